Background: an optimization exercise with open tools, aiming at small area. Do not read the settings as production practice. In this exercise RTL edits were held to simulation tests only and were not proved equivalent to the original. Order is by start time. A run may have started before the one above it ended, and the first run may already hold edits. The series may have gaps, and a smaller design here may also do less where the tests do not look. The clock input has no modelled driver; a real chip could not lean on it and would need a root buffer or a full tree. Power figures rest on the tool's default switching activity, not on a simulated workload.

**config.mk**
```make
export PLATFORM = sky130hd
export DESIGN_NAME = crc8u
export DESIGN_NICKNAME = crc8u
export VERILOG_FILES = /design/flow/design.v
export SDC_FILE = /design/flow/constraint.sdc
export NUM_CORES = 4
export LEC_CHECK = 0
export CAP_MARGIN = 20
export CORE_AREA = 10 10 110 110
export DIE_AREA = 0 0 120 120
export SLEW_MARGIN = 20
export SYNTH_HIERARCHICAL = 1
export SYNTH_MINIMUM_KEEP_SIZE = 0
```
**constraint.sdc**
```tcl
create_clock -name core_clock -period 10.0 [get_ports {clk}]
set_input_delay 2.0000 -clock core_clock [delete_from_list [all_inputs] [get_ports {clk}]]
set_output_delay 2.0000 -clock core_clock [all_outputs]
set_load 0.01 [all_outputs]
```
**design.v**
```verilog
module crc8u (
  input  wire       clk,
  input  wire       rst,
  input  wire [1:0] op,
  input  wire [7:0] din,
  output reg  [7:0] crc,     
  output wire       zero,    
  output wire       eq       
);
  localparam [7:0] POLY = 8'hD5;
  localparam [7:0] INIT = 8'h00;
  localparam [1:0] OP_HOLD   = 2'b00;
  localparam [1:0] OP_CLEAR  = 2'b01;
  localparam [1:0] OP_UPDATE = 2'b10;
  localparam [1:0] OP_START  = 2'b11;
  function automatic [7:0] crc_round(input [7:0] a);
    crc_round = a[7] ? ((a << 1) ^ POLY) : (a << 1);
  endfunction
  function automatic [7:0] step8(input [7:0] v);
    integer i;
    reg [7:0] a;
    begin
      a = v;
      for (i = 0; i < 8; i = i + 1)
        a = crc_round(a);
      step8 = a;
    end
  endfunction
  always @(posedge clk) begin
    if (rst)
      crc <= INIT;
    else begin
      case (op)
        OP_HOLD:   crc <= crc;
        OP_CLEAR:  crc <= INIT;
        OP_UPDATE: crc <= step8(crc ^ din);
        OP_START:  crc <= step8(INIT ^ din);
      endcase
    end
  end
  assign zero = (crc == 8'h00);
  assign eq   = (crc == din);
endmodule
```
**run.sh**
```bash
#!/bin/bash
# synth_recipe.tcl (not shown) runs the flow's synth.tcl, then flattens the netlist and writes it again
# the make line also repeats each setting of config.mk as NAME=value (left out here)
make -C /OpenROAD-flow-scripts/flow DESIGN_CONFIG=/design/flow/config.mk WORK_HOME=/design/flow/orfs CLKGATE_MAP_FILE= SYNTH_SCRIPT=/design/flow/synth_recipe.tcl finish
```
==> impl_metrics.env, run 1 <==
export IMPL_setup_viol=0
export IMPL_crit_top_cell="clkdlybuf4s50_1"
export IMPL_vias=745
export IMPL_rsz0062_at_grt="false"
export IMPL_grt_pass1_vias=798
export IMPL_async_flop_share_pct=0
export IMPL_clk_latency_ns=0.23
export IMPL_syn_to_final_growth_pct=41.6
export IMPL_crit_path_top_delay_cell="clkdlybuf4s50_1"
export IMPL_slowest_delay_ns=0.61
export IMPL_final_core_util_pct=13.1
export IMPL_power_density_mw_per_mm2=242
export IMPL_drv_cap=0
export IMPL_drc_errors=0
export IMPL_antennaDiodeCount=0
export IMPL_initial_core_util_pct=9.23
export IMPL_grt_ovfl_total=0
export IMPL_critPathRequiredTime_ns=8.00
export IMPL_grt_use_total_pct=3.89
export IMPL_cts_repair_resized=0
export IMPL_synth_xor_area_share_pct=52.6
export IMPL_cts_setup_buffers=0
export IMPL_synth_edf_count=0
export IMPL_grt_pass1_wl_um=4420
export IMPL_cts_sinks=8
export IMPL_tns_ns=0
export IMPL_netlist_area_um2=902
export IMPL_hold_class="flop to flop"
export IMPL_drt_first_pass_iters=4
export IMPL_skew_ns=0.00226
export IMPL_ys_ff_latch=8
export IMPL_ys_seq_area_share_pct=17.8
export IMPL_cts_max_level=1
export IMPL_report_final_slew_viol_count=0
export IMPL_place_congestion=0.853
export IMPL_largest_reg_flops=8
export IMPL_start_kind="input pin"
export IMPL_cts_root_buf="clkbuf_8"
export IMPL_cts_made_buffers=3
export IMPL_critical_path_arrival_ns=4.12
export IMPL_critPathKind="input pin to primary output"
export IMPL_finalWorstSetupSlack_ns=3.88
export IMPL_yosysTopAreaCell="xnor2_1"
export IMPL_fin_nets=130
export IMPL_cts_tree="done"
export IMPL_period_share_pct=61.2
export IMPL_top_regs="crc (8)"
export IMPL_ys_types=31
export IMPL_wl_per_cell_um=11.2
export IMPL_antenna_found_initial=0
export IMPL_syn_nets=111
export IMPL_syn_instance_count=98
export IMPL_synth_compound_area_share_pct=10.4
export IMPL_cts_clk_slew_worst_paths_ns=0.04
export IMPL_avgSynthCellArea_um2=9.21
export IMPL_portBuffers=21
export IMPL_max_slew_margin_pct=68.0
export IMPL_cp_end_kind="primary output"
export IMPL_muxShareOfSynthArea_pct=0
export IMPL_synth_fa_ha_area_share_pct=1.39
export IMPL_yosys_area_share_simple_pct=12.8
export IMPL_cts_hold_buf=0
export IMPL_io_pins=22
export IMPL_tightest_slew_ns=0.479
export IMPL_ir_drop_mv=0.0499
export IMPL_dr_first_iter_drc_count=41
export IMPL_num_rows=36
export IMPL_p_leak_nw=0.401
export IMPL_min_period_ns=6.12
export IMPL_ant_nets=0
export IMPL_synth_flop_cell="dfxtp_1"
export IMPL_ys_top_cells_by_area="xnor2_1 (32%), dfxtp_1 (18%), xnor2_2 (9.0%)"
export IMPL_viasPerCell=3.00
export IMPL_drive_above_1_share_pct=9.57
export IMPL_wirelength_um=2770
export IMPL_regMostFlops="crc"
export IMPL_crit_fanout=4
export IMPL_die_h_um=120
export IMPL_die_x_um=120
export IMPL_synth_warnings=7
export IMPL_finalHoldViolCount=0
export IMPL_netlist_area_leader_share_pct=32.0
export IMPL_worstPathCellList="clkdlybuf4s50_1 -> xnor2_2 -> ha_1 -> nand4_1 -> nor4_1 -> clkdlybuf4s50_1"
export IMPL_fmax_mhz=163
export IMPL_synth_comb_area_leader="XOR/XNOR gates"
export IMPL_coreArea_mm2=0.00977
export IMPL_outcome="no timing/DRC/antenna violations"
export IMPL_place_ws_ns=3.75
export IMPL_cts_path_max_buffers=2
export IMPL_dp_hpwl_um=2370
export IMPL_grt_max_degree=12
export IMPL_fill_cells=1130
export IMPL_die_area_mm2=0.0144
==> layout by cell type, fill, tap and decap left out, drive strengths merged, types with 2 or more instances in the layout <==
| cell | instances |
|---|---|
| nor2 | 6 |
| xor2 | 6 |
| a21oi | 3 |
| xnor2 | 39 |
| nor3 | 2 |
| or4 | 2 |
| clkbuf | 3 |
| clkdlybuf4s50 | 21 |
| a22oi | 4 |
| a222oi | 2 |
| nand2 | 4 |
| dfxtp | 8 |
| and2 | 2 |
==> path summary, 6_finish.rpt <==
kind	start	endpoint	slack (ns)	depth (start not counted)
setup / recovery	din[7]	eq	3.88	6
setup reg to reg	crc[7]$_SDFFE_PP0P_	crc[2]$_SDFFE_PP0P_	7.74	7
hold / removal	crc[7]$_SDFFE_PP0P_	crc[7]$_SDFFE_PP0P_	0.55	2
hold reg to reg	crc[7]$_SDFFE_PP0P_	crc[7]$_SDFFE_PP0P_	0.55	2
==> per-layer routing <==
metal / GRT usage (%) / vias to the layer above / wire length (um)
met2: 5.95 / 28 / 1200
met4: 1.13 / 0 / 19
met1: 5.08 / 346 / 1390
met3: 1.27 / 4 / 167
li1: - / 367 / -
met5: 0 / - / 0
==> cell families (layout without fill, tap and decap cells) <==
| group | Yosys count | after routing |
|---|---|---|
| XOR/XNOR | 46 | 46 |
| AND/OR/NAND/NOR | 22 | 22 |
| AO/OA/AOI/OAI | 13 | 13 |
| flip-flops | 8 | 8 |
| buffers and inverters | 8 | 25 |
| adder cells (fa/ha/maj) | 1 | 1 |
==> worst max-delay path, delay by kind of cell <==
family / cells / cell delay, ns
xor gates and xnor gates: 1 / 0.30
buffers and inverters: 2 / 1.15
adders and majority gates: 1 / 0.19
and+or+nand+nor: 2 / 0.47
==> power breakdown <==
part / internal, mW / switching, mW
combinational: 0.116 / 0.0979
sequential: 0.0412 / 0.0156
clock: 0.0261 / 0.0125
==> area by class of cell <==
| cell class | count | area [um^2] | area share, % |
|---|---|---|---|
| tap | 133 | 166 | 13.0 |
| timing repair buffer | 21 | 210 | 16.5 |
| multi-input combinational | 82 | 696 | 54.5 |
| inverter | 1 | 3.75 | 0.294 |
| clock buffer | 3 | 41.3 | 3.23 |
| sequential | 8 | 160 | 12.5 |
==> per-stage QoR <==
stage                     power [mW]  cells  area [um^2]  hold slack [ns]
final                          0.309    248         1280            0.552
after global placement         0.271    245         1240            0.541
after floorplan                0.213     98          902            0.528
after detailed placement       0.271    245         1240            0.542
after global routing           0.332    248         1280            0.591
after CTS                      0.312    248         1280            0.550
==> synthesized netlist by cell type, drive strengths merged, types with 3 or more instances <==
master	number
dfxtp	8
a21oi	3
nor2	6
clkbuf	3
nand2	4
xnor2	39
xor2	6
buf	4
a22oi	4
==> run 2, diff against run 1 <==
==> design.v (replaced) <==
module crc8u_xor2  (input wire a, b, output wire y); assign y = a ^ b;    endmodule
module crc8u_xnor2 (input wire a, b, output wire y); assign y = ~(a ^ b); endmodule
module crc8u_mux2i (input wire s, a0, a1, output wire y); assign y = ~(s ? a1 : a0); endmodule
module crc8u_a22o  (input wire a1, a2, b1, b2, output wire y); assign y = (a1 & a2) | (b1 & b2); endmodule
module crc8u_nor4  (input wire a, b, c, d, output wire y); assign y = ~(a | b | c | d); endmodule
module crc8u_and2  (input wire a, b, output wire y); assign y = a & b; endmodule
module crc8u_nor3  (input wire a, b, c, output wire y); assign y = ~(a | b | c); endmodule
module crc8u_andn  (input wire a, bn, output wire y); assign y = a & ~bn; endmodule
module crc8u (
  input  wire       clk,
  input  wire       rst,
  input  wire [1:0] op,
  input  wire [7:0] din,
  output reg  [7:0] crc,     
  output wire       zero,    
  output wire       eq       
);
  wire [7:0] x, nv, f, nxt;
  wire upd, hold;
  crc8u_andn u_upd  (.a(op[1]), .bn(rst), .y(upd));
  crc8u_nor3 u_hold (.a(op[1]), .b(op[0]), .c(rst), .y(hold));
  genvar i;
  generate
    for (i = 0; i < 8; i = i + 1) begin : g_bit
      crc8u_xor2  u_x   (.a(crc[i]), .b(din[i]), .y(x[i]));
      crc8u_mux2i u_v   (.s(op[0]), .a0(x[i]), .a1(din[i]), .y(nv[i]));
      crc8u_a22o  u_nxt (.a1(upd), .a2(f[i]), .b1(hold), .b2(crc[i]), .y(nxt[i]));
    end
  endgenerate
  wire t0;
  crc8u_xor2 u_t0 (.a(nv[4]), .b(nv[7]), .y(t0));
  wire t1;
  crc8u_xor2 u_t1 (.a(nv[1]), .b(nv[2]), .y(t1));
  wire t2;
  crc8u_xor2 u_t2 (.a(t0), .b(t1), .y(t2));
  wire t3;
  crc8u_xnor2 u_t3 (.a(nv[0]), .b(t2), .y(t3));
  wire t4;
  crc8u_xor2 u_t4 (.a(nv[6]), .b(t3), .y(t4));
  wire t5;
  crc8u_xor2 u_t5 (.a(nv[4]), .b(t4), .y(t5));
  wire t6;
  crc8u_xnor2 u_t6 (.a(nv[5]), .b(t5), .y(t6));
  wire t7;
  crc8u_xor2 u_t7 (.a(nv[3]), .b(t5), .y(t7));
  wire t8;
  crc8u_xor2 u_t8 (.a(nv[0]), .b(t7), .y(t8));
  wire t9;
  crc8u_xnor2 u_t9 (.a(nv[1]), .b(t6), .y(t9));
  wire t10;
  crc8u_xor2 u_t10 (.a(nv[7]), .b(t4), .y(t10));
  wire t11;
  crc8u_xor2 u_t11 (.a(nv[2]), .b(t7), .y(t11));
  wire t12;
  crc8u_xor2 u_t12 (.a(nv[6]), .b(t8), .y(t12));
  wire t13;
  crc8u_xor2 u_t13 (.a(nv[5]), .b(t12), .y(t13));
  assign f[0] = t11;
  assign f[1] = t2;
  assign f[2] = t6;
  assign f[3] = t8;
  assign f[4] = t10;
  assign f[5] = t13;
  assign f[6] = t3;
  assign f[7] = t9;
  always @(posedge clk)
    crc <= nxt;
  wire zl, zh, el, eh;
  crc8u_nor4 u_zl (.a(crc[0]), .b(crc[1]), .c(crc[2]), .d(crc[3]), .y(zl));
  crc8u_nor4 u_zh (.a(crc[4]), .b(crc[5]), .c(crc[6]), .d(crc[7]), .y(zh));
  crc8u_and2 u_z  (.a(zl), .b(zh), .y(zero));
  crc8u_nor4 u_el (.a(x[0]), .b(x[1]), .c(x[2]), .d(x[3]), .y(el));
  crc8u_nor4 u_eh (.a(x[4]), .b(x[5]), .c(x[6]), .d(x[7]), .y(eh));
  crc8u_and2 u_e  (.a(el), .b(eh), .y(eq));
endmodule
==> run 2 against run 1 <==
Effect of this change:
- first-iteration DRC count shrank 51%
- highest routed layer is now met5
- clock-buffer cell count stayed put
- cell count down 15%
- maximum frequency rose by 7.9%
- still clean on timing, DRC and antenna
- synthesized area fell by 35%
- critical path depth shrank 1
- die area unchanged
==> impl_metrics.env, run 2 <==
export IMPL_yosysTopAreaCell="xor2_1"
export IMPL_grt_ovfl_total=0
export IMPL_cts_repair_resized=0
export IMPL_period_share_pct=56.7
export IMPL_cts_max_level=1
export IMPL_regMostFlops="crc"
export IMPL_num_rows=36
export IMPL_critPathKind="input pin to primary output"
export IMPL_viasPerCell=2.36
export IMPL_synth_xor_area_share_pct=32.7
export IMPL_crit_fanout=2
export IMPL_muxShareOfSynthArea_pct=13.6
export IMPL_synth_warnings=7
export IMPL_clk_latency_ns=0.23
export IMPL_rsz0062_at_grt="false"
export IMPL_synth_fa_ha_area_share_pct=0
export IMPL_tightest_slew_ns=0.535
export IMPL_ys_top_cells_by_area="xor2_1 (28%), dfxtp_1 (27%), mux2i_1 (14%)"
export IMPL_pwr_share_clk_pct=13.7
export IMPL_syn_instance_count=54
export IMPL_initial_core_util_pct=6.03
export IMPL_drv_cap=0
export IMPL_syn_to_final_growth_pct=70.9
export IMPL_p_sw_mw=0.117
export IMPL_p_leak_nw=0.356
export IMPL_setup_viol=0
export IMPL_seq_power_share_pct=20.9
export IMPL_dr_first_iter_drc_count=20
export IMPL_synth_flop_cell="dfxtp_1"
export IMPL_totalPowerFinal_mw=0.280
export IMPL_power_density_mw_per_mm2=278
export IMPL_fmax_mhz=176
export IMPL_layout_commonest_cell="clkdlybuf4s50_1"
export IMPL_ys_ff_latch=8
export IMPL_dp_cells=208
export IMPL_place_congestion=0.718
export IMPL_tns_ns=0
export IMPL_yosys_area_share_simple_pct=14.6
export IMPL_ys_seq_area_share_pct=27.2
export IMPL_p_int_mw=0.163
export IMPL_finalHoldViolCount=0
export IMPL_async_flop_share_pct=0
export IMPL_vias=498
export IMPL_final_cell_mix="clkdlybuf4s50_1 (21), xor2_1 (19), a22o_1 (8), mux2i_1 (8), dfxtp_1 (8)"
export IMPL_grt_pass1_wl_um=3110
export IMPL_cts_path_max_buffers=2
export IMPL_cp_end_kind="primary output"
export IMPL_report_final_slew_viol_count=0
export IMPL_drc_errors=0
export IMPL_portBuffers=21
export IMPL_ys_types=9
export IMPL_antenna_found_initial=1
export IMPL_max_slew_margin_pct=64.2
export IMPL_antennaDiodeCount=0
export IMPL_combPwrFrac_pct=65.4
export IMPL_fill_cells=1135
export IMPL_netlist_area_leader_share_pct=28.2
export IMPL_grt_use_total_pct=2.91
export IMPL_avgSynthCellArea_um2=10.9
export IMPL_io_pins=22
export IMPL_hold_class="flop to flop"
export IMPL_cts_root_buf="clkbuf_8"
export IMPL_grt_pass1_vias=555
export IMPL_swShare_pct=41.9
export IMPL_synth_commonest_cells="xor2_1 (19), a22o_1 (8), dfxtp_1 (8), mux2i_1 (8), nor4_2 (4)"
export IMPL_min_period_ns=5.67
export IMPL_wl_per_cell_um=9.75
export IMPL_cts_setup_buffers=0
export IMPL_synth_compound_area_share_pct=11.9
export IMPL_cts_made_buffers=3
export IMPL_cts_hold_buf=0
export IMPL_fin_cells=211
export IMPL_top_regs="crc (8)"
export IMPL_ant_nets=0
export IMPL_yosys_cell_count_top_type="xor2_1"
export IMPL_syn_nets=66
export IMPL_critical_path_arrival_ns=3.67
export IMPL_critPathRequiredTime_ns=8.00
export IMPL_wirelength_um=2060
export IMPL_final_core_util_pct=10.3
export IMPL_start_kind="input pin"
export IMPL_ir_drop_mv=0.0779
export IMPL_drive_above_1_share_pct=11.5
export IMPL_drt_first_pass_iters=4
export IMPL_outcome="no timing/DRC/antenna violations"
export IMPL_skew_ns=0.000921
export IMPL_die_h_um=120
export IMPL_whs_ns=0.584
export IMPL_fin_nets=92
export IMPL_cts_clk_slew_worst_paths_ns=0.04
export IMPL_synth_edf_count=0
export IMPL_die_x_um=120
export IMPL_grt_max_degree=10
export IMPL_synth_comb_area_leader="XOR/XNOR gates"
export IMPL_netlist_area_um2=589
export IMPL_die_area_mm2=0.0144
export IMPL_cts_tree="done"
export IMPL_cts_sinks=8
export IMPL_coreArea_mm2=0.00977
export IMPL_largest_reg_flops=8
-- run 2: changes by cell type in the layout (fill, tap and decap cells not counted), sizes merged, moves of 2 or more --
cell | before | now
mux2i | 0 | 8
a21oi | 3 | 0
a222oi | 2 | 0
nand2 | 4 | 0
nor4 | 1 | 4
xor2 | 6 | 19
nor2 | 6 | 0
a22oi | 4 | 0
xnor2 | 39 | 3
a22o | 0 | 8
or4 | 2 | 0
-- run 2: worst max-delay path, cell delays in order --
cell and delay (ns):
clkdlybuf4s50_1 0.45, xor2_1 0.20, nor4_2 0.31, and2_1 0.18
clkdlybuf4s50_1 0.54
-- run 2: path summary, 6_finish.rpt --
kind               endpoint            from  slack [ns]  depth (start not counted)
max reg2reg  crc[5]$_DFF_P_  crc[1]$_DFF_P_        6.73                         12
min reg2reg  crc[3]$_DFF_P_  crc[3]$_DFF_P_        0.58                          1
max                      eq          din[1]        4.33                          5
min          crc[3]$_DFF_P_  crc[3]$_DFF_P_        0.58                          1
-- run 2: cell type report --
| type | count | area (um^2) | area share, % |
|---|---|---|---|
| multi-input cells | 46 | 429 | 42.6 |
| repair buffers | 21 | 210 | 20.9 |
| well taps | 133 | 166 | 16.5 |
| flip-flops and latches | 8 | 160 | 15.9 |
| clock buffers | 3 | 41.3 | 4.10 |
-- run 2: metal layers --
layer  routed length, um  vias up  track usage [%]
met4                  11        2            0.905
met1                 844      229             2.86
met2                 975       17             4.78
li1                    -      246                -
met3                 213        4             2.06
met5                  13        -                0
-- run 2: power groups by stage --
stage                     Sequential [mW]  Clock (mW)  Combinational [mW]
after global routing               0.0604      0.0424               0.205
after detailed placement           0.0589           0               0.184
after floorplan                    0.0597           0               0.125
after CTS                          0.0586      0.0394               0.186
final                              0.0584      0.0384               0.183
after global placement             0.0585           0               0.182
-- run 2: cells by family after synthesis --
family	count (synthesis)
flops	8
xor+xnor	22
compound gates	8
simple gates	8
mux	8
-- run 2: per-module statistics from Yosys (local to each module, per instance) --
module	cell area [um^2]	cells
crc8u	160	8
crc8u_xnor2	8.76	1
crc8u_a22o	8.76	1
crc8u_xor2	8.76	1
crc8u_nor4	12.5	1
crc8u_nor3	10.0	1
crc8u_and2	6.26	1
crc8u_mux2i	10.0	1
crc8u_andn	13.8	1
-- run 2: metrics by stage --
stage	instance area, um^2	setup slack (ns)
finish	1010	4.33
floorplan	589	5.41
detailed placement	966	4.28
global placement	966	4.30
global route	1010	4.19
CTS	1010	4.27
==> run 3, diff against run 2 <==
==> flow/run.sh (new file) <==
#!/bin/bash
set -e
bash standard.sh > standard.log 2>&1
==> standard.sh (new file) <==
#!/bin/bash
# synth_recipe.tcl (not shown) runs the flow's synth.tcl, then flattens the netlist and writes it again
# the make line also repeats each setting of config.mk as NAME=value (left out here)
make -C /OpenROAD-flow-scripts/flow DESIGN_CONFIG=/design/flow/config.mk WORK_HOME=/design/flow/orfs CLKGATE_MAP_FILE= SYNTH_SCRIPT=/design/flow/synth_recipe.tcl "${@:-finish}"
removed: run.sh
==> run 3 against run 2 <==
Effect of this change:
- register-to-register slack about the same
- sequential power about the same
- die area unchanged
- critical endpoint unchanged
- core utilization unchanged
- wire length unchanged
- hold slack unchanged
- global-route usage unchanged
- still clean on timing, DRC and antenna
- power unchanged
- cell count unchanged
==> impl_metrics.env, run 3 <==
export IMPL_dp_cells=208
export IMPL_critPathRequiredTime_ns=8.00
export IMPL_async_flop_share_pct=0
export IMPL_cts_tree="done"
export IMPL_grt_max_degree=10
export IMPL_min_period_ns=5.67
export IMPL_ant_nets=0
export IMPL_layout_commonest_cell="clkdlybuf4s50_1"
export IMPL_regToRegSetupSlack_ns=6.73
export IMPL_place_congestion=0.718
export IMPL_synth_flop_cell="dfxtp_1"
export IMPL_critical_path_arrival_ns=3.67
export IMPL_viasPerCell=2.36
export IMPL_cts_setup_buffers=0
export IMPL_clk_latency_ns=0.23
export IMPL_cts_root_buf="clkbuf_8"
export IMPL_cp_startpoint="din[1]"
export IMPL_syn_instance_count=54
export IMPL_drive_above_1_share_pct=11.5
export IMPL_place_area_um2=966
export IMPL_finalHoldViolCount=0
export IMPL_critPathKind="input pin to primary output"
export IMPL_ys_top_cells_by_area="xor2_1 (28%), dfxtp_1 (27%), mux2i_1 (14%)"
export IMPL_num_rows=36
export IMPL_fin_nets=92
export IMPL_syn_nets=66
export IMPL_synth_edf_count=0
export IMPL_antennaDiodeCount=0
export IMPL_endpoint="eq"
export IMPL_synth_commonest_cells="xor2_1 (19), a22o_1 (8), dfxtp_1 (8), mux2i_1 (8), nor4_2 (4)"
export IMPL_avgSynthCellArea_um2=10.9
export IMPL_initial_core_util_pct=6.03
export IMPL_portBuffers=21
export IMPL_whs_ns=0.584
export IMPL_cts_hold_buf=0
export IMPL_period_share_pct=56.7
export IMPL_coreArea_mm2=0.00977
export IMPL_wirelength_um=2060
export IMPL_max_slew_margin_pct=64.2
export IMPL_netlist_area_um2=589
export IMPL_largest_reg_flops=8
export IMPL_fill_cells=1135
export IMPL_wl_per_cell_um=9.75
export IMPL_r2r_cells=12
export IMPL_grt_use_total_pct=2.91
export IMPL_cp_end_kind="primary output"
export IMPL_syn_to_final_growth_pct=70.9
export IMPL_io_pins=22
export IMPL_rsz0062_at_grt="false"
export IMPL_power_density_mw_per_mm2=278
export IMPL_crit_fanout=2
export IMPL_dr_first_iter_drc_count=20
export IMPL_totalPowerFinal_mw=0.280
export IMPL_ir_drop_mv=0.0779
export IMPL_yosysTopAreaCell="xor2_1"
export IMPL_final_cell_mix="clkdlybuf4s50_1 (21), xor2_1 (19), a22o_1 (8), mux2i_1 (8), dfxtp_1 (8)"
export IMPL_die_x_um=120
export IMPL_reg2reg_to="crc[5]$_DFF_P_"
export IMPL_cts_made_buffers=3
export IMPL_regArea_um2=160
export IMPL_design_area_mm2=0.00101
export IMPL_drc_errors=0
export IMPL_drt_first_pass_iters=4
export IMPL_start_kind="input pin"
export IMPL_cts_max_level=1
export IMPL_grt_pass1_vias=555
export IMPL_outcome="no timing/DRC/antenna violations"
export IMPL_ys_ff_latch=8
export IMPL_p_leak_nw=0.356
export IMPL_cts_path_max_buffers=2
export IMPL_yosys_cell_count_top_type="xor2_1"
export IMPL_hold_class="flop to flop"
export IMPL_vias=498
export IMPL_die_h_um=120
export IMPL_top_regs="crc (8)"
export IMPL_setup_viol=0
export IMPL_tns_ns=0
export IMPL_ys_seq_area_share_pct=27.2
export IMPL_multiInputGateArea_um2=429
export IMPL_ys_types=9
export IMPL_antenna_found_initial=1
export IMPL_regMostFlops="crc"
export IMPL_fin_cells=211
export IMPL_grt_ovfl_total=0
export IMPL_synth_warnings=7
export IMPL_netlist_area_leader_share_pct=28.2
export IMPL_fmax_mhz=176
export IMPL_cts_sinks=8
export IMPL_tightest_slew_ns=0.535
export IMPL_report_final_slew_viol_count=0
export IMPL_skew_ns=0.000921
export IMPL_die_area_mm2=0.0144
export IMPL_cts_repair_resized=0
export IMPL_grt_pass1_wl_um=3110
export IMPL_drv_cap=0
export IMPL_r2r_start="crc[1]$_DFF_P_"
export IMPL_cts_clk_slew_worst_paths_ns=0.04
==> run 3: cell counts after synthesis <==
No cell type changed its count.
==> run 3: how the worst min path moves through the flow <==
stage,from,cells after the start,slack [ns],to
after global routing,crc[2]$_DFF_P_,1,0.61,crc[2]$_DFF_P_
after detailed placement,crc[3]$_DFF_P_,1,0.57,crc[3]$_DFF_P_
after global placement,crc[0]$_DFF_P_,1,0.55,crc[0]$_DFF_P_
final,crc[3]$_DFF_P_,1,0.58,crc[3]$_DFF_P_
after floorplan,crc[2]$_DFF_P_,1,0.58,crc[2]$_DFF_P_
after CTS,crc[3]$_DFF_P_,1,0.58,crc[3]$_DFF_P_
==> run 3: power breakdown <==
group / switching, mW / internal, mW
Combinational: 0.0896 / 0.0936
Sequential: 0.0154 / 0.0430
Clock: 0.0124 / 0.0260
==> run 3: per-stage QoR <==
| step | util (%) | worst slack (ns) |
|---|---|---|
| 4_1_cts | 10.3 | 4.27 |
| 5_1_grt | 10.3 | 4.19 |
| 2_1_floorplan | - | 5.41 |
| 3_5_place_dp | 9.88 | 4.28 |
| 6_report | 10.3 | 4.33 |
| 3_3_place_gp | 9.88 | 4.30 |
==> run 3: cell families after synthesis <==
kind of cell / share of synthesized area (%)
multiplexers: 13.6
AO/OA/AOI/OAI: 11.9
flip-flops: 27.2
AND/OR/NAND/NOR: 14.6
XOR/XNOR: 32.7
==> run 3: metal layers <==
metal | GRT usage (%) | vias to the layer above | wire [um]
li1 | - | 246 | -
met1 | 2.86 | 229 | 844
met2 | 4.78 | 17 | 975
met3 | 2.06 | 4 | 213
met4 | 0.905 | 2 | 11
met5 | 0 | - | 13
==> run 3: per-module statistics from Yosys (local to each module, per instance), a selection <==
module       flops+latches  copies in the design  cell area, um^2
crc8u                    8                     1              160
crc8u_mux2i              0                     8             10.0
crc8u_nor4               0                     4             12.5
crc8u_andn               0                     1             13.8
crc8u_a22o               0                     8             8.76
crc8u_and2               0                     2             6.26
==> run 3: area by class of cell <==
| class | instances | share of cell area, % |
|---|---|---|
| clock buffers | 3 | 4.10 |
| multi-input cells | 46 | 42.6 |
| repair buffers | 21 | 20.9 |
| well taps | 133 | 16.5 |
| flip-flops and latches | 8 | 15.9 |
==> run 3: worst max-delay path, cell delays in order <==
cell,delay [ns]
clkdlybuf4s50_1,0.45
xor2_1,0.20
nor4_2,0.31
and2_1,0.18
clkdlybuf4s50_1,0.54
==> run 4, diff against run 3 <==
==> flow/run.sh (replaced) <==
#!/bin/bash
set -euo pipefail
bash standard.sh ABC_LOAD_IN_FF=0.5 \
  'BUFFER_PORTS_ARGS=-buffer_cell sky130_fd_sc_hd__buf_1' \
  finish > standard.log 2>&1
--- a/config.mk
+++ b/config.mk
@@ -8,4 +8,6 @@
 export CAP_MARGIN = 20
 export CORE_AREA = 10 10 110 110
+export CTS_BUF_LIST = sky130_fd_sc_hd__clkbuf_2
+export CTS_CLUSTER_SIZE = 8
 export DIE_AREA = 0 0 120 120
 export SLEW_MARGIN = 20
==> run 4 against run 3 <==
Effect of this change:
- non-clock buffer count did not move
- hold slack worse by 0.031 ns
- global-route usage fell by 0.15 points
- first-iteration DRC count shrank 10%
- synthesized cell count stayed put
- largest cell class unchanged
- combinational power decreased by 14%
- via count up 1.6%
- final area down 19%
- power fell by 17%
- wire length fell by 8.1%
- critical endpoint is now crc[5]$_DFF_P_
- critical path depth rose by 7
==> impl_metrics.env, run 4 <==
export IMPL_grt_pass1_vias=551
export IMPL_fill_cells=1154
export IMPL_die_area_mm2=0.0144
export IMPL_report_final_slew_viol_count=0
export IMPL_p_sw_mw=0.111
export IMPL_vias=506
export IMPL_syn_instance_count=54
export IMPL_rsz0062_at_grt="false"
export IMPL_clk_latency_ns=0.24
export IMPL_final_cell_mix="buf_1 (21), xor2_1 (19), a22o_1 (8), mux2i_1 (8), dfxtp_1 (8)"
export IMPL_fmax_mhz=198
export IMPL_ant_nets=0
export IMPL_yosysTopAreaCell="xor2_1"
export IMPL_r2r_start="crc[1]$_DFF_P_"
export IMPL_multiInputGateArea_um2=392
export IMPL_antenna_found_initial=1
export IMPL_ys_top_cells_by_area="xor2_1 (30%), dfxtp_1 (29%), mux2i_1 (15%)"
export IMPL_tns_ns=0
export IMPL_swShare_pct=47.5
export IMPL_skew_ns=0.00889
export IMPL_die_x_um=120
export IMPL_dr_first_iter_drc_count=18
export IMPL_netlist_area_leader_share_pct=30.2
export IMPL_start_kind="input pin"
export IMPL_outcome="no timing/DRC/antenna violations"
export IMPL_crit_path_top_delay_cell="buf_1"
export IMPL_cts_sinks=8
export IMPL_fin_nets=92
export IMPL_initial_core_util_pct=5.65
export IMPL_synth_flop_cell="dfxtp_1"
export IMPL_cts_clk_slew_worst_paths_ns=0.08
export IMPL_drt_first_pass_iters=4
export IMPL_avgSynthCellArea_um2=10.2
export IMPL_cp_buffers_inverters=1
export IMPL_layout_commonest_cell="buf_1"
export IMPL_tightest_slew_ns=0.887
export IMPL_cp_startpoint="op[0]"
export IMPL_min_period_ns=5.05
export IMPL_largest_reg_flops=8
export IMPL_r2r_cells=12
export IMPL_wirelength_um=1890
export IMPL_cts_made_buffers=3
export IMPL_synth_edf_count=0
export IMPL_crit_top_cell="xor2_1"
export IMPL_min_path_cells=1
export IMPL_grt_max_degree=10
export IMPL_finalHoldViolCount=0
export IMPL_p_leak_nw=0.282
export IMPL_synth_warnings=7
export IMPL_drv_cap=0
export IMPL_ir_drop_mv=0.0527
export IMPL_grt_pass1_wl_um=2930
export IMPL_grt_use_total_pct=2.76
export IMPL_drc_errors=0
export IMPL_seq_power_share_pct=23.7
export IMPL_cts_root_buf="clkbuf_2"
export IMPL_viasPerCell=2.39
export IMPL_grt_ovfl_total=0
export IMPL_power_density_mw_per_mm2=286
export IMPL_syn_to_final_growth_pct=47.6
export IMPL_critPathRequiredTime_ns=10.14
export IMPL_coreArea_mm2=0.00977
export IMPL_critPathKind="input pin to flop"
export IMPL_cp_num_cells=12
export IMPL_ys_ff_latch=8
export IMPL_cp_end_kind="flop"
export IMPL_regMostFlops="crc"
export IMPL_cts_tree="done"
export IMPL_reg2reg_to="crc[5]$_DFF_P_"
export IMPL_wl_per_cell_um=8.92
export IMPL_cts_path_max_buffers=2
export IMPL_portBuffers=21
export IMPL_yosys_cell_count_top_type="xor2_1"
export IMPL_holdPathEnd="crc[7]$_DFF_P_"
export IMPL_num_rows=36
export IMPL_final_core_util_pct=8.33
export IMPL_cts_setup_buffers=0
export IMPL_max_slew_margin_pct=40.4
export IMPL_ys_seq_area_share_pct=29.0
export IMPL_regToRegSetupSlack_ns=6.82
export IMPL_hold_class="flop to flop"
export IMPL_netlist_area_um2=552
export IMPL_p_int_mw=0.122
export IMPL_period_share_pct=50.5
export IMPL_syn_nets=66
export IMPL_dp_hpwl_um=1610
export IMPL_drive_above_1_share_pct=3.85
export IMPL_hold_start="crc[7]$_DFF_P_"
export IMPL_async_flop_share_pct=0
export IMPL_cts_max_level=1
export IMPL_cts_repair_resized=0
export IMPL_pwr_share_clk_pct=8.2
export IMPL_ys_types=9
export IMPL_combPwrFrac_pct=68.1
export IMPL_regArea_um2=160
export IMPL_slowest_delay_ns=0.47
export IMPL_io_pins=22
export IMPL_path_delay_family="XOR/XNOR gates"
export IMPL_crit_fanout=9
export IMPL_top_regs="crc (8)"
export IMPL_place_congestion=0.792
export IMPL_critical_path_arrival_ns=5.18
export IMPL_die_h_um=120
export IMPL_worstPathCellList="buf_1 -> mux2i_1 -> xor2_1 -> xor2_1 -> xnor2_1 -> xor2_1 -> xor2_1 -> xor2_1 -> xor2_1 -> xor2_1 -> xor2_1 -> a22o_1"
export IMPL_synth_commonest_cells="xor2_1 (19), a22o_1 (8), dfxtp_1 (8), mux2i_1 (8), nor4_1 (4)"
export IMPL_setup_viol=0
export IMPL_cts_hold_buf=0
## run 4: per-stage QoR
step	hold slack [ns]	std cells	instance area [um^2]	total power, mW	setup slack (ns)
final	0.553	212	815	0.233	4.95
after global routing	0.592	212	815	0.256	4.73
after CTS	0.560	211	812	0.237	4.96
after detailed placement	0.540	208	797	0.216	4.72
after global placement	0.535	208	797	0.214	4.78
after floorplan	0.570	54	552	0.178	5.40
## run 4: Yosys stat by module, one instance, submodules excluded, excerpt
| module | cells inside | copies in the design | cell area (um^2) | flops+latches |
|---|---|---|---|---|
| crc8u | 8 | 1 | 160 | 8 |
| crc8u_mux2i | 1 | 8 | 10.0 | 0 |
| crc8u_xnor2 | 1 | 3 | 8.76 | 0 |
| crc8u_a22o | 1 | 8 | 8.76 | 0 |
| crc8u_andn | 1 | 1 | 6.26 | 0 |
| crc8u_nor3 | 1 | 1 | 5.00 | 0 |
## run 4: kinds of logic (layout without fill, tap and decap cells)
group / after synthesis / in the layout / share of synthesized area (%)
xor+xnor: 22 / 22 / 34.9
flops: 8 / 8 / 29.0
mux: 8 / 8 / 14.5
other cells: 0 / 1 / 0
simple gates: 8 / 8 / 8.84
compound gates: 8 / 8 / 12.7
buf+inv: 0 / 24 / 0
## run 4: how the worst max path moves through the flow
stage               slack (ns)              to
finish                    4.95  crc[5]$_DFF_P_
global route              4.73  crc[5]$_DFF_P_
CTS                       4.96  crc[5]$_DFF_P_
detailed placement        4.72  crc[5]$_DFF_P_
global placement          4.78  crc[5]$_DFF_P_
floorplan                 5.40              eq
## run 4: metal layers
| metal | share of wire, % | routed length (um) | global-route usage (%) | vias up |
|---|---|---|---|---|
| met1 | 44 | 827 | 2.89 | 240 |
| met2 | 44 | 836 | 3.92 | 16 |
| li1 | - | - | - | 248 |
| met5 | 0 | 0 | 0 | - |
| met4 | 2.9 | 55 | 2.94 | 0 |
| met3 | 9.1 | 172 | 1.22 | 2 |
## run 4: power by group through the flow
stage | clock, mW | sequential [mW] | combinational, mW
6_report | 0.0190 | 0.0552 | 0.158
5_1_grt | 0.0217 | 0.0578 | 0.177
4_1_cts | 0.0204 | 0.0555 | 0.161
3_5_place_dp | 0 | 0.0562 | 0.160
3_3_place_gp | 0 | 0.0561 | 0.158
2_1_floorplan | 0 | 0.0581 | 0.120
## run 4: final cells by class
cell class,count,share of cell area (%)
multi-input cells,46,48.1
well taps,133,20.4
flip-flops and latches,8,19.7
repair buffers,21,9.68
clock buffers,3,1.84
diodes,1,0.307
==> run 5, diff against run 4 <==
--- a/config.mk
+++ b/config.mk
@@ -9,4 +9,5 @@
 export CORE_AREA = 10 10 110 110
 export CTS_BUF_LIST = sky130_fd_sc_hd__clkbuf_2
+export CTS_CLUSTER_DIAMETER = 200
 export CTS_CLUSTER_SIZE = 8
 export DIE_AREA = 0 0 120 120
==> run 5 against run 4 <==
Effect of this change:
- synthesized cell count did not move
- sequential power barely moved
- maximum frequency did not move
- first-iteration DRC count did not move
- critical path depth did not move
- non-clock buffer count did not move
- clock power barely moved
- via count did not move
- hold slack did not move
- largest power group unchanged
- highest routed layer unchanged
==> impl_metrics.env, run 5 <==
export IMPL_top_regs="crc (8)"
export IMPL_combPwrFrac_pct=68.1
export IMPL_drc_errors=0
export IMPL_whs_ns=0.553
export IMPL_coreArea_mm2=0.00977
export IMPL_tightest_slew_ns=0.887
export IMPL_critPathKind="input pin to flop"
export IMPL_cts_root_buf="clkbuf_2"
export IMPL_design_area_um2=815
export IMPL_num_rows=36
export IMPL_max_slew_margin_pct=40.4
export IMPL_synth_flop_cell="dfxtp_1"
export IMPL_avgSynthCellArea_um2=10.2
export IMPL_regMostFlops="crc"
export IMPL_fin_cells=212
export IMPL_io_pins=22
export IMPL_die_x_um=120
export IMPL_antenna_found_initial=1
export IMPL_start_kind="input pin"
export IMPL_wirelength_um=1890
export IMPL_fin_nets=92
export IMPL_dp_cells=208
export IMPL_async_flop_share_pct=0
export IMPL_cts_made_buffers=3
export IMPL_grt_ovfl_total=0
export IMPL_place_congestion=0.792
export IMPL_initial_core_util_pct=5.65
export IMPL_outcome="no timing/DRC/antenna violations"
export IMPL_cts_clk_slew_worst_paths_ns=0.08
export IMPL_largest_reg_flops=8
export IMPL_ys_seq_area_share_pct=29.0
export IMPL_yosysTopAreaCell="xor2_1"
export IMPL_pwr_share_clk_pct=8.2
export IMPL_netlist_area_leader_share_pct=30.2
export IMPL_syn_instance_count=54
export IMPL_p_int_mw=0.122
export IMPL_cp_end_kind="flop"
export IMPL_min_period_ns=5.05
export IMPL_vias=506
export IMPL_report_final_slew_viol_count=0
export IMPL_grt_max_degree=10
export IMPL_dp_hpwl_um=1610
export IMPL_drt_first_pass_iters=4
export IMPL_syn_nets=66
export IMPL_ys_types=9
export IMPL_tns_ns=0
export IMPL_hold_class="flop to flop"
export IMPL_ys_top_cells_by_area="xor2_1 (30%), dfxtp_1 (29%), mux2i_1 (15%)"
export IMPL_seq_power_share_pct=23.7
export IMPL_ir_drop_mv=0.0527
export IMPL_swShare_pct=47.5
export IMPL_ys_ff_latch=8
export IMPL_rsz0062_at_grt="false"
export IMPL_fmax_mhz=198
export IMPL_period_share_pct=50.5
export IMPL_drive_above_1_share_pct=3.85
export IMPL_reg2reg_to="crc[5]$_DFF_P_"
export IMPL_power_density_mw_per_mm2=286
export IMPL_grt_pass1_wl_um=2930
export IMPL_critical_path_arrival_ns=5.18
export IMPL_critPathRequiredTime_ns=10.14
export IMPL_cts_max_level=1
export IMPL_clk_latency_ns=0.24
export IMPL_die_h_um=120
export IMPL_place_area_um2=797
export IMPL_netlist_area_um2=552
export IMPL_r2r_cells=12
export IMPL_grt_pass1_vias=551
export IMPL_final_cell_mix="buf_1 (21), xor2_1 (19), a22o_1 (8), mux2i_1 (8), dfxtp_1 (8)"
export IMPL_viasPerCell=2.39
export IMPL_cts_repair_resized=0
export IMPL_yosys_cell_count_top_type="xor2_1"
export IMPL_portBuffers=21
export IMPL_cts_tree="done"
export IMPL_p_sw_mw=0.111
export IMPL_synth_commonest_cells="xor2_1 (19), a22o_1 (8), dfxtp_1 (8), mux2i_1 (8), nor4_1 (4)"
export IMPL_r2r_start="crc[1]$_DFF_P_"
export IMPL_synth_edf_count=0
export IMPL_ant_nets=0
export IMPL_cts_path_max_buffers=2
export IMPL_p_leak_nw=0.282
export IMPL_skew_ns=0.00889
export IMPL_grt_use_total_pct=2.76
export IMPL_finalHoldViolCount=0
export IMPL_drv_cap=0
export IMPL_regToRegSetupSlack_ns=6.82
export IMPL_hold_start="crc[7]$_DFF_P_"
export IMPL_setup_viol=0
export IMPL_holdPathEnd="crc[7]$_DFF_P_"
export IMPL_cts_setup_buffers=0
export IMPL_cts_sinks=8
export IMPL_cts_hold_buf=0
export IMPL_wl_per_cell_um=8.92
export IMPL_min_path_cells=1
export IMPL_die_area_mm2=0.0144
export IMPL_totalPowerFinal_mw=0.233
export IMPL_layout_commonest_cell="buf_1"
export IMPL_synth_warnings=7
export IMPL_syn_to_final_growth_pct=47.6
export IMPL_crit_fanout=9
export IMPL_dr_first_iter_drc_count=18
-- run 5: cell counts after synthesis --
No cell type changed its count.
-- run 5: per-module statistics from Yosys (local to each module, per instance), a selection --
| module | cells inside | times used | flops+latches | cell area, um^2 |
|---|---|---|---|---|
| crc8u_a22o | 1 | 8 | 0 | 8.76 |
| crc8u_and2 | 1 | 2 | 0 | 6.26 |
| crc8u_andn | 1 | 1 | 0 | 6.26 |
| crc8u_mux2i | 1 | 8 | 0 | 10.0 |
| crc8u_nor4 | 1 | 4 | 0 | 6.26 |
| crc8u_xor2 | 1 | 19 | 0 | 8.76 |
-- run 5: power groups by stage --
stage / Clock [mW] / Sequential [mW] / Combinational [mW]
6_report: 0.0190 / 0.0552 / 0.158
5_1_grt: 0.0217 / 0.0578 / 0.177
4_1_cts: 0.0204 / 0.0555 / 0.161
3_5_place_dp: 0 / 0.0562 / 0.160
3_3_place_gp: 0 / 0.0561 / 0.158
2_1_floorplan: 0 / 0.0581 / 0.120
-- run 5: through the flow --
stage / util [%] / worst slack (ns)
floorplan: - / 5.40
global placement: 8.15 / 4.78
detailed placement: 8.15 / 4.72
CTS: 8.31 / 4.96
global route: 8.33 / 4.73
finish: 8.33 / 4.95
-- run 5: area by class of cell --
| type | instances | area, um^2 |
|---|---|---|
| diodes | 1 | 2.50 |
| clock buffers | 3 | 15.0 |
| fillers | 1154 | 8960 |
| repair buffers | 21 | 78.8 |
| multi-input cells | 46 | 392 |
| well taps | 133 | 166 |
| flip-flops and latches | 8 | 160 |
-- run 5: layer usage --
layer / up-vias / track usage [%] / wire (um)
met5: - / 0 / 0
met4: 0 / 2.94 / 55
met3: 2 / 1.22 / 172
met2: 16 / 3.92 / 836
met1: 240 / 2.89 / 827
li1: 248 / - / -
-- run 5: how the worst max path moves through the flow --
stage	slack [ns]	start	cells after the start	to
2_1_floorplan	5.40	din[1]	3	eq
3_3_place_gp	4.78	op[0]	12	crc[5]$_DFF_P_
3_5_place_dp	4.72	op[0]	12	crc[5]$_DFF_P_
4_1_cts	4.96	op[0]	12	crc[5]$_DFF_P_
5_1_grt	4.73	op[0]	12	crc[5]$_DFF_P_
6_report	4.95	op[0]	12	crc[5]$_DFF_P_
-- run 5: logic make-up (layout without fill, tap and decap cells) --
logic type	count (synthesis)	in the layout	synth area share (%)
xor gates and xnor gates	22	22	34.9
AOI/OAI and AO/OA	8	8	12.7
muxes	8	8	14.5
DFF	8	8	29.0
and+or+nand+nor	8	8	8.84
other	0	1	0
buffers and inverters	0	24	0
-- run 5: critical path: stages --
cell,delay [ns]
buf_1,0.47
mux2i_1,0.42
xor2_1,0.21
xor2_1,0.25
xnor2_1,0.21
xor2_1,0.27
xor2_1,0.29
xor2_1,0.29
xor2_1,0.26
xor2_1,0.12
xor2_1,0.18
a22o_1,0.22
==> run 6, diff against run 5 <==
--- a/config.mk
+++ b/config.mk
@@ -7,9 +7,9 @@
 export LEC_CHECK = 0
 export CAP_MARGIN = 20
-export CORE_AREA = 10 10 110 110
+export CORE_AREA = 5 5 45 45
 export CTS_BUF_LIST = sky130_fd_sc_hd__clkbuf_2
-export CTS_CLUSTER_DIAMETER = 200
+export CTS_CLUSTER_DIAMETER = 100
 export CTS_CLUSTER_SIZE = 8
-export DIE_AREA = 0 0 120 120
+export DIE_AREA = 0 0 50 50
 export SLEW_MARGIN = 20
 export SYNTH_HIERARCHICAL = 1
==> run 6 against run 5 <==
Effect of this change:
- still clean on timing, DRC and antenna
- clock-buffer cell count stayed put
- global-route usage rose by 8.6 points
- maximum frequency rose by 1.3%
- wire length down 31%
- clock power is 2% higher
- combinational power about the same
- power down 1.2%
- cell count decreased by 56%
- hold slack got worse by 0.0038 ns
- largest power group unchanged
==> impl_metrics.env, run 6 <==
export IMPL_cts_clk_slew_worst_paths_ns=0.09
export IMPL_grt_pass1_vias=486
export IMPL_ys_types=9
export IMPL_cts_setup_buffers=0
export IMPL_die_area_mm2=0.00250
export IMPL_fin_nets=92
export IMPL_crit_fanout=9
export IMPL_viasPerCell=5.13
export IMPL_cp_end_kind="flop"
export IMPL_crit_path_top_delay_cell="buf_1"
export IMPL_final_core_util_pct=44.2
export IMPL_clk_latency_ns=0.23
export IMPL_cts_sinks=8
export IMPL_p_leak_nw=0.282
export IMPL_regMostFlops="crc"
export IMPL_vias=482
export IMPL_multiInputGateArea_um2=392
export IMPL_critical_path_arrival_ns=5.11
export IMPL_power_density_mw_per_mm2=345
export IMPL_cts_hold_buf=0
export IMPL_rsz0062_at_grt="false"
export IMPL_netlist_area_leader_share_pct=30.2
export IMPL_start_kind="input pin"
export IMPL_setup_viol=0
export IMPL_wirelength_um=1310
export IMPL_tightest_slew_ns=0.948
export IMPL_period_share_pct=49.8
export IMPL_ys_top_cells_by_area="xor2_1 (30%), dfxtp_1 (29%), mux2i_1 (15%)"
export IMPL_avgSynthCellArea_um2=10.2
export IMPL_slowest_delay_ns=0.44
export IMPL_largest_reg_flops=8
export IMPL_finalHoldViolCount=0
export IMPL_cts_max_level=1
export IMPL_die_h_um=50
export IMPL_cts_repair_resized=0
export IMPL_ys_ff_latch=8
export IMPL_fmax_mhz=201
export IMPL_report_final_slew_viol_count=0
export IMPL_antennaDiodeCount=0
export IMPL_num_rows=14
export IMPL_top_regs="crc (8)"
export IMPL_yosysTopAreaCell="xor2_1"
export IMPL_layout_commonest_cell="buf_1"
export IMPL_totalPowerFinal_mw=0.230
export IMPL_synth_commonest_cells="xor2_1 (19), a22o_1 (8), dfxtp_1 (8), mux2i_1 (8), nor4_1 (4)"
export IMPL_ys_seq_area_share_pct=29.0
export IMPL_grt_pass1_wl_um=2160
export IMPL_initial_core_util_pct=36.6
export IMPL_worstPathCellList="buf_1 -> mux2i_1 -> xor2_1 -> xor2_1 -> xnor2_1 -> xor2_1 -> xor2_1 -> xor2_1 -> xor2_1 -> xor2_1 -> xor2_1 -> a22o_1"
export IMPL_syn_to_final_growth_pct=20.6
export IMPL_coreArea_mm2=0.00151
export IMPL_drv_cap=0
export IMPL_drt_first_pass_iters=4
export IMPL_async_flop_share_pct=0
export IMPL_portBuffers=21
export IMPL_wl_per_cell_um=14.0
export IMPL_drive_above_1_share_pct=3.85
export IMPL_grt_use_total_pct=11.4
export IMPL_design_area_um2=666
export IMPL_cts_made_buffers=3
export IMPL_synth_warnings=7
export IMPL_synth_edf_count=0
export IMPL_min_period_ns=4.98
export IMPL_ir_drop_mv=0.149
export IMPL_dr_first_iter_drc_count=4
export IMPL_place_area_um2=651
export IMPL_cts_path_max_buffers=2
export IMPL_syn_nets=66
export IMPL_tns_ns=0
export IMPL_die_x_um=50
export IMPL_place_congestion=0.806
export IMPL_hold_class="flop to flop"
export IMPL_synth_flop_cell="dfxtp_1"
export IMPL_whs_ns=0.550
export IMPL_yosys_cell_count_top_type="xor2_1"
export IMPL_max_slew_margin_pct=36.3
export IMPL_critPathRequiredTime_ns=10.12
export IMPL_grt_ovfl_total=0
export IMPL_syn_instance_count=54
export IMPL_io_pins=22
export IMPL_antenna_found_initial=0
export IMPL_skew_ns=0.00601
export IMPL_drc_errors=0
export IMPL_fill_cells=168
export IMPL_cts_tree="done"
export IMPL_crit_top_cell="xor2_1"
export IMPL_grt_max_degree=10
export IMPL_outcome="no timing/DRC/antenna violations"
export IMPL_ant_nets=0
export IMPL_regArea_um2=160
export IMPL_netlist_area_um2=552
export IMPL_final_cell_mix="buf_1 (21), xor2_1 (19), a22o_1 (8), mux2i_1 (8), dfxtp_1 (8)"
export IMPL_cts_root_buf="clkbuf_2"
export IMPL_dp_hpwl_um=1030
export IMPL_critPathKind="input pin to flop"
[run 6: cell types whose count changed in the layout (fill, tap and decap cells not counted), sizes merged]
| cell | delta |
|---|---|
| diode | -1 |
[run 6: final cells by class]
| class | instances | share of cell area (%) |
|---|---|---|
| Multi-Input combinational cell | 46 | 58.8 |
| Sequential cell | 8 | 24.1 |
| Timing Repair Buffer | 21 | 11.8 |
| Tap cell | 16 | 3.01 |
| Clock buffer | 3 | 2.26 |
[run 6: kinds of logic after synthesis]
family / count (synthesis) / synth area share [%]
AO/OA/AOI/OAI: 8 / 12.7
XOR/XNOR: 22 / 34.9
flip-flops: 8 / 29.0
multiplexers: 8 / 14.5
AND/OR/NAND/NOR: 8 / 8.84
[run 6: metal layers]
metal | global-route usage [%] | vias up | wire (um)
li1 | - | 245 | -
met1 | 13.7 | 221 | 590
met2 | 16.7 | 14 | 613
met3 | 3.61 | 2 | 87
met4 | 7.86 | 0 | 23
met5 | 0 | - | 0
[run 6: metrics by stage]
| step | setup WS, ns | instances |
|---|---|---|
| after floorplan | 5.40 | 54 |
| final | 5.02 | 94 |
| after detailed placement | 4.80 | 91 |
| after CTS | 5.02 | 94 |
| after global placement | 4.79 | 91 |
| after global routing | 4.78 | 94 |
[run 6: power by group]
group          total (mW)  leakage, nW  internal, mW  switching [mW]
registers          0.0544       0.0659        0.0427          0.0117
logic               0.156        0.203        0.0714          0.0847
clock network      0.0194       0.0125       0.00819          0.0112
total               0.230        0.282         0.122           0.108
[run 6: worst paths after layout]
| kind | start | to | slack [ns] | cells after the start |
|---|---|---|---|---|
| setup reg to reg | crc[2]$_DFF_P_ | crc[5]$_DFF_P_ | 6.80 | 12 |
| hold / removal | crc[0]$_DFF_P_ | crc[0]$_DFF_P_ | 0.55 | 1 |
| setup / recovery | op[0] | crc[5]$_DFF_P_ | 5.02 | 12 |
| hold reg to reg | crc[0]$_DFF_P_ | crc[0]$_DFF_P_ | 0.55 | 1 |
[run 6: per-module statistics from Yosys (local to each module, per instance)]
module       times used  cell area, um^2  cells inside
crc8u                 1              160             8
crc8u_a22o            8             8.76             1
crc8u_and2            2             6.26             1
crc8u_andn            1             6.26             1
crc8u_mux2i           8             10.0             1
crc8u_nor3            1             5.00             1
crc8u_nor4            4             6.26             1
crc8u_xnor2           3             8.76             1
crc8u_xor2           19             8.76             1
[run 6: critical path: cells and delay by family]
family                 cells  cell delay (ns)
AO/OA/AOI/OAI              1             0.22
XOR/XNOR                   9             2.06
buffers and inverters      1             0.44
multiplexers               1             0.39
==> run 7, diff against run 6 <==
==> design.v (replaced) <==
module crc8u_xor2  (input wire a, b, output wire y); assign y = a ^ b;    endmodule
module crc8u_xnor2 (input wire a, b, output wire y); assign y = ~(a ^ b); endmodule
module crc8u_a22oi (input wire a1, a2, b1, b2, output wire y); assign y = ~((a1 & a2) | (b1 & b2)); endmodule
module crc8u_a21o  (input wire a1, a2, b1, output wire y); assign y = (a1 & a2) | b1; endmodule
module crc8u_nor8  (input wire [7:0] a, output wire y); assign y = ~|a; endmodule
module crc8u_nor3  (input wire a, b, c, output wire y); assign y = ~(a | b | c); endmodule
module crc8u_nor3b (input wire a, b, cn, output wire y); assign y = ~(a | b | ~cn); endmodule
module crc8u_and3b (input wire an, b, c, output wire y); assign y = ~an & b & c; endmodule
module crc8u (
  input  wire       clk,
  input  wire       rst,
  input  wire [1:0] op,
  input  wire [7:0] din,
  output reg  [7:0] crc,     
  output wire       zero,    
  output wire       eq       
);
  wire [7:0] x, nv, f, nxt;
  wire start, upd, hold;
  crc8u_and3b u_start (.an(rst), .b(op[1]), .c(op[0]), .y(start));
  crc8u_nor3b u_upd   (.a(op[0]), .b(rst), .cn(op[1]), .y(upd));
  crc8u_nor3  u_hold  (.a(op[1]), .b(op[0]), .c(rst), .y(hold));
  genvar i;
  generate
    for (i = 0; i < 8; i = i + 1) begin : g_bit
      crc8u_xor2  u_x   (.a(crc[i]), .b(din[i]), .y(x[i]));
      crc8u_a22oi u_v   (.a1(start), .a2(din[i]), .b1(upd), .b2(x[i]), .y(nv[i]));
      crc8u_a21o  u_nxt (.a1(hold), .a2(crc[i]), .b1(f[i]), .y(nxt[i]));
    end
  endgenerate
  wire t0;
  crc8u_xor2 u_t0 (.a(nv[4]), .b(nv[7]), .y(t0));
  wire t1;
  crc8u_xor2 u_t1 (.a(nv[1]), .b(nv[2]), .y(t1));
  wire t2;
  crc8u_xor2 u_t2 (.a(t0), .b(t1), .y(t2));
  wire t3;
  crc8u_xnor2 u_t3 (.a(nv[0]), .b(t2), .y(t3));
  wire t4;
  crc8u_xor2 u_t4 (.a(nv[6]), .b(t3), .y(t4));
  wire t5;
  crc8u_xor2 u_t5 (.a(nv[4]), .b(t4), .y(t5));
  wire t6;
  crc8u_xnor2 u_t6 (.a(nv[5]), .b(t5), .y(t6));
  wire t7;
  crc8u_xor2 u_t7 (.a(nv[3]), .b(t5), .y(t7));
  wire t8;
  crc8u_xor2 u_t8 (.a(nv[0]), .b(t7), .y(t8));
  wire t9;
  crc8u_xnor2 u_t9 (.a(nv[1]), .b(t6), .y(t9));
  wire t10;
  crc8u_xor2 u_t10 (.a(nv[7]), .b(t4), .y(t10));
  wire t11;
  crc8u_xor2 u_t11 (.a(nv[2]), .b(t7), .y(t11));
  wire t12;
  crc8u_xor2 u_t12 (.a(nv[6]), .b(t8), .y(t12));
  wire t13;
  crc8u_xor2 u_t13 (.a(nv[5]), .b(t12), .y(t13));
  assign f[0] = t11;
  assign f[1] = t2;
  assign f[2] = t6;
  assign f[3] = t8;
  assign f[4] = t10;
  assign f[5] = t13;
  assign f[6] = t3;
  assign f[7] = t9;
  always @(posedge clk)
    crc <= nxt;
  crc8u_nor8 u_zero (.a(crc), .y(zero));
  crc8u_nor8 u_eq   (.a(x),   .y(eq));
endmodule
--- a/config.mk
+++ b/config.mk
@@ -7,9 +7,9 @@
 export LEC_CHECK = 0
 export CAP_MARGIN = 20
-export CORE_AREA = 5 5 45 45
+export CORE_AREA = 5 5 65 65
 export CTS_BUF_LIST = sky130_fd_sc_hd__clkbuf_2
 export CTS_CLUSTER_DIAMETER = 100
 export CTS_CLUSTER_SIZE = 8
-export DIE_AREA = 0 0 50 50
+export DIE_AREA = 0 0 70 70
 export SLEW_MARGIN = 20
 export SYNTH_HIERARCHICAL = 1
==> run 7 against run 6 <==
Effect of this change:
- worst setup slack got worse by 0.29 ns
- via count increased by 2.7%
- non-clock buffer count unchanged
- clock power increased by 5%
- critical endpoint unchanged
- largest power group unchanged
- highest routed layer unchanged
==> impl_metrics.env, run 7 <==
export IMPL_outcome="no timing/DRC/antenna violations"
export IMPL_die_area_mm2=0.00490
export IMPL_cp_end_kind="flop"
export IMPL_cts_hold_buf=0
export IMPL_antennaDiodeCount=0
export IMPL_dp_cells=122
export IMPL_cts_made_buffers=3
export IMPL_dr_first_iter_drc_count=14
export IMPL_critPathRequiredTime_ns=10.15
export IMPL_min_period_ns=5.27
export IMPL_ys_top_cells_by_area="xor2_1 (31%), dfxtp_1 (30%), a21o_1 (11%)"
export IMPL_rsz0062_at_grt="false"
export IMPL_crit_path_top_delay_cell="nor3b_1"
export IMPL_fin_cells=125
export IMPL_ir_drop_mv=0.0456
export IMPL_viasPerCell=3.96
export IMPL_syn_instance_count=55
export IMPL_period_share_pct=52.7
export IMPL_critical_path_arrival_ns=5.42
export IMPL_die_x_um=70
export IMPL_regMostFlops="crc"
export IMPL_drc_errors=0
export IMPL_synth_flop_cell="dfxtp_1"
export IMPL_place_congestion=0.726
export IMPL_yosysTopAreaCell="xor2_1"
export IMPL_slowest_delay_ns=0.80
export IMPL_netlist_area_leader_share_pct=31.3
export IMPL_finalHoldViolCount=0
export IMPL_cp_startpoint="op[1]"
export IMPL_cts_clk_slew_worst_paths_ns=0.08
export IMPL_drv_cap=0
export IMPL_cts_path_max_buffers=2
export IMPL_largest_reg_flops=8
export IMPL_crit_fanout=8
export IMPL_ys_ff_latch=8
export IMPL_synth_warnings=7
export IMPL_grt_pass1_vias=551
export IMPL_netlist_area_um2=532
export IMPL_cts_sinks=8
export IMPL_ys_types=10
export IMPL_worstPathCellList="buf_1 -> nor3b_1 -> a22oi_1 -> xor2_1 -> xor2_1 -> xnor2_1 -> xor2_1 -> xor2_1 -> xor2_1 -> xor2_1 -> xor2_1 -> xor2_1 -> a21o_1"
export IMPL_tightest_slew_ns=0.974
export IMPL_path_delay_family="XOR/XNOR gates"
export IMPL_grt_use_total_pct=6.92
export IMPL_tns_ns=0
export IMPL_max_slew_margin_pct=34.9
export IMPL_initial_core_util_pct=15.6
export IMPL_syn_nets=67
export IMPL_clk_latency_ns=0.25
export IMPL_drt_first_pass_iters=5
export IMPL_skew_ns=0.00220
export IMPL_cts_tree="done"
export IMPL_fmax_mhz=190
export IMPL_avgSynthCellArea_um2=9.67
export IMPL_critPathKind="input pin to flop"
export IMPL_grt_ovfl_total=0
export IMPL_io_pins=22
export IMPL_num_rows=21
export IMPL_start_kind="input pin"
export IMPL_antenna_found_initial=0
export IMPL_layout_commonest_cell="buf_1"
export IMPL_coreArea_mm2=0.00342
export IMPL_p_leak_nw=0.268
export IMPL_grt_pass1_wl_um=2620
export IMPL_syn_to_final_growth_pct=28.5
export IMPL_ant_nets=0
export IMPL_wirelength_um=1510
export IMPL_synth_edf_count=0
export IMPL_ys_seq_area_share_pct=30.1
export IMPL_cp_buffers_inverters=1
export IMPL_portBuffers=21
export IMPL_wl_per_cell_um=12.1
export IMPL_cts_root_buf="clkbuf_2"
export IMPL_vias=495
export IMPL_grt_max_degree=9
export IMPL_fin_nets=93
export IMPL_die_h_um=70
export IMPL_power_density_mw_per_mm2=293
export IMPL_r2r_start="crc[7]$_DFF_P_"
export IMPL_report_final_slew_viol_count=0
export IMPL_multiInputGateArea_um2=372
export IMPL_cts_repair_resized=0
export IMPL_setup_viol=0
export IMPL_cts_setup_buffers=0
export IMPL_drive_above_1_share_pct=3.80
export IMPL_dp_hpwl_um=1240
export IMPL_cts_max_level=1
export IMPL_yosys_cell_count_top_type="xor2_1"
export IMPL_synth_commonest_cells="xor2_1 (19), a21o_1 (8), a22oi_1 (8), dfxtp_1 (8), or4_1 (4)"
export IMPL_regArea_um2=160
export IMPL_hold_class="flop to flop"
export IMPL_async_flop_share_pct=0
export IMPL_crit_top_cell="xor2_1"
export IMPL_top_regs="crc (8)"
export IMPL_final_cell_mix="buf_1 (21), xor2_1 (19), a21o_1 (8), a22oi_1 (8), dfxtp_1 (8)"
export IMPL_fill_cells=390
export IMPL_hold_start="crc[3]$_DFF_P_"
run 7: final timing paths:
check / endpoint / slack (ns) / cells past startpoint
worst max-delay path: crc[5]$_DFF_P_ / 4.73 / 13
worst max register to register: crc[5]$_DFF_P_ / 6.90 / 12
worst min-delay path: crc[3]$_DFF_P_ / 0.53 / 1
worst min register to register: crc[3]$_DFF_P_ / 0.53 / 1
run 7: metrics by stage:
stage | utilization, % | instance area (um^2) | power [mW] | setup slack, ns | hold slack, ns
2_1_floorplan | - | 532 | 0.150 | 5.13 | 0.546
3_3_place_gp | 19.6 | 668 | 0.180 | 4.55 | 0.513
3_5_place_dp | 19.6 | 668 | 0.182 | 4.53 | 0.514
4_1_cts | 20.0 | 683 | 0.203 | 4.77 | 0.535
5_1_grt | 20.0 | 683 | 0.220 | 4.31 | 0.564
6_report | 20.0 | 683 | 0.200 | 4.73 | 0.529
run 7: per-module statistics from Yosys (local to each module, per instance):
module | cell area (um^2) | cells inside | times used
crc8u_nor8 | 18.8 | 3 | 2
crc8u_xnor2 | 8.76 | 1 | 3
crc8u_xor2 | 8.76 | 1 | 19
crc8u_nor3b | 7.51 | 1 | 1
crc8u_and3b | 8.76 | 1 | 1
crc8u_a22oi | 7.51 | 1 | 8
crc8u_a21o | 7.51 | 1 | 8
crc8u | 160 | 8 | 1
crc8u_nor3 | 5.00 | 1 | 1
run 7: cell families after synthesis:
kind of cell and share of synthesized area [%]:
AO/OA/AOI/OAI 22.6, XOR/XNOR 36.2, flip-flops 30.1, AND/OR/NAND/NOR 11.1
run 7: final cells by class:
class,instances,share of cell area [%]
clock buffers,3,2.20
multi-input cells,47,54.4
flip-flops and latches,8,23.4
well taps,46,8.42
repair buffers,21,11.5
run 7: power by group:
group / total [mW] / internal [mW] / leakage [nW] / switching (mW)
Combinational: 0.111 / 0.0509 / 0.188 / 0.0597
Sequential: 0.0693 / 0.0503 / 0.0675 / 0.0190
Clock: 0.0204 / 0.00817 / 0.0125 / 0.0122
Total: 0.200 / 0.109 / 0.268 / 0.0909
run 7: worst register-to-register path: stages (launching register included):
cell     delay (ns)
dfxtp_1        0.40
xor2_1         0.22
a22oi_1        0.14
xor2_1         0.24
xor2_1         0.24
xnor2_1        0.20
xor2_1         0.27
xor2_1         0.27
xor2_1         0.27
xor2_1         0.26
xor2_1         0.22
xor2_1         0.09
a21o_1         0.17
run 7: per-layer routing:
metal | up-vias | GRT usage [%] | wire length [um]
met1 | 230 | 6.84 | 599
met4 | 0 | 4.47 | 17
met5 | - | 0 | 0
met3 | 2 | 2.01 | 61
met2 | 13 | 12.5 | 830
li1 | 250 | - | -
==> run 8, diff against run 7 <==
==> flow/run.sh (replaced) <==
#!/bin/bash
# The standard layout, with these changes:
#  - ABC sizes gates for a small load (each gate is its own module in the RTL,
#    so the default 5 fF module-output load oversizes them),
#  - ports are buffered with buf_1,
#  - the clock tree CTS builds is collapsed to a single clkbuf_4 that drives
#    all eight flip-flops (flow/onebuf.tcl).
# make's output goes to standard*.log; each ORFS tool's log is under orfs/logs/.
set -euo pipefail
ARGS=(ABC_LOAD_IN_FF=0.5 'BUFFER_PORTS_ARGS=-buffer_cell sky130_fd_sc_hd__buf_1')
bash standard.sh "${ARGS[@]}" cts > standard_cts.log 2>&1
ODB=orfs/results/sky130hd/crc8u/base/4_cts.odb
cp $ODB orfs/results/sky130hd/crc8u/base/4_cts_tree.odb
IN_ODB=orfs/results/sky130hd/crc8u/base/4_cts_tree.odb OUT_ODB=$ODB \
  ROOT_MASTER=sky130_fd_sc_hd__clkbuf_4 \
  openroad -no_init -exit flow/onebuf.tcl > onebuf.log 2>&1
bash standard.sh "${ARGS[@]}" finish > standard_finish.log 2>&1
==> flow/onebuf.tcl (new file) <==
# Collapse the clock tree to its root buffer: the leaf buffers CTS built are
# removed and their sinks are driven by the root buffer directly.
read_db $::env(IN_ODB)
set block [ord::get_db_block]
set root [$block findInst clkbuf_0_clk]
if {$root == "NULL"} { error "no root clock buffer" }
set rootnet [[$root findITerm X] getNet]
set leaves {}
foreach it [$rootnet getITerms] {
  set inst [$it getInst]
  if {$inst != $root && [string match "*clkbuf*" [[$inst getMaster] getName]]} { lappend leaves $inst }
}
foreach leaf $leaves {
  set lnet [[$leaf findITerm X] getNet]
  foreach it [$lnet getITerms] {
    if {[$it getInst] == $leaf} continue
    $it disconnect
    $it connect $rootnet
  }
  puts "removing [$leaf getName]"
  [$leaf findITerm A] disconnect
  [$leaf findITerm X] disconnect
  odb::dbInst_destroy $leaf
  odb::dbNet_destroy $lnet
}
if {[info exists ::env(ROOT_MASTER)]} { $root swapMaster [[ord::get_db] findMaster $::env(ROOT_MASTER)] }
# place the root buffer at the centroid of its sinks, then legalize
set sx 0; set sy 0; set n 0
foreach it [$rootnet getITerms] {
  set inst [$it getInst]
  if {$inst == $root} continue
  set bb [$inst getBBox]
  incr sx [expr {([$bb xMin] + [$bb xMax]) / 2}]
  incr sy [expr {([$bb yMin] + [$bb yMax]) / 2}]
  incr n
}
$root setPlacementStatus PLACED
$root setLocation [expr {$sx / $n}] [expr {$sy / $n}]
detailed_placement
check_placement -verbose
puts "clock sinks on root: $n"
write_db $::env(OUT_ODB)
==> run 8 against run 7 <==
Effect of this change:
- still clean on timing, DRC and antenna
- sequential share of layout area increased by 0.26 points
- synthesized area did not move
- core utilization shrank 0.22 points
- power fell by 2.9%
- via count rose by 1.2%
- sequential power barely moved
- combinational power about the same
- critical path type unchanged
- highest routed layer unchanged
==> impl_metrics.env, run 8 <==
export IMPL_outcome="no timing/DRC/antenna violations"
export IMPL_die_area_mm2=0.00490
export IMPL_cts_sinks=8
export IMPL_ys_ff_latch=8
export IMPL_start_kind="input pin"
export IMPL_syn_to_final_growth_pct=27.1
export IMPL_viasPerCell=4.07
export IMPL_critPathRequiredTime_ns=10.06
export IMPL_critPathKind="input pin to flop"
export IMPL_drc_errors=0
export IMPL_wirelength_um=1510
export IMPL_ys_types=10
export IMPL_fill_cells=393
export IMPL_drive_above_1_share_pct=1.30
export IMPL_synth_warnings=7
export IMPL_num_rows=21
export IMPL_top_layer_used="met4"
export IMPL_yosys_cell_count_top_type="xor2_1"
export IMPL_cts_setup_buffers=0
export IMPL_rsz0062_at_grt="false"
export IMPL_ir_drop_mv=0.0458
export IMPL_synth_comb_area_leader="XOR/XNOR gates"
export IMPL_vias=501
export IMPL_cts_hold_buf=0
export IMPL_p_int_mw=0.106
export IMPL_largest_reg_flops=8
export IMPL_dp_hpwl_um=1240
export IMPL_netlist_area_leader_share_pct=31.3
export IMPL_avgSynthCellArea_um2=9.67
export IMPL_muxShareOfSynthArea_pct=0
export IMPL_wl_per_cell_um=12.3
export IMPL_initial_core_util_pct=15.6
export IMPL_top_regs="crc (8)"
export IMPL_met3WireLength_um=97
export IMPL_reg2reg_to="crc[5]$_DFF_P_"
export IMPL_fin_nets=91
export IMPL_hold_start="crc[3]$_DFF_P_"
export IMPL_ys_top_cells_by_area="xor2_1 (31%), dfxtp_1 (30%), a21o_1 (11%)"
export IMPL_min_path_cells=1
export IMPL_antenna_found_initial=0
export IMPL_syn_instance_count=55
export IMPL_grt_max_degree=9
export IMPL_synth_xor_area_share_pct=36.2
export IMPL_antennaDiodeCount=0
export IMPL_critical_path_arrival_ns=5.47
export IMPL_place_congestion=0.726
export IMPL_synth_compound_area_share_pct=22.6
export IMPL_r2r_cells=12
export IMPL_crit_fanout=8
export IMPL_syn_nets=67
export IMPL_seq_power_share_pct=35.5
export IMPL_cts_repair_resized=0
export IMPL_dr_first_iter_drc_count=24
export IMPL_grt_ovfl_total=0
export IMPL_synth_flop_cell="dfxtp_1"
export IMPL_yosysTopAreaCell="xor2_1"
export IMPL_holdPathEnd="crc[3]$_DFF_P_"
export IMPL_portBuffers=21
export IMPL_ant_nets=0
export IMPL_grt_pass1_wl_um=2610
export IMPL_p_sw_mw=0.0886
export IMPL_r2r_start="crc[2]$_DFF_P_"
export IMPL_skew_ns=0.000811
export IMPL_min_period_ns=5.41
export IMPL_finalHoldViolCount=0
export IMPL_final_cell_mix="buf_1 (21), xor2_1 (19), a21o_1 (8), a22oi_1 (8), dfxtp_1 (8)"
export IMPL_max_slew_margin_pct=35.4
export IMPL_combPwrFrac_pct=57.5
export IMPL_clk_latency_ns=0.16
export IMPL_p_leak_nw=0.260
export IMPL_drv_cap=0
export IMPL_tightest_slew_ns=0.967
export IMPL_regToRegSetupSlack_ns=6.84
export IMPL_die_h_um=70
export IMPL_finalWorstSetupSlack_ns=4.59
export IMPL_tns_ns=0
export IMPL_cp_end_kind="flop"
export IMPL_netlist_area_um2=532
export IMPL_synth_fa_ha_area_share_pct=0
export IMPL_coreArea_mm2=0.00342
export IMPL_cts_clk_slew_worst_paths_ns=0.09
export IMPL_yosys_area_share_simple_pct=11.1
export IMPL_period_share_pct=54.1
export IMPL_swShare_pct=45.5
export IMPL_hold_class="flop to flop"
export IMPL_grt_use_total_pct=7.28
export IMPL_power_density_mw_per_mm2=288
export IMPL_layout_commonest_cell="buf_1"
export IMPL_fmax_mhz=185
export IMPL_wl_met2_um=796
export IMPL_grt_pass1_vias=542
export IMPL_io_pins=22
export IMPL_report_final_slew_viol_count=0
export IMPL_synth_edf_count=0
export IMPL_wl_met1_um=578
export IMPL_async_flop_share_pct=0
export IMPL_place_ws_ns=4.53
export IMPL_drt_first_pass_iters=4
export IMPL_die_x_um=70
export IMPL_setup_viol=0
export IMPL_pwr_share_clk_pct=7.0
export IMPL_ys_seq_area_share_pct=30.1
export IMPL_synth_commonest_cells="xor2_1 (19), a21o_1 (8), a22oi_1 (8), dfxtp_1 (8), or4_1 (4)"
export IMPL_regMostFlops="crc"
-- run 8: cell types whose count changed in the layout (fill, tap and decap cells not counted), sizes merged --
cell    delta
clkbuf     -2
-- run 8: stage by stage --
| step | std cells | hold WS [ns] | power (mW) | util (%) | instance area [um^2] |
|---|---|---|---|---|---|
| after global routing | 123 | 0.565 | 0.213 | 19.8 | 676 |
| after floorplan | 55 | 0.546 | 0.150 | - | 532 |
| final | 123 | 0.529 | 0.195 | 19.8 | 676 |
| after detailed placement | 122 | 0.514 | 0.182 | 19.6 | 668 |
| after CTS | 125 | 0.535 | 0.203 | 20.0 | 683 |
| after global placement | 122 | 0.513 | 0.180 | 19.6 | 668 |
-- run 8: layout make-up --
cell class / count / area [um^2] / share of cell area [%]
clock buffers: 1 / 7.51 / 1.11
multi-input cells: 47 / 372 / 55.0
flip-flops and latches: 8 / 160 / 23.7
well taps: 46 / 57.6 / 8.52
repair buffers: 21 / 78.8 / 11.7
-- run 8: how the worst max path moves through the flow --
stage	start	end	slack [ns]	cells after the start
after floorplan	rst	crc[5]$_DFF_P_	5.13	12
after global placement	op[1]	crc[5]$_DFF_P_	4.55	13
after detailed placement	op[1]	crc[5]$_DFF_P_	4.53	13
after CTS	op[1]	crc[5]$_DFF_P_	4.77	13
after global routing	op[1]	crc[5]$_DFF_P_	4.20	13
final	op[1]	crc[5]$_DFF_P_	4.59	13
-- run 8: modules after synthesis, one instance, submodules excluded, a selection --
module / cells inside / flops+latches / copies in the design
crc8u_xor2: 1 / 0 / 19
crc8u_nor3: 1 / 0 / 1
crc8u_xnor2: 1 / 0 / 3
crc8u_and3b: 1 / 0 / 1
crc8u_nor3b: 1 / 0 / 1
crc8u: 8 / 8 / 1
-- run 8: cell families (layout without fill, tap and decap cells) --
group	count (synthesis)	count (layout)
compound gates	16	16
xor+xnor	22	22
buf+inv	0	22
flops	8	8
simple gates	9	9
-- run 8: per-layer routing --
layer  vias to the layer above  GRT usage, %
met2                        20          13.2
met1                       230          7.86
met4                         0          2.34
met5                         -             0
met3                         4          2.44
li1                        247             -
-- run 8: critical path: stages --
cell	delay (ns)
buf_1	0.10
nor3b_1	0.79
a22oi_1	0.28
xor2_1	0.22
xor2_1	0.20
xnor2_1	0.26
xor2_1	0.27
xor2_1	0.30
xor2_1	0.28
xor2_1	0.27
xor2_1	0.22
xor2_1	0.09
a21o_1	0.17
-- run 8: power groups by stage --
stage                     Sequential [mW]  Combinational, mW  Clock, mW
after floorplan                    0.0748             0.0748          0
after global placement             0.0698              0.110          0
after detailed placement           0.0704              0.111          0
after CTS                          0.0697              0.112     0.0217
after global routing               0.0730              0.125     0.0151
final                              0.0691              0.112     0.0136
==> run 9, diff against run 8 <==
--- a/design.v
+++ b/design.v
@@ -6,5 +6,6 @@
 module crc8u_nor3  (input wire a, b, c, output wire y); assign y = ~(a | b | c); endmodule
 module crc8u_nor3b (input wire a, b, cn, output wire y); assign y = ~(a | b | ~cn); endmodule
-module crc8u_and3b (input wire an, b, c, output wire y); assign y = ~an & b & c; endmodule
+module crc8u_nand2 (input wire a, b, output wire y); assign y = ~(a & b); endmodule
+module crc8u_nor2  (input wire a, b, output wire y); assign y = ~(a | b); endmodule
 module crc8u (
   input  wire       clk,
@@ -18,5 +19,7 @@
   wire [7:0] x, nv, f, nxt;
   wire start, upd, hold;
-  crc8u_and3b u_start (.an(rst), .b(op[1]), .c(op[0]), .y(start));
+  wire nop11;
+  crc8u_nand2 u_op11  (.a(op[1]), .b(op[0]), .y(nop11));
+  crc8u_nor2  u_start (.a(nop11), .b(rst), .y(start));
   crc8u_nor3b u_upd   (.a(op[0]), .b(rst), .cn(op[1]), .y(upd));
   crc8u_nor3  u_hold  (.a(op[1]), .b(op[0]), .c(rst), .y(hold));
==> run 9 against run 8 <==
Effect of this change:
- still clean
- sequential power hardly changed
- power decreased by 0.79%
- clock-buffer cell count stayed put
- first-iteration DRC count decreased by 4.2%
- sequential share of layout area about the same
- global-route usage up 0.066 points
- critical path type unchanged
- largest cell class unchanged
==> impl_metrics.env, run 9 <==
export IMPL_critPathKind="input pin to flop"
export IMPL_cts_hold_buf=0
export IMPL_yosysTopAreaCell="xor2_1"
export IMPL_rsz0062_at_grt="false"
export IMPL_grt_use_total_pct=7.34
export IMPL_syn_nets=68
export IMPL_largest_reg_flops=8
export IMPL_grt_pass1_vias=551
export IMPL_outcome="no timing/DRC/antenna violations"
export IMPL_place_congestion=0.786
export IMPL_reg2reg_to="crc[5]$_DFF_P_"
export IMPL_drive_above_1_share_pct=1.28
export IMPL_regToRegSetupSlack_ns=6.91
export IMPL_die_h_um=70
export IMPL_worstPathCellList="buf_1 -> nor3b_1 -> a22oi_1 -> xor2_1 -> xor2_1 -> xnor2_1 -> xor2_1 -> xor2_1 -> xor2_1 -> xor2_1 -> xor2_1 -> xor2_1 -> a21o_1"
export IMPL_coreArea_mm2=0.00342
export IMPL_grt_ovfl_total=0
export IMPL_r2r_cells=12
export IMPL_synth_edf_count=0
export IMPL_layout_commonest_cell="buf_1"
export IMPL_synth_flop_cell="dfxtp_1"
export IMPL_crit_top_cell="xor2_1"
export IMPL_top_regs="crc (8)"
export IMPL_yosys_cell_count_top_type="xor2_1"
export IMPL_hold_class="flop to flop"
export IMPL_ys_types=10
export IMPL_critPathRequiredTime_ns=10.05
export IMPL_syn_to_final_growth_pct=27.1
export IMPL_cts_setup_buffers=0
export IMPL_p_leak_nw=0.257
export IMPL_io_pins=22
export IMPL_finalHoldViolCount=0
export IMPL_async_flop_share_pct=0
export IMPL_fill_cells=395
export IMPL_initial_core_util_pct=15.5
export IMPL_max_slew_margin_pct=33.6
export IMPL_regMostFlops="crc"
export IMPL_hold_start="crc[0]$_DFF_P_"
export IMPL_synth_warnings=7
export IMPL_ant_nets=0
export IMPL_die_x_um=70
export IMPL_antennaDiodeCount=0
export IMPL_power_density_mw_per_mm2=286
export IMPL_crit_fanout=8
export IMPL_clk_latency_ns=0.15
export IMPL_tns_ns=0
export IMPL_drv_cap=0
export IMPL_start_kind="input pin"
export IMPL_tightest_slew_ns=0.988
export IMPL_fmax_mhz=187
export IMPL_place_ws_ns=4.55
export IMPL_ys_seq_area_share_pct=30.2
export IMPL_num_rows=21
export IMPL_cts_repair_resized=0
export IMPL_netlist_area_um2=531
export IMPL_dp_hpwl_um=1260
export IMPL_report_final_slew_viol_count=0
export IMPL_min_period_ns=5.36
export IMPL_crit_path_top_delay_cell="nor3b_1"
export IMPL_wl_per_cell_um=12.1
export IMPL_avgSynthCellArea_um2=9.47
export IMPL_totalPowerFinal_mw=0.193
export IMPL_critical_path_arrival_ns=5.41
export IMPL_drc_errors=0
export IMPL_final_cell_mix="buf_1 (21), xor2_1 (19), a21o_1 (8), a22oi_1 (8), dfxtp_1 (8)"
export IMPL_whs_ns=0.536
export IMPL_antenna_found_initial=0
export IMPL_drt_first_pass_iters=4
export IMPL_viasPerCell=4.06
export IMPL_dr_first_iter_drc_count=23
export IMPL_wirelength_um=1500
export IMPL_grt_max_degree=9
export IMPL_synth_commonest_cells="xor2_1 (19), a21o_1 (8), a22oi_1 (8), dfxtp_1 (8), or4_1 (4)"
export IMPL_syn_instance_count=56
export IMPL_skew_ns=0.000698
export IMPL_setup_viol=0
export IMPL_cp_end_kind="flop"
export IMPL_cp_buffers_inverters=1
export IMPL_ys_top_cells_by_area="xor2_1 (31%), dfxtp_1 (30%), a21o_1 (11%)"
export IMPL_cts_sinks=8
export IMPL_fin_nets=92
export IMPL_period_share_pct=53.6
export IMPL_portBuffers=21
export IMPL_cts_clk_slew_worst_paths_ns=0.09
export IMPL_grt_pass1_wl_um=2630
export IMPL_slowest_delay_ns=0.79
export IMPL_path_delay_family="XOR/XNOR gates"
export IMPL_netlist_area_leader_share_pct=31.4
export IMPL_holdPathEnd="crc[0]$_DFF_P_"
export IMPL_r2r_start="crc[2]$_DFF_P_"
export IMPL_ys_ff_latch=8
export IMPL_ir_drop_mv=0.0388
export IMPL_finalWorstSetupSlack_ns=4.64
export IMPL_die_area_mm2=0.00490
export IMPL_min_path_cells=1
export IMPL_vias=504
-- run 9: cell count changes after synthesis, sizes merged --
cell / change
and3b: -1
nand2: +1
nor2: +1
-- run 9: cell type report --
cell class	count	area (um^2)	share of cell area (%)
multi-input combinational	48	370	54.9
sequential	8	160	23.7
timing repair buffer	21	78.8	11.7
tap	46	57.6	8.53
clock buffer	1	7.51	1.11
-- run 9: cells by family after synthesis --
family,after synthesis,share of synthesized area [%]
AND/OR/NAND/NOR,10,10.8
XOR/XNOR,22,36.3
flip-flops,8,30.2
AO/OA/AOI/OAI,16,22.6
-- run 9: per-module statistics from Yosys (local to each module, per instance), excerpt --
module / cell area [um^2] / flops+latches / cells / times used
crc8u_a22oi: 7.51 / 0 / 1 / 8
crc8u_xnor2: 8.76 / 0 / 1 / 3
crc8u_nor3: 5.00 / 0 / 1 / 1
crc8u_a21o: 7.51 / 0 / 1 / 8
crc8u_nor2: 3.75 / 0 / 1 / 1
crc8u: 160 / 8 / 8 / 1
crc8u_xor2: 8.76 / 0 / 1 / 19
crc8u_nor8: 18.8 / 0 / 3 / 2
-- run 9: per-stage QoR --
stage	std cells	util (%)	cell area (um^2)
6_report	124	19.7	674
2_1_floorplan	56	-	531
3_5_place_dp	123	19.5	667
4_1_cts	126	20.0	682
5_1_grt	124	19.7	674
3_3_place_gp	123	19.5	667
-- run 9: metal layers --
metal / wire length [um] / vias to the layer above / GRT usage [%]
li1: - / 249 / -
met1: 617 / 245 / 8.14
met2: 804 / 8 / 13.6
met3: 66 / 2 / 2.44
met4: 8 / 0 / 1.28
met5: 0 / - / 0
-- run 9: power breakdown --
group	leakage, nW	internal, mW	switching (mW)	total [mW]
Sequential	0.0675	0.0503	0.0188	0.0692
Clock	0.00460	0.00478	0.00812	0.0129
Combinational	0.185	0.0509	0.0601	0.111
Total	0.257	0.106	0.0871	0.193
-- run 9: worst reg2reg max path: stages, from the launching register on --
cell and delay, ns:
dfxtp_1 0.35, xor2_1 0.16, a22oi_1 0.28, xor2_1 0.20
xor2_1 0.25, xnor2_1 0.19, xor2_1 0.27, xor2_1 0.30
xor2_1 0.29, xor2_1 0.25, xor2_1 0.11, xor2_1 0.17
a21o_1 0.16
-- run 9: worst max path at each step --
| stage | from | to | slack, ns | cells after the start |
|---|---|---|---|---|
| after global routing | op[1] | crc[5]$_DFF_P_ | 4.23 | 13 |
| after floorplan | rst | crc[5]$_DFF_P_ | 5.13 | 12 |
| after detailed placement | op[1] | crc[5]$_DFF_P_ | 4.55 | 13 |
| after CTS | op[1] | crc[5]$_DFF_P_ | 4.78 | 13 |
| after global placement | op[1] | crc[5]$_DFF_P_ | 4.55 | 13 |
| final | op[1] | crc[5]$_DFF_P_ | 4.64 | 13 |

separate check: timing with driven ports:
How much do the figures lean on ideal ports? The routed layouts below were timed once more, with nothing changed but the port constraints.
Step 1, drivers: a clkbuf_16 drives clk and a buf_2 each remaining input, both assumed.
Step 2, shift: input delay + t, output delay - t, t = (earliest + latest rising clock arrival at the registers) / 2. This alone moves slack from input paths to output paths.
a / b / c = ideal / step 1 / step 2; a / b = the first two.
run | t, ns | setup WS [ns] | worst setup path at the end | clock arrival spread, ns | worst data-port slew with drivers (ns)
run 1 | 0.250 | 3.882 / 3.848 / 3.848 | input to output | 0.002 / 0.002 | 0.04
run 2 | 0.252 | 4.328 / 4.295 / 4.295 | input to output | 0.001 / 0.000 | 0.06
run 3 | 0.252 | 4.328 / 4.295 / 4.295 | input to output | 0.001 / 0.000 | 0.06
run 4 | 0.261 | 4.953 / 4.955 / 4.694 | input to register | 0.009 / 0.008 | 0.04
run 5 | 0.261 | 4.953 / 4.955 / 4.694 | input to register | 0.009 / 0.008 | 0.04
run 6 | 0.247 | 5.016 / 5.008 / 4.761 | input to register | 0.006 / 0.006 | 0.03
run 7 | 0.266 | 4.730 / 4.716 / 4.450 | input to register | 0.002 / 0.002 | 0.03
run 8 | 0.176 | 4.590 / 4.579 / 4.403 | input to register | 0.001 / 0.000 | 0.03
run 9 | 0.171 | 4.641 / 4.635 / 4.465 | input to register | 0.000 / 0.001 | 0.03
After both steps setup and hold are still met in every run listed. For run 7, which loses most, drivers alone change the setup slack by -0.014 ns; drivers and shift together by -0.280 ns.
